What follows belongs to an exercise in optimizing a design on an open flow for small area, a short achievable clock period and few clock cycles; a production flow would make more cautious choices. RTL that was checked went through simulation tests only; none was proved equivalent to the original. Runs are listed by start time; runs that overlapped did not see each other's results, and the first one shown may already differ from the original design. Not every run is shown, and edits may drop behaviour that the tests do not exercise. The RTL of runs 1 to 3 was laid out without a check of its function. Power and IR drop assume default switching activity.

==> design/flow/design.v <==
module frame_codec (
    input  wire        clk,
    input  wire        rst,        
    input  wire        ev_valid,
    input  wire [31:0] ev_word,
    output wire        ev_ready,
    input  wire [7:0]  rd_addr,
    output reg  [31:0] rd_data,
    output wire [7:0]  diag_cnt
);
    localparam [7:0] OP_RX_BYTE    = 8'h01;
    localparam [7:0] OP_TICK       = 8'h02;
    localparam [7:0] OP_TX_DONE    = 8'h03;
    localparam [7:0] OP_SET_PERIOD = 8'h10;
    localparam [7:0] OP_SET_PCMD   = 8'h11;
    localparam [7:0] OP_TB_WRITE   = 8'h12;
    localparam [7:0] OP_RXQ_POP    = 8'h13;
    localparam [7:0] OP_XC_ACK     = 8'h14;
    localparam [7:0] OP_TB_FROM_CB = 8'h15;
    localparam [7:0] OP_CB_WRITE   = 8'h20;
    localparam [7:0] OP_CB_LOAD    = 8'h21;
    localparam [7:0] OP_CB_CRC     = 8'h22;
    localparam [7:0] OP_CB_VERIFY  = 8'h23;
    localparam [7:0] OP_CB_SET_CRC = 8'h24;
    localparam [7:0] OP_CB_GET     = 8'h25;
    localparam [7:0] OP_CB_SET     = 8'h26;
    localparam [7:0] D_ILLEGAL_OP      = 8'h30;
    localparam [7:0] D_ILLEGAL_ARG     = 8'h31;
    localparam [7:0] D_SPURIOUS_TXDONE = 8'h32;
    localparam [7:0] D_RXQ_EMPTY       = 8'h33;
    localparam [7:0] D_SOURCE_EMPTY    = 8'h34;
    localparam [1:0] J_CRC = 2'd0, J_VERIFY = 2'd1, J_SET_CRC = 2'd2;
    reg [7:0]  cb [0:23];
    reg [7:0]  tb [0:23];
    reg [15:0] result;
    reg [15:0] period;
    reg [7:0]  pcmd;
    reg [7:0]  diag_code;
    reg [15:0] diag_a;
    reg [15:0] diag_b;
    reg [7:0]  diag_count;
    reg        busy;
    reg [1:0]  job;
    reg [4:0]  crc_idx;
    reg [15:0] crc;
    assign ev_ready = !busy;
    assign diag_cnt = diag_count;
    wire [7:0]  op  = ev_word[31:24];
    wire [7:0]  arg = ev_word[23:16];
    wire [15:0] dat = ev_word[15:0];
    wire form_n  = (ev_word[23:0] == 24'd0);
    wire form_b  = (ev_word[23:8] == 16'd0);
    wire form_ib = (ev_word[15:8] == 8'd0);
    wire form_h  = (ev_word[23:16] == 8'd0);
    wire form_s  = (ev_word[15:0] == 16'd0);
    reg       fld_ok;
    reg [4:0] fld_off;
    reg       fld_wide;
    reg       fld_s8;
    always @* begin
        fld_ok   = 1'b1;
        fld_off  = 5'd0;
        fld_wide = 1'b0;
        fld_s8   = 1'b0;
        case (arg)
            8'h00: fld_off = 5'd0;
            8'h01: fld_off = 5'd1;
            8'h02: fld_off = 5'd2;
            8'h03: begin fld_off = 5'd3;  fld_s8 = 1'b1; end
            8'h04: begin fld_off = 5'd4;  fld_s8 = 1'b1; end
            8'h05: fld_off = 5'd5;
            8'h06: fld_off = 5'd6;
            8'h07: begin fld_off = 5'd7;  fld_wide = 1'b1; end
            8'h08: begin fld_off = 5'd9;  fld_wide = 1'b1; end
            8'h09: fld_off = 5'd11;
            8'h0A: fld_off = 5'd12;
            8'h0B: fld_off = 5'd13;
            8'h0C: begin fld_off = 5'd14; fld_s8 = 1'b1; end
            8'h0D: begin fld_off = 5'd15; fld_s8 = 1'b1; end
            8'h0E: fld_off = 5'd16;
            8'h0F: fld_off = 5'd17;
            8'h10: begin fld_off = 5'd18; fld_wide = 1'b1; end
            8'h11: begin fld_off = 5'd20; fld_wide = 1'b1; end
            8'h12: begin fld_off = 5'd22; fld_wide = 1'b1; end
            8'h20: fld_off = 5'd0;
            8'h21: fld_off = 5'd1;
            8'h22: fld_off = 5'd2;
            8'h23: fld_off = 5'd3;
            8'h24: begin fld_off = 5'd4;  fld_wide = 1'b1; end
            8'h25: begin fld_off = 5'd6;  fld_wide = 1'b1; end
            8'h26: begin fld_off = 5'd8;  fld_wide = 1'b1; end
            8'h27: begin fld_off = 5'd10; fld_wide = 1'b1; end
            8'h28: begin fld_off = 5'd12; fld_wide = 1'b1; end
            8'h29: begin fld_off = 5'd14; fld_wide = 1'b1; end
            8'h2A: fld_off = 5'd16;
            8'h2B: fld_off = 5'd17;
            8'h2C: fld_off = 5'd18;
            8'h2D: fld_off = 5'd19;
            8'h2E: fld_off = 5'd20;
            8'h2F: fld_off = 5'd21;
            8'h30: begin fld_off = 5'd22; fld_wide = 1'b1; end
            default: fld_ok = 1'b0;
        endcase
    end
    reg form_ok;
    reg arg_ok;
    always @* begin
        form_ok = 1'b0;
        arg_ok  = 1'b1;
        case (op)
            OP_TICK:       form_ok = form_n;
            OP_TX_DONE:    form_ok = form_n;
            OP_SET_PERIOD: begin
                form_ok = form_h;
                arg_ok  = (dat >= 16'd300) && (dat <= 16'd1500);
            end
            OP_SET_PCMD: begin
                form_ok = form_b;
                arg_ok  = (dat[7:0] == 8'h00) || (dat[7:0] == 8'hA0) ||
                          (dat[7:0] == 8'h05);
            end
            OP_TB_WRITE: begin
                form_ok = form_ib;
                arg_ok  = (arg <= 8'd23);
            end
            OP_RXQ_POP:    form_ok = form_n;
            OP_XC_ACK:     form_ok = form_n;
            OP_TB_FROM_CB: form_ok = form_n;
            OP_CB_WRITE: begin
                form_ok = form_ib;
                arg_ok  = (arg <= 8'd23);
            end
            OP_CB_LOAD: begin
                form_ok = form_s;
                arg_ok  = (arg <= 8'd5);
            end
            OP_CB_CRC:     form_ok = form_n;
            OP_CB_VERIFY:  form_ok = form_n;
            OP_CB_SET_CRC: form_ok = form_n;
            OP_CB_GET: begin
                form_ok = form_s;
                arg_ok  = fld_ok;
            end
            OP_CB_SET: begin
                form_ok = 1'b1;
                arg_ok  = fld_ok;
            end
            default:       form_ok = 1'b0;
        endcase
    end
    reg [15:0] crc_next;
    integer    b;
    always @* begin
        crc_next = crc ^ {8'd0, cb[crc_idx]};
        for (b = 0; b < 8; b = b + 1) begin
            if (crc_next[0])
                crc_next = (crc_next >> 1) ^ 16'hA001;
            else
                crc_next = crc_next >> 1;
        end
    end
    wire [4:0]  fld_off1 = fld_off + 5'd1;
    reg  [15:0] fld_val;
    always @* begin
        if (fld_wide)
            fld_val = {cb[fld_off], cb[fld_off1]};
        else if (fld_s8)
            fld_val = {{8{cb[fld_off][7]}}, cb[fld_off]};
        else
            fld_val = {8'd0, cb[fld_off]};
    end
    wire accept = ev_valid && !busy;
    integer i;
    always @(posedge clk) begin
        if (rst) begin
            for (i = 0; i < 24; i = i + 1) begin
                cb[i] <= 8'd0;
                tb[i] <= 8'd0;
            end
            result     <= 16'd0;
            period     <= 16'd1000;
            pcmd       <= 8'd0;
            diag_code  <= 8'd0;
            diag_a     <= 16'd0;
            diag_b     <= 16'd0;
            diag_count <= 8'd0;
            busy       <= 1'b0;
            job        <= J_CRC;
            crc_idx    <= 5'd0;
            crc        <= 16'hFFFF;
        end else if (busy) begin
            crc     <= crc_next;
            crc_idx <= crc_idx + 5'd1;
            if (crc_idx == 5'd21) begin
                busy <= 1'b0;
                case (job)
                    J_CRC:    result <= crc_next;
                    J_VERIFY: result <= {15'd0, (crc_next == {cb[22], cb[23]})};
                    default: begin
                        cb[22] <= crc_next[15:8];
                        cb[23] <= crc_next[7:0];
                    end
                endcase
            end
        end else if (accept) begin
            if (!form_ok) begin
                diag_code  <= D_ILLEGAL_OP;
                diag_a     <= ev_word[31:16];
                diag_b     <= ev_word[15:0];
                diag_count <= diag_count + 8'd1;
            end else if (!arg_ok) begin
                diag_code  <= D_ILLEGAL_ARG;
                diag_a     <= ev_word[31:16];
                diag_b     <= ev_word[15:0];
                diag_count <= diag_count + 8'd1;
            end else begin
                case (op)
                    OP_TX_DONE: begin
                        diag_code  <= D_SPURIOUS_TXDONE;
                        diag_a     <= 16'd0;
                        diag_b     <= 16'd0;
                        diag_count <= diag_count + 8'd1;
                    end
                    OP_SET_PERIOD: period <= dat;
                    OP_SET_PCMD:   pcmd <= dat[7:0];
                    OP_TB_WRITE:   tb[arg[4:0]] <= dat[7:0];
                    OP_RXQ_POP: begin
                        diag_code  <= D_RXQ_EMPTY;
                        diag_a     <= 16'd0;
                        diag_b     <= 16'd0;
                        diag_count <= diag_count + 8'd1;
                    end
                    OP_TB_FROM_CB: begin
                        for (i = 0; i < 24; i = i + 1)
                            tb[i] <= cb[i];
                    end
                    OP_CB_WRITE:   cb[arg[4:0]] <= dat[7:0];
                    OP_CB_LOAD: begin
                        if (arg == 8'd0) begin
                            for (i = 0; i < 24; i = i + 1)
                                cb[i] <= tb[i];
                        end else begin
                            diag_code  <= D_SOURCE_EMPTY;
                            diag_a     <= {8'd0, arg};
                            diag_b     <= 16'd0;
                            diag_count <= diag_count + 8'd1;
                        end
                    end
                    OP_CB_CRC, OP_CB_VERIFY, OP_CB_SET_CRC: begin
                        busy    <= 1'b1;
                        crc_idx <= 5'd0;
                        crc     <= 16'hFFFF;
                        job     <= (op == OP_CB_CRC)    ? J_CRC :
                                   (op == OP_CB_VERIFY) ? J_VERIFY : J_SET_CRC;
                    end
                    OP_CB_GET:     result <= fld_val;
                    OP_CB_SET: begin
                        if (fld_wide) begin
                            cb[fld_off]  <= dat[15:8];
                            cb[fld_off1] <= dat[7:0];
                        end else begin
                            cb[fld_off]  <= dat[7:0];
                        end
                    end
                    default: ;  
                endcase
            end
        end
    end
    always @* begin
        rd_data = 32'd0;
        case (rd_addr)
            8'h01: rd_data = {16'd0, period};
            8'h02: rd_data = {24'd0, pcmd};
            8'h03: rd_data = {16'd0, result};
            8'h04: rd_data = {24'd0, diag_code};
            8'h05: rd_data = {16'd0, diag_a};
            8'h06: rd_data = {16'd0, diag_b};
            default: begin
                if (rd_addr >= 8'h40 && rd_addr <= 8'h57)
                    rd_data = {24'd0, tb[rd_addr - 8'h40]};
                else if (rd_addr >= 8'h60 && rd_addr <= 8'h77)
                    rd_data = {24'd0, cb[rd_addr - 8'h60]};
            end
        endcase
    end
endmodule
==> design/flow/run.sh <==
#!/bin/bash
# synth_recipe.tcl (not shown) runs the flow's synth.tcl, then flattens the netlist and writes it again
# the make line also repeats each setting of config.mk as NAME=value (left out here)
make -C /OpenROAD-flow-scripts/flow DESIGN_CONFIG=/design/flow/config.mk WORK_HOME=/design/flow/orfs CLKGATE_MAP_FILE= SYNTH_SCRIPT=/design/flow/synth_recipe.tcl finish
==> design/flow/config.mk <==
export PLATFORM = sky130hd
export DESIGN_NAME = frame_codec
export DESIGN_NICKNAME = frame_codec
export VERILOG_FILES = /design/flow/design.v
export SDC_FILE = /design/flow/constraint.sdc
export NUM_CORES = 4
export LEC_CHECK = 0
export ABC_AREA = 1
export CAP_MARGIN = 20
export CORE_MARGIN = 2
export CORE_UTILIZATION = 40
export PLACE_DENSITY = 0.6
export SLEW_MARGIN = 20
==> design/flow/constraint.sdc <==
create_clock -name core_clock -period 8.0 [get_ports {clk}]
set_input_delay 1.6000 -clock core_clock [delete_from_list [all_inputs] [get_ports {clk}]]
set_output_delay 1.6000 -clock core_clock [all_outputs]
set_load 0.01 [all_outputs]
==> summary.txt, run 1 <==
DR iter-0 viols 9,098; Residual DRC 0; post-synthesis compound-gate area fraction 27.2%; clk_skew around 0.03 ns; drt via density 6.67; Synth Register Bits between 600 and 700; Mean Syn Cell Area 7.51 sq um; Hold Crit Endpoint period[15]; die height roughly 320 um; first-pass GRT wire length 315,000 um; largest family of logic cells by synthesized area compound AO/OA/AOI/OAI gates; die area 105,000 sq um; top cells by area, synth edfxtp_1 (37%), nand2_1 (9.1%), o21ai_0 (8.5%), dfxtp_1 (5.5%), nand3_1 (5.4%); hpwl dp 161,000 um; I/O pin count 84; Max Clk Rate ~0.13 GHz; Crit. End Element output pin; sum of negative setup slack 0 ns; Max-slew headroom 16.2%; core area 102,000 sq um; Yosys top cell area share a little under two fifths; via count 45,600; Synth Flop Type edfxtp_1; Buffers on Ports 67; CTS resizes 0; XOR/XNOR Fraction of Synth Area 0.256%; fin util 44.9%; grt ovf 0; antenna viol nets, final 0; r2r endpoint cb[22][5]; final period utilization 97.6%; Post-CTS Setup Inserts 0; # nets final 5,466; Slew Viols, Final 0; sequential-to-total area share from yosys stat 42.9%; CP Max Fanout 31; WL/cell around 34 um; share of cells above drive strength 1 7.61%; Final Wtd Congestion 1.08; Layout area overhead 11.4%; Initial Util 40.3%; EDFF count, synth ~500; Critical Path RT 6.40 ns; RSZ-0062 raised after global routing no; Worst R2R Setup Slack 2.07 ns; Die Wd 325 um; Worst Hold Launch period[15]; Worst-Margin Slew 1.24 ns; Worst-Skew Late Latency 0.69 ns; leak pwr 17.7 nW; CTS sink count 625; mapped cell area 41,100 sq um; hold depth 2; Worst Setup Path Type input pin to output pin; Worst Setup SP rd_addr[0]; CTS Buffer Depth 3; Root Buffer clkbuf_16; CTS Buf Count 75; first-pass iteration count of the detailed router 7; Final Critical Period 7.81 ns; ys async rst share 0%; smallest hold slack 0.445 ns; Max-Cap Viols 0; clk slew on worst S/H paths approximately 0.060 ns; H-tree levels 3; Yosys cell types 63; initial antenna violation count 7; status no timing/DRC/antenna violations; Total GRT Usage 42.0%; worst min-delay path class flip-flop to flip-flop; Adder-Cell Fraction of Synth Area 0.579%; Synth Instances 5,469; largest net degree at the start of global routing between 150 and 200; CTS tree done; Rows 117; hold buffer count at CTS 0; VDD IR max ~0.00025 V; routed wire length between 200,000 and 250,000 um; Worst R2R Path Depth 24; Fin. Hold Viols 0; power per cell area 184 nW/um^2; cell taking the most area after synthesis edfxtp_1; Syn. warnings 1; Setup Viol. Count Final 0; post-synthesis simple-gate area fraction 19.8%; critical path arrival 6.21 ns; vias in the first global route 39,500; post-synthesis mux area share 0%; startpoint types input pin
## state kept, by name (all words and copies together), names as in the netlist, named ones only
name,cells
diag_b,16
crc_idx,5
tb,256
cb,256
period,16
job,2
crc,16
diag_count,8
result,16
pcmd,8
busy,1
diag_code,4
diag_a,16
## worst max path at each step
stage / end / depth (start not counted)
2_1_floorplan: cb[28][0] / 19
4_1_cts: rd_data[0] / 11
5_1_grt: rd_data[0] / 11
3_3_place_gp: rd_data[0] / 11
3_5_place_dp: rd_data[0] / 11
6_report: rd_data[0] / 10
## metrics by stage
| step | setup WS, ns | power, mW | instances | instance area, sq um |
|---|---|---|---|---|
| floorplan | 2.66 | 4.33 | 5548 | 41400 |
| detailed placement | 0.493 | 4.92 | 6694 | 43300 |
| global placement | 0.463 | 4.92 | 6694 | 43300 |
| CTS | 0.436 | 8.35 | 6830 | 45800 |
| global route | 0.331 | 8.57 | 6832 | 45800 |
| finish | 0.191 | 8.43 | 6835 | 45800 |
## kinds of logic after synthesis
family          after synthesis
xor+xnor                     12
fa+ha+maj                    19
flops                       625
compound gates             1931
simple gates               1923
buf+inv                     958
other cells                   1
## routing by layer
| layer | vias up | share of wire, % | GRT usage [%] |
|---|---|---|---|
| met5 | - | 0.034 | 0.317 |
| met4 | 12 | 6.8 | 23.4 |
| met3 | 693 | 16 | 14.3 |
| met2 | 4012 | 39 | 57.0 |
| met1 | 21600 | 38 | 58.0 |
| li1 | 19300 | - | - |
## cells in the final DEF (no fill, tap or decap), types with 23 or more instances in the layout
master / n
buf_4: 166
clkinv_1: 23
conb_1: 80
o22ai_1: 296
nand2_1: 995
clkdlybuf4s50_1: 57
nor3_1: 35
nor2_1: 364
inv_1: 421
o21ai_1: 133
a22oi_1: 23
o21ai_0: 699
nand3_1: 440
dfxtp_1: 111
a21oi_1: 423
a221oi_1: 50
o211ai_1: 118
a211oi_1: 29
inv_2: 52
clkbuf_16: 77
edfxtp_1: 512
a31oi_1: 37
o221ai_1: 52
nand4_1: 31
## worst max-delay path, cell delays in order
cell             delay [ns]
clkdlybuf4s50_1        0.58
inv_1                  0.18
nor2_4                 0.06
inv_2                  0.69
o22ai_1                0.13
o311ai_0               0.78
a31oi_1                0.26
o311ai_0               1.07
buf_4                  0.26
clkdlybuf4s50_1        0.54
## synth_stat cells (3+ instances only)
| cell | instances |
|---|---|
| o21a_1 | 6 |
| nand3_1 | 441 |
| o2111ai_1 | 15 |
| nor3_2 | 4 |
| nor2_1 | 369 |
| nor3_1 | 36 |
| buf_4 | 20 |
| o21ai_2 | 5 |
| a221oi_1 | 50 |
| inv_1 | 437 |
| nand4_1 | 31 |
| o22ai_1 | 296 |
| dfxtp_1 | 113 |
| a21oi_1 | 423 |
| nand2_2 | 6 |
| a2111oi_0 | 5 |
| edfxtp_1 | 512 |
| o311ai_0 | 19 |
| a22oi_1 | 23 |
| inv_2 | 37 |
| buf_2 | 97 |
| clkbuf_1 | 310 |
| o21ai_1 | 135 |
| xnor2_1 | 4 |
| nand3b_1 | 4 |
| nand2_1 | 999 |
| o21ai_4 | 3 |
| ha_1 | 19 |
| o211ai_1 | 118 |
| clkinv_1 | 16 |
| o221ai_1 | 52 |
| xor2_1 | 8 |
| nor2_2 | 7 |
| buf_1 | 37 |
| nor4_1 | 4 |
| a31oi_1 | 37 |
| nor2_4 | 8 |
| a211oi_1 | 29 |
| o31ai_1 | 5 |
| o21ai_0 | 699 |
## cell type report
cell class | count | area, sq um
diodes | 4 | 10.0
repair buffers | 245 | 2110
well taps | 1368 | 1710
clock buffers | 99 | 2110
flip-flops and latches | 625 | 17600
multi-input cells | 3965 | 20000
fillers | 10400 | 56100
inverters | 492 | 1860
clock inverters | 37 | 333
## power by group
group / total [mW] / switching, mW / internal, mW
Combinational: 1.18 / 0.909 / 0.269
Clock: 3.49 / 1.55 / 1.94
Sequential: 3.76 / 0.124 / 3.64
==> run 2: changes to the inputs <==
==> design/flow/design.v (replaced) <==
module frame_codec (
    input  wire        clk,
    input  wire        rst,        
    input  wire        ev_valid,
    input  wire [31:0] ev_word,
    output wire        ev_ready,
    input  wire [7:0]  rd_addr,
    output reg  [31:0] rd_data,
    output wire [7:0]  diag_cnt
);
    reg [191:0] cb;           
    reg [191:0] tb;           
    reg [15:0]  result;
    reg [10:0]  period;       
    reg         pcmd_a0;      
    reg         pcmd_05;      
    reg [2:0]   dcode;        
    reg [15:0]  diag_a;
    reg [15:0]  diag_b;
    reg [7:0]   diag_count;
    assign ev_ready = !rst;
    assign diag_cnt = diag_count;
    wire [7:0]  op  = ev_word[31:24];
    wire [7:0]  arg = ev_word[23:16];
    wire [15:0] dat = ev_word[15:0];
    wire form_n  = (ev_word[23:0] == 24'd0);
    wire form_b  = (ev_word[23:8] == 16'd0);
    wire form_ib = (ev_word[15:8] == 8'd0);
    wire form_h  = (ev_word[23:16] == 8'd0);
    wire form_s  = (ev_word[15:0] == 16'd0);
    reg       fld_ok;
    reg [4:0] fld_off;
    reg       fld_wide;
    reg       fld_s8;
    always @* begin
        fld_ok   = 1'b1;
        fld_off  = 5'd0;
        fld_wide = 1'b0;
        fld_s8   = 1'b0;
        case (arg)
            8'h00: fld_off = 5'd0;
            8'h01: fld_off = 5'd1;
            8'h02: fld_off = 5'd2;
            8'h03: begin fld_off = 5'd3;  fld_s8 = 1'b1; end
            8'h04: begin fld_off = 5'd4;  fld_s8 = 1'b1; end
            8'h05: fld_off = 5'd5;
            8'h06: fld_off = 5'd6;
            8'h07: begin fld_off = 5'd7;  fld_wide = 1'b1; end
            8'h08: begin fld_off = 5'd9;  fld_wide = 1'b1; end
            8'h09: fld_off = 5'd11;
            8'h0A: fld_off = 5'd12;
            8'h0B: fld_off = 5'd13;
            8'h0C: begin fld_off = 5'd14; fld_s8 = 1'b1; end
            8'h0D: begin fld_off = 5'd15; fld_s8 = 1'b1; end
            8'h0E: fld_off = 5'd16;
            8'h0F: fld_off = 5'd17;
            8'h10: begin fld_off = 5'd18; fld_wide = 1'b1; end
            8'h11: begin fld_off = 5'd20; fld_wide = 1'b1; end
            8'h12: begin fld_off = 5'd22; fld_wide = 1'b1; end
            8'h20: fld_off = 5'd0;
            8'h21: fld_off = 5'd1;
            8'h22: fld_off = 5'd2;
            8'h23: fld_off = 5'd3;
            8'h24: begin fld_off = 5'd4;  fld_wide = 1'b1; end
            8'h25: begin fld_off = 5'd6;  fld_wide = 1'b1; end
            8'h26: begin fld_off = 5'd8;  fld_wide = 1'b1; end
            8'h27: begin fld_off = 5'd10; fld_wide = 1'b1; end
            8'h28: begin fld_off = 5'd12; fld_wide = 1'b1; end
            8'h29: begin fld_off = 5'd14; fld_wide = 1'b1; end
            8'h2A: fld_off = 5'd16;
            8'h2B: fld_off = 5'd17;
            8'h2C: fld_off = 5'd18;
            8'h2D: fld_off = 5'd19;
            8'h2E: fld_off = 5'd20;
            8'h2F: fld_off = 5'd21;
            8'h30: begin fld_off = 5'd22; fld_wide = 1'b1; end
            default: fld_ok = 1'b0;
        endcase
    end
    reg [23:0] fsel_lo, fsel_hi, asel;
    integer i;
    always @* begin
        for (i = 0; i < 24; i = i + 1) begin
            fsel_lo[i] = fld_wide ? (fld_off == i - 1) : (fld_off == i);
            fsel_hi[i] = fld_wide && (fld_off == i);
            asel[i]    = (arg[4:0] == i);
        end
    end
    wire is_tick    = (op == 8'h02);
    wire is_txdone  = (op == 8'h03);
    wire is_period  = (op == 8'h10);
    wire is_pcmd    = (op == 8'h11);
    wire is_tbwrite = (op == 8'h12);
    wire is_rxqpop  = (op == 8'h13);
    wire is_xcack   = (op == 8'h14);
    wire is_tbfromcb= (op == 8'h15);
    wire is_cbwrite = (op == 8'h20);
    wire is_cbload  = (op == 8'h21);
    wire is_crc     = (op == 8'h22);
    wire is_verify  = (op == 8'h23);
    wire is_setcrc  = (op == 8'h24);
    wire is_get     = (op == 8'h25);
    wire is_set     = (op == 8'h26);
    wire form_ok =
        ((is_tick | is_txdone | is_rxqpop | is_xcack | is_tbfromcb |
          is_crc | is_verify | is_setcrc) & form_n) |
        (is_period & form_h) |
        (is_pcmd & form_b) |
        ((is_tbwrite | is_cbwrite) & form_ib) |
        ((is_cbload | is_get) & form_s) |
        is_set;
    wire arg_ok =
        is_period ? ((dat >= 16'd300) && (dat <= 16'd1500)) :
        is_pcmd   ? ((dat[7:0] == 8'h00) || (dat[7:0] == 8'hA0) ||
                     (dat[7:0] == 8'h05)) :
        (is_tbwrite | is_cbwrite) ? (arg <= 8'd23) :
        is_cbload ? (arg <= 8'd5) :
        (is_get | is_set) ? fld_ok :
        1'b1;
    wire accept  = ev_valid;
    wire ill_op  = accept & !form_ok;
    wire ill_arg = accept & form_ok & !arg_ok;
    wire good    = accept & form_ok & arg_ok;
    wire do_txdone  = good & is_txdone;
    wire do_period  = good & is_period;
    wire do_pcmd    = good & is_pcmd;
    wire do_tbwrite = good & is_tbwrite;
    wire do_rxqpop  = good & is_rxqpop;
    wire do_tbfromcb= good & is_tbfromcb;
    wire do_cbwrite = good & is_cbwrite;
    wire do_load    = good & is_cbload & (arg == 8'd0);
    wire do_srcempty= good & is_cbload & (arg != 8'd0);
    wire do_crc     = good & is_crc;
    wire do_verify  = good & is_verify;
    wire do_setcrc  = good & is_setcrc;
    wire do_get     = good & is_get;
    wire do_set     = good & is_set;
    reg [15:0] crc;
    reg        fb;
    integer    k;
    always @* begin
        crc = 16'hFFFF;
        for (i = 0; i < 22; i = i + 1) begin
            crc = crc ^ {8'd0, cb[8*i +: 8]};
            for (k = 0; k < 8; k = k + 1) begin
                fb  = crc[0];
                crc = (crc >> 1) ^ ({16{fb}} & 16'hA001);
            end
        end
    end
    wire crc_match = (crc == {cb[8*22 +: 8], cb[8*23 +: 8]});
    reg [7:0] get_lo, get_hi;
    always @* begin
        get_lo = 8'd0;
        get_hi = 8'd0;
        for (i = 0; i < 24; i = i + 1) begin
            get_lo = get_lo | ({8{fsel_lo[i]}} & cb[8*i +: 8]);
            get_hi = get_hi | ({8{fsel_hi[i]}} & cb[8*i +: 8]);
        end
        if (fld_s8)
            get_hi = {8{get_lo[7]}};
    end
    always @(posedge clk) begin
        if (rst) begin
            cb         <= 192'd0;
            tb         <= 192'd0;
            result     <= 16'd0;
            period     <= 11'd1000;
            pcmd_a0    <= 1'b0;
            pcmd_05    <= 1'b0;
            dcode      <= 3'd7;
            diag_a     <= 16'd0;
            diag_b     <= 16'd0;
            diag_count <= 8'd0;
        end else begin
            for (i = 0; i < 24; i = i + 1) begin
                if (do_load)
                    cb[8*i +: 8] <= tb[8*i +: 8];
                else if ((do_cbwrite & asel[i]) | (do_set & fsel_lo[i]))
                    cb[8*i +: 8] <= dat[7:0];
                else if (do_set & fsel_hi[i])
                    cb[8*i +: 8] <= dat[15:8];
            end
            if (do_setcrc)
                cb[8*22 +: 16] <= {crc[7:0], crc[15:8]};
            for (i = 0; i < 24; i = i + 1) begin
                if (do_tbfromcb)
                    tb[8*i +: 8] <= cb[8*i +: 8];
                else if (do_tbwrite & asel[i])
                    tb[8*i +: 8] <= dat[7:0];
            end
            if (do_get)
                result <= {get_hi, get_lo};
            else if (do_crc)
                result <= crc;
            else if (do_verify)
                result <= {15'd0, crc_match};
            if (do_period)
                period <= dat[10:0];
            if (do_pcmd) begin
                pcmd_a0 <= dat[7];
                pcmd_05 <= dat[0];
            end
            if (ill_op | ill_arg | do_txdone | do_rxqpop | do_srcempty) begin
                dcode      <= ill_op    ? 3'd0 :
                              ill_arg   ? 3'd1 :
                              do_txdone ? 3'd2 :
                              do_rxqpop ? 3'd3 : 3'd4;
                diag_a     <= {(ill_op | ill_arg) ? op : 8'd0, arg};
                diag_b     <= dat;
                diag_count <= diag_count + 8'd1;
            end
        end
    end
    wire [7:0] dcode_val = (dcode == 3'd7) ? 8'd0 : {5'b00110, dcode};
    always @* begin
        rd_data = 32'd0;
        case (rd_addr)
            8'h01: rd_data = {21'd0, period};
            8'h02: rd_data = {24'd0, pcmd_a0, 1'b0, pcmd_a0, 2'b00, pcmd_05, 1'b0, pcmd_05};
            8'h03: rd_data = {16'd0, result};
            8'h04: rd_data = {24'd0, dcode_val};
            8'h05: rd_data = {16'd0, diag_a};
            8'h06: rd_data = {16'd0, diag_b};
            default: begin
                if (rd_addr >= 8'h40 && rd_addr <= 8'h57)
                    rd_data = {24'd0, tb[8*(rd_addr[4:0]) +: 8]};
                else if (rd_addr >= 8'h60 && rd_addr <= 8'h77)
                    rd_data = {24'd0, cb[8*(rd_addr[4:0]) +: 8]};
            end
        endcase
    end
endmodule
--- a/design/flow/config.mk
+++ b/design/flow/config.mk
@@ -5,7 +5,7 @@
 export SDC_FILE = /design/flow/constraint.sdc
 export NUM_CORES = 4
 export LEC_CHECK = 0
-export ABC_AREA = 1
+export ABC_AREA = 0
 export CAP_MARGIN = 20
 export CORE_MARGIN = 2
 export CORE_UTILIZATION = 40
==> run 2 against run 1 <==
  * Global-route usage grew 3.4 points
  * Critical endpoint is now rd_data[6]
  * Still clean
  * Die area is 17% lower
  * Cell count is 27% lower
  * Hold slack gained 0.0052 ns
==> summary.txt, run 2 <==
core area 83,800 sq um (-18%); register area 9130 sq um (-48%); pre-CTS setup slack 1.06 ns (+0.564 ns); Max-slew headroom 18.9% (+2.7 points); Max-Cap Viols 0 (unchanged); I/O pin count 84 (unchanged); largest net degree at the start of global routing 107 (-37%); Fin. Hold Viols 0 (unchanged); reg2reg start cb[22]; critical path arrival 5.13 ns (-1.08 ns); VDD IR max 0.000163 V (-35%); sum of negative setup slack 0 ns (unchanged); die area 87,200 sq um (-17%); post-route worst setup slack 1.27 ns (+1.08 ns); clk_skew 0.0287 ns (-0.000491 ns); cell taking the most area after synthesis dfxtp_1; DR iter-0 viols 6,200 (-32%); Crit. End Element output pin; Final Wtd Congestion 1.12 (+3.9%); Total GRT Usage 45.4% (+3.4 points); Int Pwr 4.03 mW (-31%); Logic pwr share 10.4% (-3.6 points); Worst R2R Setup Slack 2.22 ns (+0.15 ns); Worst R2R Path Depth 11 (-54%); Reg power frac 41.1% (-3.5 points); hold buffer count at CTS 0 (unchanged); CTS resizes 0 (unchanged); CTS Buf Count 55 (-27%); Max Clk Rate 0.149 GHz (+16%); Critical Path RT 6.40 ns (about the same); commonest non-fill, non-tap cell in the layout dfxtp_1; # fillers 8,213 (-21%); routed wire length 202,000 um (-13%); startpoint types input pin; mapped cell area 33,900 sq um (-17%); antenna viol nets, final 0 (unchanged); Layout area overhead 12.4%; Mean Syn Cell Area 8.81 sq um (+17%); Setup Viol. Count Final 0 (unchanged); top cells by area, synth dfxtp_1 (27%), mux4_2 (7.6%), a21oi_1 (6.5%), a22oi_1 (6.1%), mux2_2 (5.2%); leak pwr 13.5 nW (-24%); hold depth 2 (unchanged); Synth Register Bits 456 (-27%); final period utilization 84.1% (-13 points); grt ovf 0 (unchanged); drt via density 6.98 (+4.6%); sw frac 27.6% (-3.1 points); Net Switching 1.54 mW (-41%); Synth Instances 3,854 (-30%); Worst-Margin Slew 1.22 ns (-0.0262 ns); vias in the first global route 31,900 (-19%); power per cell area 146 nW/um^2 (-21%); Buffers on Ports 67 (unchanged); ys async rst share 0% (unchanged); Root Buffer clkbuf_16; die height 295 um (-9.0%); first-pass iteration count of the detailed router 9 (+2); H-tree levels 2 (-1); CTS tree done; hpwl dp 147,000 um (-8.3%); Syn. warnings 1 (unchanged); Worst Hold Launch diag_b[8]; worst min-delay path class flip-flop to flip-flop; Worst-Skew Late Latency 0.67 ns (-0.02 ns); share of cells above drive strength 1 17.9% (+10 points); CTS Buffer Depth 3 (unchanged); r2r endpoint cb[184]; status no timing/DRC/antenna violations; clk slew on worst S/H paths 0.06 ns (about the same); met3 Use GR 14.7% (+0.40 points); RSZ-0062 raised after global routing no; global route hottest layer met2; Slew Viols, Final 0 (unchanged); sequential-to-total area share from yosys stat 26.9% (-16 points); Post-CTS Setup Inserts 0 (unchanged); commonest cells after routing, fill and taps aside dfxtp_1 (456), a21oi_1 (442), nand2_1 (398), nor2_1 (317), a22oi_1 (278); Synth Flop Type dfxtp_1; smallest hold slack 0.450 ns (+0.00517 ns); DP Cell Count 4,892 (-27%); EDFF count, synth 0 (-100%); most common cell in the netlist dfxtp_1; Rows 106 (-9.4%); Initial Util 40.5% (+0.16 points); Clock Power Share 48.5% (+7.1 points); Final Critical Period 6.73 ns (-1.08 ns); # nets final 3,873 (-29%); biggest regs cb x192, tb x192; WL/cell 40.3 um (+19%); Yosys top cell area share 26.9% (-11 points); grt met2 use 64.5% (+7.6 points); first-pass GRT wire length 273,000 um (-14%); initial antenna violation count 24 (+17); area of the multi-input gates 23,100 sq um (+15%); CTS sink count 456 (-27%); fin util 45.5% (+0.59 points); Hold Crit Endpoint diag_b[8]; Finished Layout Cells 5,005 (-27%); CP Max Fanout 47 (+52%); via count 34,900 (-23%); met1 Usage GRT 56.3% (-1.7 points); Worst Setup Path Type input pin to output pin; Die Wd 295 um (-9.0%); Yosys cell types 84 (+33%); ranking of synthesized cells by instance count dfxtp_1 (456), a21oi_1 (444), nand2_1 (398); Residual DRC 0 (unchanged)
run 2: changes by cell type in the layout (fill, tap and decap cells not counted), sizes merged, moves of 203 or more:
cell | before | now
dfxtp | 113 | 456
xnor2 | 4 | 207
nand2 | 1007 | 398
o22ai | 296 | 1
inv | 478 | 31
edfxtp | 512 | 0
o21ai | 842 | 88
a22oi | 23 | 278
nand3 | 442 | 89
run 2: per-stage QoR:
stage	area (sq um)	power, mW
2_1_floorplan	34000	2.67
5_1_grt	38100	5.66
4_1_cts	38100	5.54
3_5_place_dp	36200	2.89
6_report	38200	5.57
3_3_place_gp	36200	2.90
run 2: critical path, cell delays in order:
cell             delay [ns]
buf_4                  0.59
buf_12                 0.30
mux4_2                 0.52
mux2i_1                0.55
o21ai_0                0.21
nand2_1                0.15
inv_1                  0.05
a221oi_1               0.26
a31o_2                 0.18
nand3_1                0.12
clkdlybuf4s50_1        0.55
run 2: worst max-delay path by stage:
stage | start | to | slack, ns | depth (start not counted)
after global placement | ev_word[17] | result[12] | 1.16 | 16
after global routing | rd_addr[0] | rd_data[6] | 1.16 | 12
after floorplan | rd_addr[0] | rd_data[2] | 1.64 | 8
final | rd_addr[1] | rd_data[6] | 1.27 | 11
after detailed placement | ev_word[17] | result[11] | 1.06 | 16
after CTS | rd_addr[0] | rd_data[6] | 1.44 | 12
run 2: cell type report:
class	instances	area share, %
repair buffers	304	6.53
inverters	26	0.256
multi-input cells	2975	60.6
well taps	1134	3.72
diodes	10	0.0656
flip-flops and latches	456	23.9
clock buffers	80	4.14
clock inverters	20	0.803
run 2: power groups by stage:
stage,Sequential (mW),Combinational [mW],Clock [mW]
after global placement,2.34,0.555,0
final,2.29,0.580,2.70
after global routing,2.29,0.593,2.78
after floorplan,2.34,0.336,0
after CTS,2.29,0.556,2.69
after detailed placement,2.34,0.553,0
run 2: metal layers:
metal  vias up  share of wire [%]
met3       787                 13
met2      2833                 41
li1      14200                  -
met1     17000                 37
met4        10                9.7
met5         -              0.031
run 2: cells by family (layout without fill, tap and decap cells):
kind of cell | after synthesis | after routing | share of synthesized area [%]
AOI/OAI and AO/OA | 1202 | 1202 | 23.5
xor gates and xnor gates | 405 | 405 | 16.0
adders and majority gates | 12 | 12 | 0.442
buffers and inverters | 438 | 430 | 5.54
DFF | 456 | 456 | 26.9
muxes | 338 | 338 | 14.8
other | 1 | 26 | 0.0110
and+or+nand+nor | 1002 | 1002 | 12.8
==> run 3: changes to the inputs <==
--- a/design/flow/design.v
+++ b/design/flow/design.v
@@ -77,15 +77,16 @@
             default: fld_ok = 1'b0;
         endcase
     end
-    reg [23:0] fsel_lo, fsel_hi, asel;
+    reg [23:0] fsel, asel;
     integer i;
     always @* begin
         for (i = 0; i < 24; i = i + 1) begin
-            fsel_lo[i] = fld_wide ? (fld_off == i - 1) : (fld_off == i);
-            fsel_hi[i] = fld_wide && (fld_off == i);
-            asel[i]    = (arg[4:0] == i);
+            fsel[i] = (fld_off == i) || (fld_wide && (fld_off == i - 1));
+            asel[i] = (arg[4:0] == i);
         end
     end
+    wire hi_odd = fld_wide & fld_off[0];
+    wire hi_even = fld_wide & !fld_off[0];
     wire is_tick    = (op == 8'h02);
     wire is_txdone  = (op == 8'h03);
     wire is_period  = (op == 8'h10);
@@ -135,35 +136,533 @@
     wire do_setcrc  = good & is_setcrc;
     wire do_get     = good & is_get;
     wire do_set     = good & is_set;
-    reg [15:0] crc;
-    reg        fb;
-    integer    k;
+    wire [175:0] cbv = cb[175:0];
+    wire [15:0]  crc;
+    wire x176 = cbv[79] ^ cbv[80];
+    wire x177 = cbv[81] ^ cbv[82];
+    wire x178 = cbv[83] ^ cbv[84];
+    wire x179 = cbv[23] ^ cbv[24];
+    wire x180 = cbv[16] ^ x176;
+    wire x181 = cbv[85] ^ x178;
+    wire x182 = cbv[1] ^ cbv[113];
+    wire x183 = cbv[2] ^ cbv[114];
+    wire x184 = cbv[15] ^ cbv[75];
+    wire x185 = cbv[17] ^ cbv[25];
+    wire x186 = cbv[21] ^ cbv[29];
+    wire x187 = cbv[30] ^ cbv[142];
+    wire x188 = cbv[31] ^ cbv[143];
+    wire x189 = cbv[32] ^ cbv[144];
+    wire x190 = cbv[77] ^ cbv[78];
+    wire x191 = cbv[18] ^ x177;
+    wire x192 = cbv[38] ^ x179;
+    wire x193 = cbv[136] ^ x180;
+    wire x194 = cbv[9] ^ cbv[13];
+    wire x195 = cbv[19] ^ cbv[139];
+    wire x196 = cbv[37] ^ cbv[45];
+    wire x197 = cbv[39] ^ cbv[47];
+    wire x198 = cbv[43] ^ cbv[51];
+    wire x199 = cbv[44] ^ cbv[52];
+    wire x200 = cbv[46] ^ cbv[54];
+    wire x201 = cbv[93] ^ cbv[95];
+    wire x202 = cbv[94] ^ cbv[96];
+    wire x203 = cbv[97] ^ cbv[99];
+    wire x204 = cbv[137] ^ cbv[138];
+    wire x205 = cbv[140] ^ cbv[141];
+    wire x206 = cbv[14] ^ cbv[22];
+    wire x207 = cbv[0] ^ cbv[112];
+    wire x208 = cbv[135] ^ x184;
+    wire x209 = x187 ^ x188;
+    wire x210 = cbv[88] ^ x189;
+    wire x211 = cbv[86] ^ x181;
+    wire x212 = cbv[3] ^ cbv[115];
+    wire x213 = cbv[26] ^ cbv[33];
+    wire x214 = cbv[53] ^ cbv[67];
+    wire x215 = cbv[89] ^ cbv[103];
+    wire x216 = cbv[98] ^ cbv[100];
+    wire x217 = cbv[107] ^ cbv[108];
+    wire x218 = cbv[109] ^ cbv[110];
+    wire x219 = cbv[111] ^ cbv[125];
+    wire x220 = cbv[20] ^ cbv[28];
+    wire x221 = cbv[55] ^ x185;
+    wire x222 = cbv[65] ^ x198;
+    wire x223 = cbv[66] ^ x199;
+    wire x224 = cbv[68] ^ x200;
+    wire x225 = cbv[69] ^ x197;
+    wire x226 = cbv[122] ^ x217;
+    wire x227 = cbv[123] ^ x201;
+    wire x228 = cbv[124] ^ x202;
+    wire x229 = cbv[127] ^ x182;
+    wire x230 = cbv[128] ^ x183;
+    wire x231 = cbv[152] ^ x204;
+    wire x232 = cbv[155] ^ x203;
+    wire x233 = cbv[157] ^ x196;
+    wire x234 = cbv[169] ^ x205;
+    wire x235 = cbv[74] ^ x206;
+    wire x236 = cbv[76] ^ x190;
+    wire x237 = cbv[27] ^ x195;
+    wire x238 = cbv[150] ^ x192;
+    wire x239 = cbv[171] ^ x209;
+    wire x240 = x218 ^ x228;
+    wire x241 = cbv[87] ^ x210;
+    wire x242 = cbv[151] ^ x193;
+    wire x243 = cbv[10] ^ cbv[126];
+    wire x244 = cbv[40] ^ cbv[48];
+    wire x245 = cbv[41] ^ cbv[49];
+    wire x246 = cbv[73] ^ cbv[133];
+    wire x247 = cbv[101] ^ cbv[129];
+    wire x248 = cbv[104] ^ cbv[164];
+    wire x249 = cbv[105] ^ cbv[165];
+    wire x250 = cbv[121] ^ cbv[149];
+    wire x251 = cbv[145] ^ cbv[159];
+    wire x252 = cbv[153] ^ cbv[166];
+    wire x253 = cbv[154] ^ cbv[156];
+    wire x254 = cbv[158] ^ cbv[172];
+    wire x255 = cbv[167] ^ cbv[168];
+    wire x256 = cbv[173] ^ cbv[174];
+    wire x257 = cbv[42] ^ cbv[50];
+    wire x258 = cbv[134] ^ cbv[163];
+    wire x259 = cbv[7] ^ cbv[11];
+    wire x260 = cbv[8] ^ cbv[12];
+    wire x261 = cbv[170] ^ x186;
+    wire x262 = x194 ^ x219;
+    wire x263 = x215 ^ x251;
+    wire x264 = x191 ^ x221;
+    wire x265 = x208 ^ x246;
+    wire x266 = x214 ^ x227;
+    wire x267 = x216 ^ x230;
+    wire x268 = x222 ^ x232;
+    wire x269 = x223 ^ x226;
+    wire x270 = x224 ^ x231;
+    wire x271 = x225 ^ x252;
+    wire x272 = x229 ^ x233;
+    wire x273 = x234 ^ x253;
+    wire x274 = cbv[4] ^ x211;
+    wire x275 = x212 ^ x239;
+    wire x276 = x238 ^ x240;
+    wire x277 = x242 ^ x266;
+    wire x278 = x270 ^ x276;
+    wire x279 = cbv[34] ^ cbv[90];
+    wire x280 = cbv[5] ^ cbv[117];
+    wire x281 = cbv[35] ^ cbv[91];
+    wire x282 = cbv[102] ^ cbv[106];
+    wire x283 = cbv[6] ^ cbv[118];
+    wire x284 = cbv[36] ^ cbv[92];
+    wire x285 = cbv[70] ^ x243;
+    wire x286 = cbv[71] ^ x245;
+    wire x287 = cbv[130] ^ x254;
+    wire x288 = cbv[146] ^ x213;
+    wire x289 = cbv[160] ^ x244;
+    wire x290 = cbv[161] ^ x247;
+    wire x291 = x250 ^ x255;
+    wire x292 = cbv[72] ^ x257;
+    wire x293 = cbv[147] ^ x281;
+    wire x294 = cbv[162] ^ x258;
+    wire x295 = cbv[148] ^ x284;
+    wire x296 = x207 ^ x220;
+    wire x297 = cbv[175] ^ x263;
+    wire x298 = x256 ^ x289;
+    wire x299 = x261 ^ x262;
+    wire x300 = x279 ^ x288;
+    wire x301 = x235 ^ x236;
+    wire x302 = x282 ^ x294;
+    wire x303 = cbv[131] ^ x272;
+    wire x304 = x248 ^ x269;
+    wire x305 = x264 ^ x271;
+    wire x306 = x267 ^ x273;
+    wire x307 = x268 ^ x291;
+    wire x308 = x207 ^ x241;
+    wire x309 = cbv[116] ^ x274;
+    wire x310 = x275 ^ x287;
+    wire x311 = x249 ^ x277;
+    wire x312 = x278 ^ x307;
+    wire x313 = cbv[1] ^ cbv[107];
+    wire x314 = cbv[20] ^ cbv[132];
+    wire x315 = cbv[23] ^ cbv[87];
+    wire x316 = cbv[28] ^ cbv[103];
+    wire x317 = cbv[30] ^ cbv[90];
+    wire x318 = cbv[3] ^ cbv[108];
+    wire x319 = cbv[31] ^ cbv[91];
+    wire x320 = cbv[26] ^ cbv[32];
+    wire x321 = cbv[5] ^ cbv[110];
+    wire x322 = cbv[6] ^ cbv[111];
+    wire x323 = cbv[15] ^ cbv[78];
+    wire x324 = cbv[22] ^ cbv[58];
+    wire x325 = cbv[25] ^ cbv[61];
+    wire x326 = cbv[63] ^ cbv[119];
+    wire x327 = cbv[64] ^ cbv[120];
+    wire x328 = cbv[27] ^ x194;
+    wire x329 = cbv[57] ^ x186;
+    wire x330 = x280 ^ x314;
+    wire x331 = cbv[21] ^ x283;
+    wire x332 = cbv[109] ^ x259;
+    wire x333 = cbv[53] ^ x260;
+    wire x334 = cbv[92] ^ x320;
+    wire x335 = cbv[56] ^ x176;
+    wire x336 = cbv[98] ^ x178;
+    wire x337 = x177 ^ x220;
+    wire x338 = cbv[77] ^ x290;
+    wire x339 = x293 ^ x328;
+    wire x340 = x295 ^ x316;
+    wire x341 = x185 ^ x208;
+    wire x342 = x318 ^ x332;
+    wire x343 = cbv[60] ^ x191;
+    wire x344 = cbv[106] ^ x236;
+    wire x345 = x213 ^ x237;
+    wire x346 = cbv[34] ^ x237;
+    wire x347 = x190 ^ x336;
+    wire x348 = x285 ^ x296;
+    wire x349 = x181 ^ x323;
+    wire x350 = x260 ^ x292;
+    wire x351 = x324 ^ x337;
+    wire x352 = cbv[102] ^ x192;
+    wire x353 = x265 ^ x286;
+    wire x354 = x297 ^ x298;
+    wire x355 = x300 ^ x338;
+    wire x356 = x265 ^ x301;
+    wire x357 = x193 ^ x317;
+    wire x358 = cbv[17] ^ x299;
+    wire x359 = cbv[62] ^ x241;
+    wire x360 = x302 ^ x327;
+    wire x361 = x303 ^ x353;
+    wire x362 = x304 ^ x305;
+    wire x363 = x306 ^ x354;
+    wire x364 = x259 ^ x308;
+    wire x365 = x309 ^ x310;
+    wire x366 = x362 ^ x363;
+    wire x367 = x311 ^ x312;
+    wire x368 = x361 ^ x367;
+    wire x369 = cbv[11] ^ cbv[56];
+    wire x370 = cbv[112] ^ cbv[163];
+    wire x371 = x189 ^ x195;
+    wire x372 = x369 ^ x370;
+    wire x373 = x285 ^ x371;
+    wire x374 = x372 ^ x299;
+    wire x375 = x373 ^ x355;
+    wire x376 = x374 ^ x375;
+    wire x377 = x365 ^ x366;
+    wire x378 = x376 ^ x377;
+    wire x379 = x368 ^ x378;
+    wire x380 = cbv[12] ^ cbv[37];
+    wire x381 = cbv[79] ^ cbv[93];
+    wire x382 = x215 ^ x250;
+    wire x383 = x313 ^ x315;
+    wire x384 = x380 ^ x381;
+    wire x385 = x222 ^ x292;
+    wire x386 = x329 ^ x330;
+    wire x387 = x382 ^ x383;
+    wire x388 = x384 ^ x302;
+    wire x389 = x339 ^ x385;
+    wire x390 = x386 ^ x387;
+    wire x391 = x356 ^ x388;
+    wire x392 = x389 ^ x390;
+    wire x393 = x391 ^ x392;
+    wire x394 = cbv[2] ^ cbv[10];
+    wire x395 = cbv[13] ^ cbv[58];
+    wire x396 = cbv[88] ^ cbv[94];
+    wire x397 = x198 ^ x258;
+    wire x398 = x394 ^ x395;
+    wire x399 = x396 ^ x331;
+    wire x400 = x397 ^ x398;
+    wire x401 = x238 ^ x340;
+    wire x402 = x399 ^ x400;
+    wire x403 = x304 ^ x356;
+    wire x404 = x357 ^ x401;
+    wire x405 = x402 ^ x403;
+    wire x406 = x404 ^ x405;
+    wire x407 = cbv[29] ^ cbv[39];
+    wire x408 = cbv[59] ^ cbv[81];
+    wire x409 = cbv[89] ^ cbv[119];
+    wire x410 = cbv[134] ^ cbv[137];
+    wire x411 = cbv[149] ^ x179;
+    wire x412 = x196 ^ x199;
+    wire x413 = x248 ^ x319;
+    wire x414 = x407 ^ x408;
+    wire x415 = x409 ^ x410;
+    wire x416 = x411 ^ x412;
+    wire x417 = x413 ^ x414;
+    wire x418 = x415 ^ x301;
+    wire x419 = x341 ^ x342;
+    wire x420 = x416 ^ x417;
+    wire x421 = x418 ^ x419;
+    wire x422 = x420 ^ x421;
+    wire x423 = x311 ^ x422;
+    wire x424 = cbv[0] ^ cbv[4];
+    wire x425 = cbv[40] ^ cbv[45];
+    wire x426 = cbv[120] ^ cbv[166];
+    wire x427 = x249 ^ x424;
+    wire x428 = x425 ^ x426;
+    wire x429 = x333 ^ x334;
+    wire x430 = x427 ^ x428;
+    wire x431 = x341 ^ x343;
+    wire x432 = x344 ^ x429;
+    wire x433 = x430 ^ x357;
+    wire x434 = x431 ^ x432;
+    wire x435 = x278 ^ x433;
+    wire x436 = x434 ^ x435;
+    wire x437 = cbv[24] ^ cbv[41];
+    wire x438 = cbv[61] ^ cbv[83];
+    wire x439 = cbv[97] ^ cbv[121];
+    wire x440 = cbv[167] ^ x200;
+    wire x441 = x201 ^ x204;
+    wire x442 = x313 ^ x319;
+    wire x443 = x321 ^ x437;
+    wire x444 = x438 ^ x439;
+    wire x445 = x262 ^ x440;
+    wire x446 = x441 ^ x442;
+    wire x447 = x443 ^ x444;
+    wire x448 = x344 ^ x345;
+    wire x449 = x445 ^ x446;
+    wire x450 = x447 ^ x242;
+    wire x451 = x305 ^ x448;
+    wire x452 = x449 ^ x450;
+    wire x453 = x451 ^ x452;
+    wire x454 = cbv[2] ^ cbv[14];
+    wire x455 = cbv[42] ^ cbv[47];
+    wire x456 = cbv[62] ^ cbv[140];
+    wire x457 = cbv[154] ^ x202;
+    wire x458 = x244 ^ x255;
+    wire x459 = x322 ^ x454;
+    wire x460 = x455 ^ x456;
+    wire x461 = x226 ^ x231;
+    wire x462 = x334 ^ x335;
+    wire x463 = x457 ^ x458;
+    wire x464 = x459 ^ x460;
+    wire x465 = x264 ^ x346;
+    wire x466 = x347 ^ x348;
+    wire x467 = x461 ^ x462;
+    wire x468 = x463 ^ x464;
+    wire x469 = x465 ^ x466;
+    wire x470 = x467 ^ x468;
+    wire x471 = x469 ^ x470;
+    wire x472 = cbv[35] ^ cbv[43];
+    wire x473 = cbv[48] ^ cbv[63];
+    wire x474 = cbv[138] ^ cbv[153];
+    wire x475 = cbv[168] ^ x472;
+    wire x476 = x473 ^ x474;
+    wire x477 = x191 ^ x227;
+    wire x478 = x229 ^ x232;
+    wire x479 = x234 ^ x286;
+    wire x480 = x296 ^ x329;
+    wire x481 = x335 ^ x475;
+    wire x482 = x476 ^ x342;
+    wire x483 = x345 ^ x349;
+    wire x484 = x477 ^ x478;
+    wire x485 = x479 ^ x480;
+    wire x486 = x481 ^ x482;
+    wire x487 = x483 ^ x484;
+    wire x488 = x485 ^ x486;
+    wire x489 = x487 ^ x488;
+    wire x490 = cbv[36] ^ cbv[44];
+    wire x491 = cbv[49] ^ cbv[57];
+    wire x492 = cbv[64] ^ x182;
+    wire x493 = x187 ^ x490;
+    wire x494 = x491 ^ x180;
+    wire x495 = x261 ^ x492;
+    wire x496 = x493 ^ x240;
+    wire x497 = x346 ^ x350;
+    wire x498 = x351 ^ x494;
+    wire x499 = x495 ^ x274;
+    wire x500 = x306 ^ x496;
+    wire x501 = x497 ^ x498;
+    wire x502 = x499 ^ x500;
+    wire x503 = x501 ^ x502;
+    wire x504 = cbv[35] ^ cbv[50];
+    wire x505 = cbv[59] ^ cbv[73];
+    wire x506 = cbv[80] ^ cbv[95];
+    wire x507 = x183 ^ x205;
+    wire x508 = x247 ^ x315;
+    wire x509 = x321 ^ x504;
+    wire x510 = x505 ^ x506;
+    wire x511 = x233 ^ x507;
+    wire x512 = x508 ^ x509;
+    wire x513 = x510 ^ x211;
+    wire x514 = x268 ^ x351;
+    wire x515 = x511 ^ x512;
+    wire x516 = x275 ^ x358;
+    wire x517 = x513 ^ x514;
+    wire x518 = x515 ^ x516;
+    wire x519 = x517 ^ x518;
+    wire x520 = cbv[36] ^ cbv[46];
+    wire x521 = cbv[51] ^ cbv[59];
+    wire x522 = cbv[96] ^ cbv[141];
+    wire x523 = cbv[156] ^ x186;
+    wire x524 = x216 ^ x243;
+    wire x525 = x322 ^ x520;
+    wire x526 = x521 ^ x522;
+    wire x527 = x223 ^ x235;
+    wire x528 = x523 ^ x524;
+    wire x529 = x525 ^ x526;
+    wire x530 = x343 ^ x352;
+    wire x531 = x527 ^ x528;
+    wire x532 = x529 ^ x308;
+    wire x533 = x530 ^ x531;
+    wire x534 = x532 ^ x533;
+    wire x535 = x365 ^ x534;
+    wire x536 = cbv[19] ^ cbv[22];
+    wire x537 = cbv[33] ^ cbv[52];
+    wire x538 = cbv[60] ^ cbv[82];
+    wire x539 = cbv[101] ^ cbv[172];
+    wire x540 = cbv[173] ^ x179;
+    wire x541 = x184 ^ x197;
+    wire x542 = x203 ^ x214;
+    wire x543 = x280 ^ x325;
+    wire x544 = x536 ^ x537;
+    wire x545 = x538 ^ x539;
+    wire x546 = x209 ^ x263;
+    wire x547 = x540 ^ x541;
+    wire x548 = x542 ^ x543;
+    wire x549 = x544 ^ x545;
+    wire x550 = x546 ^ x547;
+    wire x551 = x548 ^ x549;
+    wire x552 = x303 ^ x550;
+    wire x553 = x551 ^ x309;
+    wire x554 = x364 ^ x552;
+    wire x555 = x553 ^ x554;
+    wire x556 = cbv[16] ^ cbv[76];
+    wire x557 = cbv[89] ^ cbv[104];
+    wire x558 = cbv[145] ^ cbv[158];
+    wire x559 = x182 ^ x188;
+    wire x560 = x283 ^ x325;
+    wire x561 = x556 ^ x557;
+    wire x562 = x558 ^ x224;
+    wire x563 = x330 ^ x333;
+    wire x564 = x559 ^ x560;
+    wire x565 = x561 ^ x211;
+    wire x566 = x267 ^ x298;
+    wire x567 = x300 ^ x352;
+    wire x568 = x562 ^ x563;
+    wire x569 = x564 ^ x359;
+    wire x570 = x565 ^ x566;
+    wire x571 = x567 ^ x568;
+    wire x572 = x569 ^ x570;
+    wire x573 = x571 ^ x572;
+    wire x574 = cbv[7] ^ cbv[24];
+    wire x575 = cbv[54] ^ cbv[84];
+    wire x576 = cbv[85] ^ cbv[86];
+    wire x577 = cbv[99] ^ cbv[105];
+    wire x578 = cbv[133] ^ cbv[174];
+    wire x579 = x183 ^ x212;
+    wire x580 = x245 ^ x326;
+    wire x581 = x574 ^ x575;
+    wire x582 = x576 ^ x577;
+    wire x583 = x578 ^ x221;
+    wire x584 = x225 ^ x331;
+    wire x585 = x579 ^ x580;
+    wire x586 = x581 ^ x582;
+    wire x587 = x297 ^ x339;
+    wire x588 = x583 ^ x584;
+    wire x589 = x585 ^ x586;
+    wire x590 = x355 ^ x359;
+    wire x591 = x587 ^ x588;
+    wire x592 = x589 ^ x590;
+    wire x593 = x591 ^ x592;
+    wire x594 = cbv[8] ^ cbv[126];
+    wire x595 = cbv[159] ^ cbv[164];
+    wire x596 = x177 ^ x206;
+    wire x597 = x254 ^ x256;
+    wire x598 = x257 ^ x326;
+    wire x599 = x594 ^ x595;
+    wire x600 = x230 ^ x237;
+    wire x601 = x290 ^ x293;
+    wire x602 = x596 ^ x597;
+    wire x603 = x598 ^ x599;
+    wire x604 = x239 ^ x269;
+    wire x605 = x271 ^ x273;
+    wire x606 = x340 ^ x347;
+    wire x607 = x600 ^ x601;
+    wire x608 = x602 ^ x603;
+    wire x609 = x358 ^ x360;
+    wire x610 = x604 ^ x605;
+    wire x611 = x606 ^ x607;
+    wire x612 = x608 ^ x364;
+    wire x613 = x609 ^ x610;
+    wire x614 = x611 ^ x612;
+    wire x615 = x613 ^ x614;
+    wire x616 = x368 ^ x615;
+    wire x617 = cbv[9] ^ cbv[29];
+    wire x618 = cbv[33] ^ cbv[76];
+    wire x619 = cbv[129] ^ cbv[132];
+    wire x620 = cbv[135] ^ cbv[139];
+    wire x621 = cbv[165] ^ cbv[170];
+    wire x622 = x219 ^ x617;
+    wire x623 = x618 ^ x619;
+    wire x624 = x620 ^ x621;
+    wire x625 = x210 ^ x235;
+    wire x626 = x295 ^ x622;
+    wire x627 = x623 ^ x624;
+    wire x628 = x272 ^ x348;
+    wire x629 = x349 ^ x350;
+    wire x630 = x625 ^ x626;
+    wire x631 = x627 ^ x360;
+    wire x632 = x628 ^ x629;
+    wire x633 = x630 ^ x277;
+    wire x634 = x310 ^ x631;
+    wire x635 = x632 ^ x312;
+    wire x636 = x366 ^ x633;
+    wire x637 = x634 ^ x635;
+    wire x638 = x636 ^ x637;
+    assign crc[0] = ~x379;
+    assign crc[1] = ~x393;
+    assign crc[2] = x406;
+    assign crc[3] = ~x423;
+    assign crc[4] = ~x436;
+    assign crc[5] = x453;
+    assign crc[6] = ~x471;
+    assign crc[7] = x489;
+    assign crc[8] = ~x503;
+    assign crc[9] = ~x519;
+    assign crc[10] = x535;
+    assign crc[11] = ~x555;
+    assign crc[12] = x573;
+    assign crc[13] = x593;
+    assign crc[14] = x616;
+    assign crc[15] = x638;
+    wire crc_match = (crc == {cb[8*22 +: 8], cb[8*23 +: 8]});
+    reg [7:0] get_ev, get_od;
     always @* begin
-        crc = 16'hFFFF;
-        for (i = 0; i < 22; i = i + 1) begin
-            crc = crc ^ {8'd0, cb[8*i +: 8]};
-            for (k = 0; k < 8; k = k + 1) begin
-                fb  = crc[0];
-                crc = (crc >> 1) ^ ({16{fb}} & 16'hA001);
-            end
+        get_ev = 8'd0;
+        get_od = 8'd0;
+        for (i = 0; i < 24; i = i + 2) begin
+            get_ev = get_ev | ({8{fsel[i]}} & cb[8*i +: 8]);
+            get_od = get_od | ({8{fsel[i+1]}} & cb[8*(i+1) +: 8]);
         end
     end
-    wire crc_match = (crc == {cb[8*22 +: 8], cb[8*23 +: 8]});
-    reg [7:0] get_lo, get_hi;
+    wire [7:0] get_lo = (fld_off[0] ^ fld_wide) ? get_od : get_ev;
+    wire [7:0] get_hi = hi_even ? get_ev :
+                        hi_odd  ? get_od :
+                        fld_s8  ? {8{get_lo[7]}} : 8'd0;
+    wire       wide_set = is_set & fld_wide;
+    wire [7:0] lane_ev = is_setcrc ? crc[15:8] :
+                         (wide_set & !fld_off[0]) ? dat[15:8] : dat[7:0];
+    wire [7:0] lane_od = is_setcrc ? crc[7:0] :
+                         (wide_set & fld_off[0]) ? dat[15:8] : dat[7:0];
+    reg [191:0] cb_d, tb_d;
+    reg         s_tb, s_ln, s_q;
+    reg         t_cb, t_lo, t_q;
     always @* begin
-        get_lo = 8'd0;
-        get_hi = 8'd0;
         for (i = 0; i < 24; i = i + 1) begin
-            get_lo = get_lo | ({8{fsel_lo[i]}} & cb[8*i +: 8]);
-            get_hi = get_hi | ({8{fsel_hi[i]}} & cb[8*i +: 8]);
+            s_tb = !rst & do_load;
+            s_ln = !rst & ((do_cbwrite & asel[i]) | (do_set & fsel[i]) |
+                           (do_setcrc & (i >= 22)));
+            s_q  = !rst & !do_load & !((do_cbwrite & asel[i]) | (do_set & fsel[i]) |
+                                       (do_setcrc & (i >= 22)));
+            cb_d[8*i +: 8] = ({8{s_tb}} & tb[8*i +: 8]) |
+                             ({8{s_ln}} & ((i % 2) ? lane_od : lane_ev)) |
+                             ({8{s_q}} & cb[8*i +: 8]);
+            t_cb = !rst & do_tbfromcb;
+            t_lo = !rst & do_tbwrite & asel[i];
+            t_q  = !rst & !do_tbfromcb & !(do_tbwrite & asel[i]);
+            tb_d[8*i +: 8] = ({8{t_cb}} & cb[8*i +: 8]) |
+                             ({8{t_lo}} & dat[7:0]) |
+                             ({8{t_q}} & tb[8*i +: 8]);
         end
-        if (fld_s8)
-            get_hi = {8{get_lo[7]}};
+    end
+    always @(posedge clk) begin
+        cb <= cb_d;
+        tb <= tb_d;
     end
     always @(posedge clk) begin
         if (rst) begin
-            cb         <= 192'd0;
-            tb         <= 192'd0;
             result     <= 16'd0;
             period     <= 11'd1000;
             pcmd_a0    <= 1'b0;
@@ -173,22 +672,6 @@
             diag_b     <= 16'd0;
             diag_count <= 8'd0;
         end else begin
-            for (i = 0; i < 24; i = i + 1) begin
-                if (do_load)
-                    cb[8*i +: 8] <= tb[8*i +: 8];
-                else if ((do_cbwrite & asel[i]) | (do_set & fsel_lo[i]))
-                    cb[8*i +: 8] <= dat[7:0];
-                else if (do_set & fsel_hi[i])
-                    cb[8*i +: 8] <= dat[15:8];
-            end
-            if (do_setcrc)
-                cb[8*22 +: 16] <= {crc[7:0], crc[15:8]};
-            for (i = 0; i < 24; i = i + 1) begin
-                if (do_tbfromcb)
-                    tb[8*i +: 8] <= cb[8*i +: 8];
-                else if (do_tbwrite & asel[i])
-                    tb[8*i +: 8] <= dat[7:0];
-            end
             if (do_get)
                 result <= {get_hi, get_lo};
             else if (do_crc)
--- a/design/flow/config.mk
+++ b/design/flow/config.mk
@@ -10,4 +10,5 @@
 export CORE_MARGIN = 2
 export CORE_UTILIZATION = 40
 export PLACE_DENSITY = 0.6
+export SETUP_SLACK_MARGIN = 3.0
 export SLEW_MARGIN = 20
==> run 3 against run 2 <==
  * Non-clock buffer count up 16
  * Combinational power down 2%
  * Setup slack better by 1.2 ns
  * Total power down 4.2%
  * Sequential share of layout area up 1.4 points
  * Still clean
  * Cell count down 14%
  * Register-to-register slack better by 0.69 ns
  * First-iteration DRC count down 13%
  * Synthesized cell count down 17%
  * Sequential power about the same
  * Wire length down 11%
==> summary.txt, run 3 <==
status no timing/DRC/antenna violations; Rows 99 (-6.6%); final period utilization 69.2% (-15 points); DR iter-0 viols 5,390 (-13%); Synth Flop Type dfxtp_1; first-pass iteration count of the detailed router 9 (unchanged); Crit. End Element output pin; Synth Instances 3,205 (-17%); VDD IR max 0.000162 V (-0.43%); Layout area overhead 22.0%; Syn. warnings 1 (unchanged); cell taking the most area after synthesis dfxtp_1; Int Pwr 3.90 mW (-3.2%); largest net degree at the start of global routing 164 (+53%); vias in the first global route 27,500 (-14%); # fillers 6,858 (-16%); Total GRT Usage 45.6% (+0.18 points); routed wire length 180,000 um (-11%); Yosys cell types 91 (+8.3%); DP Area 31,600 sq um (-13%); Buffers on Ports 67 (unchanged); Setup Viol. Count Final 0 (unchanged); core area 73,000 sq um (-13%); grt ovf 0 (unchanged); Die Wd 276 um (-6.7%); ys async rst share 0% (unchanged); CTS Buf Count 52 (-5.5%); Worst-Margin Slew 1.21 ns (-0.00475 ns); top cells by area, synth dfxtp_1 (31%), mux4_2 (9.1%), xnor2_1 (7.6%), a22oi_1 (6.3%), xnor3_1 (5.7%); most common cell in the netlist dfxtp_1; CTS Buffer Depth 3 (unchanged); Max-slew headroom 19.3% (+0.43 points); sequential-to-total area share from yosys stat 30.9% (+4.1 points); die height 276 um (-6.7%); Max-Cap Viols 0 (unchanged); Critical Path RT 6.40 ns (about the same); Max Clk Rate 0.181 GHz (+22%); hpwl dp 127,000 um (-13%); ranking of synthesized cells by instance count dfxtp_1 (456), nand2_1 (337), nor2_1 (308); I/O pin count 84 (unchanged); Net Switching 1.43 mW (-6.7%); mapped cell area 29,500 sq um (-13%); startpoint types input pin; RSZ-0062 raised after global routing yes; Root Buffer clkbuf_16; H-tree levels 2 (unchanged); share of cells above drive strength 1 20.3% (+2.4 points); Slew Viols, Final 0 (unchanged); fin area 36,000 sq um (-5.7%); first-pass GRT wire length 236,000 um (-13%); WL/cell 41.5 um (+3.0%); CTS sink count 456 (unchanged); Fin. Hold Viols 0 (unchanged); sw frac 26.9% (-0.72 points); Final Wtd Congestion 1.08 (-3.3%); via count 31,000 (-11%); Residual DRC 0 (unchanged); hold buffer count at CTS 0 (unchanged); commonest non-fill, non-tap cell in the layout dfxtp_1; Final Critical Period 5.54 ns (-1.19 ns); CTS tree done; Mean Syn Cell Area 9.20 sq um (+4.5%); Worst-Skew Late Latency 0.63 ns (-0.04 ns); Synth Register Bits 456 (unchanged); EDFF count, synth 0 (unchanged); power per cell area 148 nW/um^2 (+1.6%); Logic pwr share 10.6% (+0.2 points); clk slew on worst S/H paths 0.06 ns (about the same); antenna viol nets, final 0 (unchanged); worst min-delay path class flip-flop to flip-flop; initial antenna violation count 9 (-63%); CP Max Fanout 6 (-87%); Initial Util 40.4% (-0.063 points); Clock Power Share 46.4% (-2.1 points); Reg power frac 43.0% (+1.9 points); Worst Setup Path Type input pin to output pin; # nets final 3,376 (-13%); leak pwr 12.5 nW (-7.2%); commonest cells after routing, fill and taps aside dfxtp_1 (455), nand2_1 (328), nor2_1 (279), xnor2_1 (252), a22oi_1 (246); Yosys top cell area share 30.9% (+4.1 points); sum of negative setup slack 0 ns (unchanged); drt via density 7.16 (+2.6%); clk_skew 0.0177 ns (-0.0110 ns); biggest regs cb x192, tb x192; critical path arrival 3.94 ns (-1.19 ns); die area 75,900 sq um (-13%)
run 3: cell types whose count changed after synthesis, moves of 32 or more:
cell	change
a21oi_1	-192
a221o_1	+160
mux2_2	-153
a211oi_1	-143
clkbuf_1	-130
xnor2_1	+64
nand2_1	-61
a221oi_1	-32
nand3_1	-32
run 3: worst paths after layout:
kind                                 start    endpoint  slack [ns]  cells past startpoint
worst max-delay path            rd_addr[0]  rd_data[7]        2.46                      8
worst min-delay path             diag_a[2]   diag_a[2]        0.46                      2
worst max register to register      cb[83]   result[0]        2.91                     11
worst min register to register   diag_a[2]   diag_a[2]        0.46                      2
run 3: cell families (layout without fill, tap and decap cells):
family	count (synthesis)	count (layout)	synth area share, %
other	1	23	0.0127
adder cells (fa/ha/maj)	14	14	0.594
multiplexers	188	188	11.4
buffers and inverters	310	445	4.39
XOR/XNOR	396	396	15.5
AND/OR/NAND/NOR	873	875	13.0
AO/OA/AOI/OAI	967	968	24.1
flip-flops	456	456	30.9
run 3: routing by layer:
metal,GRT usage [%],vias up,wire (um)
met3,19.0,729,26800
li1,-,12300,-
met2,64.5,2785,72400
met1,56.8,15200,65200
met5,0,-,80
met4,29.2,12,15000
run 3: metrics by stage:
stage	instances	hold WS (ns)	power (mW)	worst slack, ns	utilization [%]
floorplan	3220	0.436	2.58	2.95	-
global placement	4101	0.448	2.77	1.23	43.3
detailed placement	4101	0.450	2.77	1.13	43.3
CTS	4273	0.459	5.27	2.51	47.9
global route	4317	0.500	5.42	2.48	49.3
finish	4324	0.460	5.34	2.46	49.3
run 3: power by group through the flow:
stage	Combinational, mW	Sequential (mW)	Clock (mW)
floorplan	0.243	2.34	0
global placement	0.426	2.34	0
detailed placement	0.425	2.34	0
CTS	0.499	2.29	2.47
global route	0.566	2.29	2.56
finish	0.567	2.29	2.48
run 3: worst max-delay path, stage by stage:
cell	delay [ns]
buf_16	0.16
buf_6	0.12
mux4_2	0.56
mux4_2	0.53
mux4_2	0.56
a21oi_4	0.21
a21oi_2	0.05
buf_2	0.15
run 3: what timing repair did:
item	4_1_cts	5_1_grt
setup buffers	67	39
endpoints found under the setup margin	471	415
gates cloned	12	5
resized for setup	218	100
pin swaps	27	32
run 3: area by class of cell:
type	count	area [sq um]	area share, %
tap	959	1200	3.33
sequential	456	9130	25.4
timing repair buffer	320	3440	9.55
clock buffer	77	1550	4.30
antenna	7	17.5	0.0487
multi-input combinational	2457	20400	56.6
clock inverter	16	185	0.514
inverter	32	123	0.341
==> run 4: changes to the inputs <==
--- a/design/flow/design.v
+++ b/design/flow/design.v
@@ -696,21 +696,30 @@
         end
     end
     wire [7:0] dcode_val = (dcode == 3'd7) ? 8'd0 : {5'b00110, dcode};
+    wire [7:0] pcmd_val  = {pcmd_a0, 1'b0, pcmd_a0, 2'b00, pcmd_05, 1'b0, pcmd_05};
+    wire [3:0] a10 = 4'b0001 << rd_addr[1:0];
+    wire [7:0] a42 = 8'b00000001 << rd_addr[4:2];
+    wire       in_tb = (rd_addr[7:5] == 3'b010);
+    wire       in_cb = (rd_addr[7:5] == 3'b011);
+    wire       in_rg = (rd_addr[7:3] == 5'b00000);
+    reg  [7:0] rd_lo;
+    reg  [7:0] rd_hi;
     always @* begin
-        rd_data = 32'd0;
-        case (rd_addr)
-            8'h01: rd_data = {21'd0, period};
-            8'h02: rd_data = {24'd0, pcmd_a0, 1'b0, pcmd_a0, 2'b00, pcmd_05, 1'b0, pcmd_05};
-            8'h03: rd_data = {16'd0, result};
-            8'h04: rd_data = {24'd0, dcode_val};
-            8'h05: rd_data = {16'd0, diag_a};
-            8'h06: rd_data = {16'd0, diag_b};
-            default: begin
-                if (rd_addr >= 8'h40 && rd_addr <= 8'h57)
-                    rd_data = {24'd0, tb[8*(rd_addr[4:0]) +: 8]};
-                else if (rd_addr >= 8'h60 && rd_addr <= 8'h77)
-                    rd_data = {24'd0, cb[8*(rd_addr[4:0]) +: 8]};
-            end
-        endcase
+        rd_lo = 8'd0;
+        for (i = 0; i < 24; i = i + 1) begin
+            rd_lo = rd_lo | ({8{a42[i/4] & a10[i%4] & in_tb}} & tb[8*i +: 8])
+                          | ({8{a42[i/4] & a10[i%4] & in_cb}} & cb[8*i +: 8]);
+        end
+        rd_lo = rd_lo | ({8{in_rg & a42[0] & a10[1]}} & period[7:0])
+                      | ({8{in_rg & a42[0] & a10[2]}} & pcmd_val)
+                      | ({8{in_rg & a42[0] & a10[3]}} & result[7:0])
+                      | ({8{in_rg & a42[1] & a10[0]}} & dcode_val)
+                      | ({8{in_rg & a42[1] & a10[1]}} & diag_a[7:0])
+                      | ({8{in_rg & a42[1] & a10[2]}} & diag_b[7:0]);
+        rd_hi = ({8{in_rg & a42[0] & a10[1]}} & {5'd0, period[10:8]})
+              | ({8{in_rg & a42[0] & a10[3]}} & result[15:8])
+              | ({8{in_rg & a42[1] & a10[1]}} & diag_a[15:8])
+              | ({8{in_rg & a42[1] & a10[2]}} & diag_b[15:8]);
+        rd_data = {16'd0, rd_hi, rd_lo};
     end
 endmodule
==> run 4 against run 3 <==
  * First-iteration DRC count increased by 33%
  * Combinational power decreased by about 20%
  * Hold slack got worse by 0.0025 ns
  * Non-clock buffer count increased by 77
  * Cell count increased by 6.0%
  * Area after synthesis decreased by 0.54%
  * Critical endpoint is now rd_data[2]
==> summary.txt, run 4 <==
status no timing/DRC/antenna violations; Int Pwr 3.91 mW (+0.17%); WL/cell 50.1 um (+21%); EDFF count, synth 0 (unchanged); ranking of synthesized cells by instance count a22oi_1 (487), dfxtp_1 (456), nand2_1 (446); Worst Setup Path Type input pin to output pin; Worst-Margin Slew 1.24 ns (+0.0265 ns); post-synthesis mux area share 2.26% (-9.2 points); H-tree levels 2 (unchanged); CP Max Fanout 8 (+2); Fin. Hold Viols 0 (unchanged); Net Switching 1.45 mW (+1.2%); biggest regs cb x192, tb x192; sequential-to-total area share from yosys stat 31.1% (+0.17 points); smallest hold slack 0.457 ns (-0.00252 ns); Worst path max stage delay 0.55 ns (about the same); die height 275 um (-0.27%); antenna viol nets, final 0 (unchanged); Residual DRC 0 (unchanged); register area 9130 sq um (about the same); Logic pwr share 8.5% (-2.1 points); mapped cell area 29,300 sq um (-0.54%); routed wire length 230,000 um (+28%); Setup Viol. Count Final 0 (unchanged); Adder-Cell Fraction of Synth Area 0.597% (+0.0032 points); share of cells above drive strength 1 20.8% (+0.50 points); sum of negative setup slack 0 ns (unchanged); Syn. warnings 1 (unchanged); Max-Cap Viols 0 (unchanged); fin util 49.9% (+0.59 points); Die Wd 275 um (-0.27%); cell taking the most area after synthesis dfxtp_1; CTS sink count 456 (unchanged); Power, Total 5.36 mW (+0.45%); # nets final 3,617 (+7.1%); Reg power frac 42.9% (about the same); Final Critical Period 5.44 ns (-0.100 ns); post-synthesis simple-gate area fraction 14.2% (+1.1 points); Final Wtd Congestion 1.19 (+10%); sw frac 27.1% (+0.20 points); hold buffer count at CTS 0 (unchanged); ys async rst share 0% (unchanged); Mean Syn Cell Area 8.52 sq um (-7.4%); power per cell area 147 nW/um^2 (-0.56%); area of the multi-input gates 20,200 sq um (-0.88%); Root Buffer clkbuf_16; Synth Instances 3,442 (+7.4%); worst min-delay path class flip-flop to flip-flop; Max-slew headroom 17.4% (-1.9 points); reg2reg start cb[142]; r2r endpoint cb[151]; Worst Hold Launch period[10]; grt ovf 0 (unchanged); Max Clk Rate 0.184 GHz (+1.8%); commonest cells after routing, fill and taps aside a22oi_1 (462), dfxtp_1 (456), nand2_1 (427), xnor2_1 (281), buf_4 (252); CTS Buf Count 51 (-1.9%); Yosys cell types 94 (+3.3%); first-pass GRT wire length 294,000 um (+25%); top cells by area, synth dfxtp_1 (31%), a22oi_1 (12%), xnor2_1 (8.4%), nand2_1 (5.7%), xnor3_1 (4.8%); Buffers on Ports 67 (unchanged); die area 75,500 sq um (-0.53%); DR iter-0 viols 7,183 (+33%); final period utilization 67.9% (-1.3 points); Synth Flop Type dfxtp_1; post-synthesis compound-gate area fraction 30.7% (+6.6 points); Crit. End Element output pin; Total GRT Usage 58.6% (+13 points); RSZ-0062 raised after global routing yes; first-pass iteration count of the detailed router 11 (+2); crit-path cells buf_8, nor2_2, nand2_2, nor2_1, buf_4, a22oi_2, nand4_1, nor4_4, nand2_1, buf_2; core area 72,800 sq um (-0.17%); Slew Viols, Final 0 (unchanged); Worst-Skew Late Latency 0.69 ns (+0.06 ns); pre-CTS setup slack 1.34 ns (+0.207 ns); Layout area overhead 24.0%; via count 35,700 (+15%); Yosys top cell area share 31.1% (+0.17 points); Clock Power Share 48.6% (+2.2 points); startpoint types input pin; leak pwr 13.5 nW (+7.6%); Rows 99 (unchanged); XOR/XNOR Fraction of Synth Area 15.7% (+0.16 points); I/O pin count 84 (unchanged); Worst R2R Path Depth 10 (-1); CTS Buffer Depth 3 (unchanged); largest net degree at the start of global routing 67 (-59%); Synth Register Bits 456 (unchanged); Worst R2R Setup Slack 2.97 ns (+0.06 ns); drt via density 7.78 (+8.7%); hpwl dp 167,000 um (+31%); post-route worst setup slack 2.56 ns (+0.100 ns); commonest non-fill, non-tap cell in the layout a22oi_1; Crit-path slowest cell a22oi_2; Hold Crit Endpoint period[10]; hold depth 2 (unchanged); CTS tree done; Critical Path RT 6.40 ns (about the same); Initial Util 40.3% (-0.15 points); clk slew on worst S/H paths 0.07 ns (about the same); # fillers 6,888 (+0.44%); critical path arrival 3.84 ns (-0.10 ns); most common cell in the netlist a22oi_1; initial antenna violation count 39 (+30); clk_skew 0.0486 ns (+0.0309 ns); VDD IR max 0.000211 V (+30%); largest family of logic cells by synthesized area compound AO/OA/AOI/OAI gates; vias in the first global route 31,100 (+13%)
run 4: how the worst max path moves through the flow:
stage                            from         end  slack [ns]  cells after the start
after floorplan            rd_addr[2]  rd_data[3]        3.10                      8
after global placement     rd_addr[2]  rd_data[2]        1.05                      9
after detailed placement  ev_word[17]     cb[142]        1.34                     13
after CTS                  rd_addr[3]  rd_data[0]        2.73                      9
after global routing       rd_addr[4]  rd_data[0]        2.65                      9
final                      rd_addr[5]  rd_data[2]        2.56                     10
run 4: critical path: cells and delay by family:
family                 cells  cell delay [ns]
AO/OA/AOI/OAI              1             0.55
buffers and inverters      3             0.49
AND/OR/NAND/NOR            6             1.16
run 4: kinds of logic after synthesis:
group                      count (synthesis)
and+or+nand+nor                          902
AOI/OAI and AO/OA                       1208
adders and majority gates                 14
xor gates and xnor gates                 419
buffers and inverters                    377
DFF                                      456
muxes                                     65
other                                      1
run 4: area by class of cell:
| cell class | count | area share (%) |
|---|---|---|
| Clock buffer | 76 | 4.29 |
| Clock inverter | 16 | 0.692 |
| Sequential cell | 456 | 25.1 |
| Antenna cell | 25 | 0.172 |
| Tap cell | 959 | 3.30 |
| Inverter | 27 | 0.279 |
| Timing Repair Buffer | 397 | 10.7 |
| Multi-Input combinational cell | 2627 | 55.5 |
run 4: power groups by stage:
| stage | logic, mW | registers, mW | clock network [mW] |
|---|---|---|---|
| after global routing | 0.451 | 2.30 | 2.66 |
| after global placement | 0.384 | 2.35 | 0 |
| after CTS | 0.412 | 2.30 | 2.58 |
| after detailed placement | 0.382 | 2.35 | 0 |
| final | 0.456 | 2.30 | 2.61 |
| after floorplan | 0.190 | 2.34 | 0 |
run 4: what timing repair did:
| item | in CTS | in global routing |
|---|---|---|
| endpoints found under the hold margin | 0 | 0 |
| pin swaps | 63 | 28 |
| gates resized for setup | 378 | 99 |
| gates cloned | 5 | 5 |
| endpoints found under the setup margin | 467 | 346 |
| setup buffers | 75 | 23 |
run 4: metal layers:
layer	wire length, um	up-vias	share of wire, %	track usage [%]
li1	-	13200	-	-
met1	80800	17100	35	67.6
met2	83400	3888	36	75.4
met3	39300	1326	17	35.6
met4	25300	45	11	49.1
met5	763	-	0.33	3.45
run 4: through the flow:
stage               std cells  cell area, sq um
detailed placement       4358             31700
finish                   4583             36400
global route             4560             36300
CTS                      4530             35600
floorplan                3457             29400
global placement         4358             31700
Testbench counts for the RTL of run 4, summed over its fixed seeds: cycles 18,134.
==> run 5: changes to the inputs <==
--- a/design/flow/config.mk
+++ b/design/flow/config.mk
@@ -8,7 +8,9 @@
 export ABC_AREA = 0
 export CAP_MARGIN = 20
 export CORE_MARGIN = 2
-export CORE_UTILIZATION = 40
-export PLACE_DENSITY = 0.6
+export CORE_UTILIZATION = 65
+export CTS_CLUSTER_DIAMETER = 60
+export CTS_CLUSTER_SIZE = 25
+export PLACE_DENSITY = 0.8
 export SETUP_SLACK_MARGIN = 3.0
 export SLEW_MARGIN = 20
==> run 5 against run 4 <==
  * The flow now stops in global routing
  * Area after synthesis stayed put
  * Synthesized cell count stayed put
==> summary.txt, run 5 <==
grt ovf 720; CTS Buffer Depth 3 (unchanged); CTS sink count 456 (unchanged); most common cell in the netlist a22oi_1; Final Wtd Congestion 1.63 (+37%); Yosys top cell area share 31.1% (unchanged); sequential-to-total area share from yosys stat 31.1% (unchanged); Adder-Cell Fraction of Synth Area 0.597% (unchanged); I/O pin count 84 (unchanged); Synth Flop Type dfxtp_1; XOR/XNOR Fraction of Synth Area 15.7% (unchanged); Mean Syn Cell Area 8.52 sq um (unchanged); cell taking the most area after synthesis dfxtp_1; Rows 77 (-22%); post-synthesis simple-gate area fraction 14.2% (unchanged); ys async rst share 0% (unchanged); Initial Util 66.1% (+26 points); vias in the first global route about 37,000; Synth Instances 3,442 (unchanged); H-tree levels 2 (unchanged); Syn. warnings 1 (unchanged); Error [ERROR GRT-0116] Global routing finished with congestion. Check the congestion regions in the DRC Viewer.; ranking of synthesized cells by instance count a22oi_1 (487), dfxtp_1 (456), nand2_1 (446); die height 216 um (-21%); top cells by area, synth dfxtp_1 (31%), a22oi_1 (12%), xnor2_1 (8.4%), nand2_1 (5.7%), xnor3_1 (4.8%); DP Area 30,100 sq um (-5.0%); status stopped before the end; mapped cell area 29,300 sq um (unchanged); hpwl dp 116,000 um (-31%); DP Cell Count 3,852 (-12%); Die Wd 216 um (-21%); Yosys cell types 94 (unchanged); Buffers on Ports 67 (unchanged); Root Buffer clkbuf_16; EDFF count, synth 0 (unchanged); post-synthesis compound-gate area fraction 30.7% (unchanged); Total GRT Usage 85.2%; largest family of logic cells by synthesized area compound AO/OA/AOI/OAI gates; failing step global routing; first-pass GRT wire length roughly 300,000 um; largest net degree at the start of global routing 96; post-synthesis mux area share 2.26% (unchanged); CTS Buf Count 35 (-31%); Synth Register Bits 456 (unchanged)
==> run 5: routing by layer <==
metal,global-route usage [%],GRT overflow
met1,86.3,80
met2,94.7,312
met3,78.3,78
met4,78.4,232
met5,63.0,18
==> run 5: cell families after synthesis <==
kind of cell,Yosys count
AO/OA/AOI/OAI,1208
AND/OR/NAND/NOR,902
flip-flops,456
XOR/XNOR,419
buffers and inverters,377
multiplexers,65
adder cells (fa/ha/maj),14
other,1
==> run 5: power by group through the flow <==
| stage | clock network, mW | registers [mW] | logic (mW) |
|---|---|---|---|
| 4_1_cts | 1.95 | 2.29 | 0.369 |
| 3_5_place_dp | 0 | 2.35 | 0.329 |
| 3_3_place_gp | 0 | 2.35 | 0.323 |
| 2_1_floorplan | 0 | 2.34 | 0.190 |
==> run 5: through the flow <==
| step | worst slack, ns | hold slack [ns] | utilization (%) |
|---|---|---|---|
| CTS | 2.86 | 0.462 | 75.3 |
| detailed placement | 1.12 | 0.450 | 67.7 |
| global placement | 1.37 | 0.439 | 67.7 |
| floorplan | 3.10 | 0.431 | - |
==> run 5: worst max-delay path by stage <==
stage,startpoint,endpoint,cells past startpoint
4_1_cts,rd_addr[4],rd_data[3],8
3_5_place_dp,ev_word[17],cb[14],13
3_3_place_gp,ev_word[17],cb[43],13
2_1_floorplan,rd_addr[2],rd_data[3],8
==> run 5: timing repair <==
item	in CTS
pin swaps	78
endpoints found under the hold margin	0
cloned	5
setup endpoints to repair	471
hold buffers	0
resized for setup	389
setup buffers	76
==> run 6: changes to the inputs <==
==> design/flow/design.v (replaced) <==
module frame_codec (
    input  wire        clk,
    input  wire        rst,        
    input  wire        ev_valid,
    input  wire [31:0] ev_word,
    output wire        ev_ready,
    input  wire [7:0]  rd_addr,
    output reg  [31:0] rd_data,
    output wire [7:0]  diag_cnt
);
    reg [191:0] cb;           
    reg [191:0] tb;           
    reg [15:0]  result;
    reg [10:0]  period;       
    reg         pcmd_a0;      
    reg         pcmd_05;      
    reg [2:0]   dcode;        
    reg [15:0]  diag_a;
    reg [15:0]  diag_b;
    reg [7:0]   diag_count;
    assign ev_ready = !rst;
    assign diag_cnt = diag_count;
    wire [7:0]  op  = ev_word[31:24];
    wire [7:0]  arg = ev_word[23:16];
    wire [15:0] dat = ev_word[15:0];
    wire form_n  = (ev_word[23:0] == 24'd0);
    wire form_b  = (ev_word[23:8] == 16'd0);
    wire form_ib = (ev_word[15:8] == 8'd0);
    wire form_h  = (ev_word[23:16] == 8'd0);
    wire form_s  = (ev_word[15:0] == 16'd0);
    reg       fld_ok;
    reg [4:0] fld_off;
    reg       fld_wide;
    reg       fld_s8;
    always @* begin
        fld_ok   = 1'b1;
        fld_off  = 5'd0;
        fld_wide = 1'b0;
        fld_s8   = 1'b0;
        case (arg)
            8'h00: fld_off = 5'd0;
            8'h01: fld_off = 5'd1;
            8'h02: fld_off = 5'd2;
            8'h03: begin fld_off = 5'd3;  fld_s8 = 1'b1; end
            8'h04: begin fld_off = 5'd4;  fld_s8 = 1'b1; end
            8'h05: fld_off = 5'd5;
            8'h06: fld_off = 5'd6;
            8'h07: begin fld_off = 5'd7;  fld_wide = 1'b1; end
            8'h08: begin fld_off = 5'd9;  fld_wide = 1'b1; end
            8'h09: fld_off = 5'd11;
            8'h0A: fld_off = 5'd12;
            8'h0B: fld_off = 5'd13;
            8'h0C: begin fld_off = 5'd14; fld_s8 = 1'b1; end
            8'h0D: begin fld_off = 5'd15; fld_s8 = 1'b1; end
            8'h0E: fld_off = 5'd16;
            8'h0F: fld_off = 5'd17;
            8'h10: begin fld_off = 5'd18; fld_wide = 1'b1; end
            8'h11: begin fld_off = 5'd20; fld_wide = 1'b1; end
            8'h12: begin fld_off = 5'd22; fld_wide = 1'b1; end
            8'h20: fld_off = 5'd0;
            8'h21: fld_off = 5'd1;
            8'h22: fld_off = 5'd2;
            8'h23: fld_off = 5'd3;
            8'h24: begin fld_off = 5'd4;  fld_wide = 1'b1; end
            8'h25: begin fld_off = 5'd6;  fld_wide = 1'b1; end
            8'h26: begin fld_off = 5'd8;  fld_wide = 1'b1; end
            8'h27: begin fld_off = 5'd10; fld_wide = 1'b1; end
            8'h28: begin fld_off = 5'd12; fld_wide = 1'b1; end
            8'h29: begin fld_off = 5'd14; fld_wide = 1'b1; end
            8'h2A: fld_off = 5'd16;
            8'h2B: fld_off = 5'd17;
            8'h2C: fld_off = 5'd18;
            8'h2D: fld_off = 5'd19;
            8'h2E: fld_off = 5'd20;
            8'h2F: fld_off = 5'd21;
            8'h30: begin fld_off = 5'd22; fld_wide = 1'b1; end
            default: fld_ok = 1'b0;
        endcase
    end
    reg [23:0] fsel, asel;
    integer i;
    always @* begin
        for (i = 0; i < 24; i = i + 1) begin
            fsel[i] = (fld_off == i) || (fld_wide && (fld_off == i - 1));
            asel[i] = (arg[4:0] == i);
        end
    end
    wire hi_odd = fld_wide & fld_off[0];
    wire hi_even = fld_wide & !fld_off[0];
    wire is_tick    = (op == 8'h02);
    wire is_txdone  = (op == 8'h03);
    wire is_period  = (op == 8'h10);
    wire is_pcmd    = (op == 8'h11);
    wire is_tbwrite = (op == 8'h12);
    wire is_rxqpop  = (op == 8'h13);
    wire is_xcack   = (op == 8'h14);
    wire is_tbfromcb= (op == 8'h15);
    wire is_cbwrite = (op == 8'h20);
    wire is_cbload  = (op == 8'h21);
    wire is_crc     = (op == 8'h22);
    wire is_verify  = (op == 8'h23);
    wire is_setcrc  = (op == 8'h24);
    wire is_get     = (op == 8'h25);
    wire is_set     = (op == 8'h26);
    wire form_ok =
        ((is_tick | is_txdone | is_rxqpop | is_xcack | is_tbfromcb |
          is_crc | is_verify | is_setcrc) & form_n) |
        (is_period & form_h) |
        (is_pcmd & form_b) |
        ((is_tbwrite | is_cbwrite) & form_ib) |
        ((is_cbload | is_get) & form_s) |
        is_set;
    wire arg_ok =
        is_period ? ((dat >= 16'd300) && (dat <= 16'd1500)) :
        is_pcmd   ? ((dat[7:0] == 8'h00) || (dat[7:0] == 8'hA0) ||
                     (dat[7:0] == 8'h05)) :
        (is_tbwrite | is_cbwrite) ? (arg <= 8'd23) :
        is_cbload ? (arg <= 8'd5) :
        (is_get | is_set) ? fld_ok :
        1'b1;
    wire accept  = ev_valid;
    wire ill_op  = accept & !form_ok;
    wire ill_arg = accept & form_ok & !arg_ok;
    wire arg_lt24 = (arg[7:5] == 3'd0) && (arg[4:3] != 2'b11);
    wire do_txdone  = accept & is_txdone & form_n;
    wire do_period  = accept & is_period & form_h & (dat >= 16'd300) & (dat <= 16'd1500);
    wire do_pcmd    = accept & is_pcmd & form_b & ((dat[7:0] == 8'h00) | (dat[7:0] == 8'hA0) |
                                                   (dat[7:0] == 8'h05));
    wire do_tbwrite = accept & is_tbwrite & form_ib & arg_lt24;
    wire do_rxqpop  = accept & is_rxqpop & form_n;
    wire do_tbfromcb= accept & is_tbfromcb & form_n;
    wire do_cbwrite = accept & is_cbwrite & form_ib & arg_lt24;
    wire do_load    = accept & is_cbload & form_s & (arg == 8'd0);
    wire do_srcempty= accept & is_cbload & form_s & (arg != 8'd0) & (arg <= 8'd5);
    wire do_crc     = accept & is_crc & form_n;
    wire do_verify  = accept & is_verify & form_n;
    wire do_setcrc  = accept & is_setcrc & form_n;
    wire do_get     = accept & is_get & form_s & fld_ok;
    wire do_set     = accept & is_set & fld_ok;
    wire [175:0] cbv = cb[175:0];
    wire [15:0]  crc;
    wire x176 = cbv[78] ^ cbv[79];
    wire x177 = cbv[80] ^ cbv[81];
    wire x178 = cbv[82] ^ cbv[83];
    wire x179 = cbv[84] ^ cbv[85];
    wire x180 = cbv[22] ^ cbv[23];
    wire x181 = cbv[76] ^ cbv[77];
    wire x182 = cbv[24] ^ cbv[25];
    wire x183 = cbv[12] ^ cbv[20];
    wire x184 = cbv[13] ^ cbv[21];
    wire x185 = cbv[14] ^ cbv[74];
    wire x186 = cbv[15] ^ x176;
    wire x187 = cbv[75] ^ x181;
    wire x188 = cbv[17] ^ x177;
    wire x189 = x178 ^ x179;
    wire x190 = cbv[87] ^ cbv[89];
    wire x191 = cbv[2] ^ cbv[28];
    wire x192 = cbv[16] ^ cbv[136];
    wire x193 = cbv[3] ^ cbv[29];
    wire x194 = cbv[0] ^ cbv[18];
    wire x195 = cbv[1] ^ cbv[33];
    wire x196 = cbv[19] ^ cbv[27];
    wire x197 = cbv[30] ^ cbv[142];
    wire x198 = cbv[31] ^ cbv[143];
    wire x199 = cbv[32] ^ cbv[88];
    wire x200 = cbv[37] ^ x180;
    wire x201 = cbv[72] ^ x183;
    wire x202 = cbv[73] ^ x184;
    wire x203 = cbv[134] ^ x185;
    wire x204 = cbv[39] ^ x182;
    wire x205 = cbv[144] ^ x199;
    wire x206 = cbv[135] ^ x186;
    wire x207 = cbv[137] ^ x188;
    wire x208 = cbv[141] ^ x189;
    wire x209 = cbv[42] ^ cbv[50];
    wire x210 = cbv[43] ^ cbv[51];
    wire x211 = cbv[102] ^ cbv[132];
    wire x212 = cbv[36] ^ cbv[44];
    wire x213 = cbv[92] ^ cbv[94];
    wire x214 = cbv[7] ^ cbv[11];
    wire x215 = cbv[45] ^ cbv[53];
    wire x216 = cbv[93] ^ cbv[95];
    wire x217 = cbv[26] ^ cbv[54];
    wire x218 = cbv[38] ^ cbv[46];
    wire x219 = cbv[47] ^ cbv[55];
    wire x220 = cbv[138] ^ cbv[139];
    wire x221 = cbv[40] ^ cbv[48];
    wire x222 = cbv[96] ^ cbv[98];
    wire x223 = cbv[41] ^ cbv[49];
    wire x224 = cbv[97] ^ cbv[99];
    wire x225 = cbv[4] ^ cbv[86];
    wire x226 = cbv[112] ^ x194;
    wire x227 = cbv[140] ^ x191;
    wire x228 = cbv[113] ^ x195;
    wire x229 = x197 ^ x198;
    wire x230 = cbv[145] ^ x190;
    wire x231 = cbv[133] ^ x187;
    wire x232 = x201 ^ x209;
    wire x233 = x202 ^ x231;
    wire x234 = x203 ^ x206;
    wire x235 = x192 ^ x207;
    wire x236 = x193 ^ x208;
    wire x237 = cbv[5] ^ cbv[9];
    wire x238 = cbv[35] ^ cbv[91];
    wire x239 = cbv[103] ^ cbv[107];
    wire x240 = cbv[106] ^ cbv[121];
    wire x241 = cbv[6] ^ cbv[10];
    wire x242 = cbv[52] ^ cbv[66];
    wire x243 = cbv[90] ^ cbv[118];
    wire x244 = cbv[104] ^ cbv[108];
    wire x245 = cbv[105] ^ cbv[119];
    wire x246 = cbv[109] ^ cbv[123];
    wire x247 = cbv[8] ^ cbv[68];
    wire x248 = cbv[110] ^ cbv[124];
    wire x249 = cbv[111] ^ cbv[125];
    wire x250 = cbv[26] ^ cbv[56];
    wire x251 = cbv[34] ^ cbv[62];
    wire x252 = cbv[100] ^ cbv[114];
    wire x253 = cbv[101] ^ cbv[115];
    wire x254 = cbv[65] ^ x210;
    wire x255 = cbv[147] ^ x238;
    wire x256 = cbv[162] ^ x211;
    wire x257 = cbv[163] ^ x239;
    wire x258 = cbv[122] ^ x213;
    wire x259 = cbv[164] ^ x244;
    wire x260 = x212 ^ x242;
    wire x261 = cbv[67] ^ x215;
    wire x262 = cbv[151] ^ x216;
    wire x263 = x218 ^ x247;
    wire x264 = cbv[69] ^ x219;
    wire x265 = cbv[153] ^ x220;
    wire x266 = cbv[70] ^ x221;
    wire x267 = cbv[126] ^ x222;
    wire x268 = cbv[63] ^ x223;
    wire x269 = cbv[127] ^ x224;
    wire x270 = cbv[128] ^ x252;
    wire x271 = cbv[116] ^ x225;
    wire x272 = cbv[149] ^ x200;
    wire x273 = x204 ^ x261;
    wire x274 = cbv[154] ^ x227;
    wire x275 = cbv[168] ^ x226;
    wire x276 = x228 ^ x269;
    wire x277 = cbv[157] ^ x229;
    wire x278 = cbv[158] ^ x205;
    wire x279 = x232 ^ x256;
    wire x280 = x234 ^ x257;
    wire x281 = cbv[165] ^ x235;
    wire x282 = cbv[155] ^ x236;
    wire x283 = cbv[1] ^ cbv[29];
    wire x284 = cbv[30] ^ cbv[150];
    wire x285 = cbv[88] ^ cbv[148];
    wire x286 = cbv[31] ^ cbv[91];
    wire x287 = cbv[32] ^ cbv[152];
    wire x288 = cbv[90] ^ cbv[105];
    wire x289 = cbv[106] ^ cbv[120];
    wire x290 = cbv[107] ^ cbv[167];
    wire x291 = cbv[20] ^ cbv[108];
    wire x292 = cbv[21] ^ cbv[57];
    wire x293 = cbv[28] ^ cbv[71];
    wire x294 = cbv[8] ^ cbv[22];
    wire x295 = cbv[34] ^ cbv[64];
    wire x296 = cbv[58] ^ cbv[170];
    wire x297 = cbv[156] ^ cbv[169];
    wire x298 = cbv[59] ^ cbv[87];
    wire x299 = cbv[86] ^ cbv[114];
    wire x300 = cbv[129] ^ cbv[171];
    wire x301 = cbv[60] ^ cbv[172];
    wire x302 = cbv[100] ^ cbv[130];
    wire x303 = cbv[0] ^ cbv[19];
    wire x304 = cbv[5] ^ cbv[61];
    wire x305 = cbv[101] ^ cbv[131];
    wire x306 = cbv[103] ^ cbv[159];
    wire x307 = cbv[117] ^ cbv[173];
    wire x308 = cbv[2] ^ cbv[6];
    wire x309 = cbv[76] ^ cbv[160];
    wire x310 = cbv[146] ^ cbv[174];
    wire x311 = cbv[3] ^ cbv[33];
    wire x312 = cbv[9] ^ cbv[175];
    wire x313 = x237 ^ x240;
    wire x314 = cbv[24] ^ x180;
    wire x315 = cbv[52] ^ x214;
    wire x316 = cbv[89] ^ x246;
    wire x317 = cbv[23] ^ x182;
    wire x318 = cbv[109] ^ x248;
    wire x319 = cbv[166] ^ x217;
    wire x320 = x288 ^ x289;
    wire x321 = cbv[18] ^ x196;
    wire x322 = cbv[110] ^ x249;
    wire x323 = x176 ^ x178;
    wire x324 = cbv[77] ^ x251;
    wire x325 = cbv[111] ^ x241;
    wire x326 = x196 ^ x250;
    wire x327 = x177 ^ x292;
    wire x328 = x294 ^ x295;
    wire x329 = x253 ^ x299;
    wire x330 = x303 ^ x305;
    wire x331 = x304 ^ x307;
    wire x332 = x179 ^ x217;
    wire x333 = x243 ^ x308;
    wire x334 = cbv[161] ^ x245;
    wire x335 = cbv[27] ^ x255;
    wire x336 = x258 ^ x259;
    wire x337 = x260 ^ x314;
    wire x338 = x262 ^ x286;
    wire x339 = x263 ^ x317;
    wire x340 = x204 ^ x264;
    wire x341 = x290 ^ x323;
    wire x342 = cbv[25] ^ x266;
    wire x343 = x267 ^ x325;
    wire x344 = x291 ^ x326;
    wire x345 = x214 ^ x268;
    wire x346 = cbv[16] ^ x270;
    wire x347 = x254 ^ x300;
    wire x348 = x271 ^ x301;
    wire x349 = x205 ^ x230;
    wire x350 = cbv[104] ^ x230;
    wire x351 = x310 ^ x332;
    wire x352 = x311 ^ x334;
    wire x353 = x272 ^ x273;
    wire x354 = x274 ^ x275;
    wire x355 = x265 ^ x276;
    wire x356 = x200 ^ x277;
    wire x357 = cbv[115] ^ x278;
    wire x358 = x306 ^ x349;
    wire x359 = x333 ^ x351;
    wire x360 = x233 ^ x279;
    wire x361 = x316 ^ x353;
    wire x362 = x280 ^ x336;
    wire x363 = x187 ^ x281;
    wire x364 = cbv[35] ^ x282;
    wire x365 = cbv[57] ^ cbv[93];
    wire x366 = cbv[117] ^ x190;
    wire x367 = x283 ^ x365;
    wire x368 = x254 ^ x313;
    wire x369 = x366 ^ x367;
    wire x370 = x272 ^ x335;
    wire x371 = x368 ^ x369;
    wire x372 = x370 ^ x371;
    wire x373 = x280 ^ x360;
    wire x374 = x372 ^ x373;
    wire x375 = cbv[38] ^ cbv[58];
    wire x376 = cbv[80] ^ x191;
    wire x377 = x192 ^ x210;
    wire x378 = x241 ^ x243;
    wire x379 = x284 ^ x285;
    wire x380 = x375 ^ x376;
    wire x381 = x377 ^ x378;
    wire x382 = x379 ^ x337;
    wire x383 = x380 ^ x381;
    wire x384 = x233 ^ x382;
    wire x385 = x383 ^ x384;
    wire x386 = x362 ^ x385;
    wire x387 = cbv[44] ^ cbv[59];
    wire x388 = x193 ^ x245;
    wire x389 = x387 ^ x259;
    wire x390 = x315 ^ x388;
    wire x391 = x338 ^ x389;
    wire x392 = x390 ^ x234;
    wire x393 = x391 ^ x361;
    wire x394 = x392 ^ x363;
    wire x395 = x393 ^ x394;
    wire x396 = cbv[4] ^ cbv[12];
    wire x397 = cbv[40] ^ cbv[60];
    wire x398 = cbv[82] ^ cbv[96];
    wire x399 = cbv[138] ^ x194;
    wire x400 = x213 ^ x215;
    wire x401 = x284 ^ x287;
    wire x402 = x396 ^ x397;
    wire x403 = x398 ^ x318;
    wire x404 = x319 ^ x320;
    wire x405 = x399 ^ x400;
    wire x406 = x401 ^ x402;
    wire x407 = x206 ^ x339;
    wire x408 = x403 ^ x404;
    wire x409 = x405 ^ x406;
    wire x410 = x407 ^ x408;
    wire x411 = x409 ^ x410;
    wire x412 = x363 ^ x411;
    wire x413 = cbv[13] ^ cbv[41];
    wire x414 = cbv[46] ^ cbv[61];
    wire x415 = cbv[97] ^ x181;
    wire x416 = x195 ^ x413;
    wire x417 = x414 ^ x265;
    wire x418 = x313 ^ x319;
    wire x419 = x321 ^ x322;
    wire x420 = x415 ^ x416;
    wire x421 = x338 ^ x340;
    wire x422 = x341 ^ x417;
    wire x423 = x418 ^ x419;
    wire x424 = x420 ^ x235;
    wire x425 = x421 ^ x422;
    wire x426 = x423 ^ x424;
    wire x427 = x425 ^ x426;
    wire x428 = cbv[14] ^ cbv[42];
    wire x429 = cbv[84] ^ x219;
    wire x430 = x220 ^ x287;
    wire x431 = x428 ^ x258;
    wire x432 = x324 ^ x429;
    wire x433 = x430 ^ x207;
    wire x434 = x341 ^ x342;
    wire x435 = x343 ^ x344;
    wire x436 = x431 ^ x432;
    wire x437 = x354 ^ x433;
    wire x438 = x434 ^ x435;
    wire x439 = x436 ^ x437;
    wire x440 = x438 ^ x439;
    wire x441 = cbv[43] ^ cbv[48];
    wire x442 = cbv[140] ^ cbv[169];
    wire x443 = x216 ^ x246;
    wire x444 = x293 ^ x441;
    wire x445 = x442 ^ x186;
    wire x446 = x327 ^ x443;
    wire x447 = x444 ^ x275;
    wire x448 = x344 ^ x345;
    wire x449 = x445 ^ x446;
    wire x450 = x355 ^ x447;
    wire x451 = x448 ^ x449;
    wire x452 = x450 ^ x451;
    wire x453 = x364 ^ x452;
    wire x454 = cbv[49] ^ cbv[79];
    wire x455 = cbv[94] ^ cbv[113];
    wire x456 = cbv[139] ^ x196;
    wire x457 = x197 ^ x212;
    wire x458 = x222 ^ x225;
    wire x459 = x283 ^ x296;
    wire x460 = x297 ^ x454;
    wire x461 = x455 ^ x318;
    wire x462 = x327 ^ x328;
    wire x463 = x456 ^ x457;
    wire x464 = x458 ^ x459;
    wire x465 = x460 ^ x208;
    wire x466 = x232 ^ x274;
    wire x467 = x346 ^ x461;
    wire x468 = x462 ^ x463;
    wire x469 = x464 ^ x465;
    wire x470 = x466 ^ x467;
    wire x471 = x468 ^ x469;
    wire x472 = x470 ^ x471;
    wire x473 = cbv[20] ^ cbv[45];
    wire x474 = cbv[50] ^ cbv[95];
    wire x475 = x224 ^ x237;
    wire x476 = x296 ^ x298;
    wire x477 = x473 ^ x474;
    wire x478 = x188 ^ x202;
    wire x479 = x227 ^ x322;
    wire x480 = x329 ^ x475;
    wire x481 = x476 ^ x477;
    wire x482 = x347 ^ x478;
    wire x483 = x479 ^ x480;
    wire x484 = x481 ^ x356;
    wire x485 = x482 ^ x483;
    wire x486 = x484 ^ x485;
    wire x487 = x364 ^ x486;
    wire x488 = cbv[21] ^ cbv[51];
    wire x489 = cbv[81] ^ cbv[102];
    wire x490 = cbv[156] ^ cbv[171];
    wire x491 = x185 ^ x218;
    wire x492 = x298 ^ x302;
    wire x493 = x488 ^ x489;
    wire x494 = x490 ^ x226;
    wire x495 = x229 ^ x491;
    wire x496 = x492 ^ x493;
    wire x497 = x337 ^ x343;
    wire x498 = x348 ^ x494;
    wire x499 = x495 ^ x496;
    wire x500 = x236 ^ x357;
    wire x501 = x497 ^ x498;
    wire x502 = x499 ^ x500;
    wire x503 = x501 ^ x502;
    wire x504 = cbv[15] ^ cbv[47];
    wire x505 = cbv[75] ^ cbv[112];
    wire x506 = x504 ^ x505;
    wire x507 = x189 ^ x315;
    wire x508 = x330 ^ x331;
    wire x509 = x506 ^ x273;
    wire x510 = x276 ^ x348;
    wire x511 = x507 ^ x508;
    wire x512 = x356 ^ x358;
    wire x513 = x509 ^ x510;
    wire x514 = x511 ^ x512;
    wire x515 = x513 ^ x514;
    wire x516 = cbv[53] ^ cbv[83];
    wire x517 = cbv[86] ^ cbv[98];
    wire x518 = x183 ^ x198;
    wire x519 = x211 ^ x221;
    wire x520 = x251 ^ x309;
    wire x521 = x516 ^ x517;
    wire x522 = x228 ^ x331;
    wire x523 = x518 ^ x519;
    wire x524 = x520 ^ x521;
    wire x525 = x278 ^ x339;
    wire x526 = x346 ^ x350;
    wire x527 = x522 ^ x523;
    wire x528 = x524 ^ x359;
    wire x529 = x525 ^ x526;
    wire x530 = x527 ^ x528;
    wire x531 = x529 ^ x530;
    wire x532 = cbv[7] ^ cbv[17];
    wire x533 = cbv[99] ^ cbv[129];
    wire x534 = cbv[133] ^ x184;
    wire x535 = x312 ^ x532;
    wire x536 = x533 ^ x268;
    wire x537 = x324 ^ x329;
    wire x538 = x534 ^ x535;
    wire x539 = x335 ^ x340;
    wire x540 = x352 ^ x536;
    wire x541 = x537 ^ x538;
    wire x542 = x358 ^ x359;
    wire x543 = x539 ^ x540;
    wire x544 = x541 ^ x542;
    wire x545 = x543 ^ x544;
    wire x546 = cbv[10] ^ cbv[54];
    wire x547 = cbv[64] ^ cbv[120];
    wire x548 = cbv[130] ^ cbv[145];
    wire x549 = cbv[148] ^ cbv[150];
    wire x550 = cbv[152] ^ cbv[159];
    wire x551 = cbv[166] ^ cbv[167];
    wire x552 = cbv[170] ^ cbv[172];
    wire x553 = cbv[173] ^ cbv[174];
    wire x554 = x240 ^ x248;
    wire x555 = x249 ^ x297;
    wire x556 = x309 ^ x312;
    wire x557 = x546 ^ x547;
    wire x558 = x548 ^ x549;
    wire x559 = x550 ^ x551;
    wire x560 = x552 ^ x553;
    wire x561 = x260 ^ x262;
    wire x562 = x263 ^ x264;
    wire x563 = x266 ^ x267;
    wire x564 = x270 ^ x554;
    wire x565 = x555 ^ x556;
    wire x566 = x557 ^ x558;
    wire x567 = x559 ^ x560;
    wire x568 = x277 ^ x347;
    wire x569 = x561 ^ x562;
    wire x570 = x563 ^ x564;
    wire x571 = x565 ^ x566;
    wire x572 = x567 ^ x279;
    wire x573 = x354 ^ x355;
    wire x574 = x357 ^ x568;
    wire x575 = x569 ^ x570;
    wire x576 = x571 ^ x281;
    wire x577 = x282 ^ x361;
    wire x578 = x572 ^ x573;
    wire x579 = x574 ^ x575;
    wire x580 = x362 ^ x576;
    wire x581 = x577 ^ x578;
    wire x582 = x579 ^ x580;
    wire x583 = x581 ^ x582;
    wire x584 = cbv[11] ^ cbv[36];
    wire x585 = cbv[78] ^ cbv[92];
    wire x586 = cbv[146] ^ cbv[161];
    wire x587 = x223 ^ x250;
    wire x588 = x285 ^ x293;
    wire x589 = x584 ^ x585;
    wire x590 = x586 ^ x203;
    wire x591 = x271 ^ x320;
    wire x592 = x328 ^ x330;
    wire x593 = x587 ^ x588;
    wire x594 = x589 ^ x590;
    wire x595 = x591 ^ x592;
    wire x596 = x593 ^ x594;
    wire x597 = x595 ^ x360;
    wire x598 = x596 ^ x597;
    wire x599 = cbv[10] ^ cbv[55];
    wire x600 = cbv[71] ^ cbv[74];
    wire x601 = cbv[85] ^ cbv[131];
    wire x602 = cbv[132] ^ cbv[160];
    wire x603 = cbv[175] ^ x253;
    wire x604 = x302 ^ x599;
    wire x605 = x600 ^ x601;
    wire x606 = x602 ^ x201;
    wire x607 = x255 ^ x321;
    wire x608 = x603 ^ x604;
    wire x609 = x605 ^ x342;
    wire x610 = x345 ^ x350;
    wire x611 = x352 ^ x606;
    wire x612 = x607 ^ x608;
    wire x613 = x233 ^ x609;
    wire x614 = x610 ^ x611;
    wire x615 = x612 ^ x613;
    wire x616 = x614 ^ x615;
    wire x10176 = x583 ^ x598;
    wire x10177 = x583 ^ x616;
    assign crc[0] = ~x10176;
    assign crc[1] = ~x374;
    assign crc[2] = x386;
    assign crc[3] = ~x395;
    assign crc[4] = ~x412;
    assign crc[5] = x427;
    assign crc[6] = ~x440;
    assign crc[7] = x453;
    assign crc[8] = ~x472;
    assign crc[9] = ~x487;
    assign crc[10] = x503;
    assign crc[11] = ~x515;
    assign crc[12] = x531;
    assign crc[13] = x545;
    assign crc[14] = x10177;
    assign crc[15] = x583;
    wire crc_match = (crc == {cb[8*22 +: 8], cb[8*23 +: 8]});
    reg [7:0] get_ev, get_od;
    always @* begin
        get_ev = 8'd0;
        get_od = 8'd0;
        for (i = 0; i < 24; i = i + 2) begin
            get_ev = get_ev | ({8{fsel[i]}} & cb[8*i +: 8]);
            get_od = get_od | ({8{fsel[i+1]}} & cb[8*(i+1) +: 8]);
        end
    end
    wire [7:0] get_lo = (fld_off[0] ^ fld_wide) ? get_od : get_ev;
    wire [7:0] get_hi = hi_even ? get_ev :
                        hi_odd  ? get_od :
                        fld_s8  ? {8{get_lo[7]}} : 8'd0;
    wire       wide_set = is_set & fld_wide;
    wire [7:0] lane_ev = is_setcrc ? crc[15:8] :
                         (wide_set & !fld_off[0]) ? dat[15:8] : dat[7:0];
    wire [7:0] lane_od = is_setcrc ? crc[7:0] :
                         (wide_set & fld_off[0]) ? dat[15:8] : dat[7:0];
    reg [191:0] cb_d, tb_d;
    reg         s_tb, s_ln, s_q;
    reg         t_cb, t_lo, t_q;
    always @* begin
        for (i = 0; i < 24; i = i + 1) begin
            s_tb = !rst & do_load;
            s_ln = !rst & ((do_cbwrite & asel[i]) | (do_set & fsel[i]) |
                           (do_setcrc & (i >= 22)));
            s_q  = !rst & !do_load & !((do_cbwrite & asel[i]) | (do_set & fsel[i]) |
                                       (do_setcrc & (i >= 22)));
            cb_d[8*i +: 8] = ({8{s_tb}} & tb[8*i +: 8]) |
                             ({8{s_ln}} & ((i % 2) ? lane_od : lane_ev)) |
                             ({8{s_q}} & cb[8*i +: 8]);
            t_cb = !rst & do_tbfromcb;
            t_lo = !rst & do_tbwrite & asel[i];
            t_q  = !rst & !do_tbfromcb & !(do_tbwrite & asel[i]);
            tb_d[8*i +: 8] = ({8{t_cb}} & cb[8*i +: 8]) |
                             ({8{t_lo}} & dat[7:0]) |
                             ({8{t_q}} & tb[8*i +: 8]);
        end
    end
    always @(posedge clk) begin
        cb <= cb_d;
        tb <= tb_d;
    end
    always @(posedge clk) begin
        if (rst) begin
            result     <= 16'd0;
            period     <= 11'd1000;
            pcmd_a0    <= 1'b0;
            pcmd_05    <= 1'b0;
            dcode      <= 3'd7;
            diag_a     <= 16'd0;
            diag_b     <= 16'd0;
            diag_count <= 8'd0;
        end else begin
            if (do_get)
                result <= {get_hi, get_lo};
            else if (do_crc)
                result <= crc;
            else if (do_verify)
                result <= {15'd0, crc_match};
            if (do_period)
                period <= dat[10:0];
            if (do_pcmd) begin
                pcmd_a0 <= dat[7];
                pcmd_05 <= dat[0];
            end
            if (ill_op | ill_arg | do_txdone | do_rxqpop | do_srcempty) begin
                dcode      <= ill_op    ? 3'd0 :
                              ill_arg   ? 3'd1 :
                              do_txdone ? 3'd2 :
                              do_rxqpop ? 3'd3 : 3'd4;
                diag_a     <= {(ill_op | ill_arg) ? op : 8'd0, arg};
                diag_b     <= dat;
                diag_count <= diag_count + 8'd1;
            end
        end
    end
    wire [7:0] dcode_val = (dcode == 3'd7) ? 8'd0 : {5'b00110, dcode};
    wire [7:0] pcmd_val  = {pcmd_a0, 1'b0, pcmd_a0, 2'b00, pcmd_05, 1'b0, pcmd_05};
    wire [3:0] a10 = 4'b0001 << rd_addr[1:0];
    wire [7:0] a42 = 8'b00000001 << rd_addr[4:2];
    wire       in_tb = (rd_addr[7:5] == 3'b010);
    wire       in_cb = (rd_addr[7:5] == 3'b011);
    wire       in_rg = (rd_addr[7:3] == 5'b00000);
    reg  [7:0] rd_tb, rd_cb, rd_rg;
    reg  [7:0] rd_hi;
    always @* begin
        rd_tb = 8'd0;
        rd_cb = 8'd0;
        for (i = 0; i < 24; i = i + 1) begin
            rd_tb = rd_tb | ({8{a42[i/4] & a10[i%4]}} & tb[8*i +: 8]);
            rd_cb = rd_cb | ({8{a42[i/4] & a10[i%4]}} & cb[8*i +: 8]);
        end
        rd_rg = ({8{a42[0] & a10[1]}} & period[7:0])
              | ({8{a42[0] & a10[2]}} & pcmd_val)
              | ({8{a42[0] & a10[3]}} & result[7:0])
              | ({8{a42[1] & a10[0]}} & dcode_val)
              | ({8{a42[1] & a10[1]}} & diag_a[7:0])
              | ({8{a42[1] & a10[2]}} & diag_b[7:0]);
        rd_hi = ({8{a42[0] & a10[1]}} & {5'd0, period[10:8]})
              | ({8{a42[0] & a10[3]}} & result[15:8])
              | ({8{a42[1] & a10[1]}} & diag_a[15:8])
              | ({8{a42[1] & a10[2]}} & diag_b[15:8]);
        rd_data = {16'd0, {8{in_rg}} & rd_hi,
                   ({8{in_tb}} & rd_tb) | ({8{in_cb}} & rd_cb) | ({8{in_rg}} & rd_rg)};
    end
endmodule
--- a/design/flow/config.mk
+++ b/design/flow/config.mk
@@ -8,9 +8,7 @@
 export ABC_AREA = 0
 export CAP_MARGIN = 20
 export CORE_MARGIN = 2
-export CORE_UTILIZATION = 65
-export CTS_CLUSTER_DIAMETER = 60
-export CTS_CLUSTER_SIZE = 25
-export PLACE_DENSITY = 0.8
+export CORE_UTILIZATION = 35
+export PLACE_DENSITY = 0.55
 export SETUP_SLACK_MARGIN = 3.0
 export SLEW_MARGIN = 20
==> run 6 against run 5 <==
  * The run now finishes clean
  * Area after synthesis down 4.4%
  * Synthesized cell count decreased by 7.8%
==> summary.txt, run 6 <==
first-pass iteration count of the detailed router 11; CP Max Fanout 9; Layout area overhead 21.4%; Fin. Hold Viols 0; Buffers on Ports 67 (unchanged); final period utilization between 60% and 70%; Worst-Margin Slew 1.29 ns; CTS sink count 456 (unchanged); grt ovf 0; Final Critical Period 5.27 ns; biggest regs cb x192, tb x192; Max-slew headroom 14.2%; drt via density 7.18; commonest cells after routing, fill and taps aside dfxtp_1 (456), inv_1 (266), a222oi_1 (263), xnor2_1 (258), a22oi_1 (242); Reg power frac 43.8%; Residual DRC 0; critical path arrival approximately 3.7 ns; pre-CTS setup slack 1.26 ns (+0.142 ns); core area 79,100 sq um; sw frac 27.3%; die height 287 um (+33%); Max Clk Rate between 0.15 and 0.2 GHz; post-route worst setup slack 2.73 ns; hpwl dp 151,000 um (+30%); # nets final 3,293; top cells by area, synth dfxtp_1 (33%), a222oi_1 (9.4%), xnor2_1 (8.1%), a22oi_1 (7.0%), xnor3_1 (5.0%); initial antenna violation count 23; vias in the first global route 27,900; Slew Viols, Final 0; ranking of synthesized cells by instance count dfxtp_1 (456), clkbuf_1 (282), inv_1 (270); VDD IR max 0.000148 V; Final Wtd Congestion 1.12 (-31%); CTS tree done; Crit-path slowest cell or2_4; Initial Util 35.4% (-31 points); Yosys top cell area share 32.6% (+1.4 points); I/O pin count 84 (unchanged); Worst Setup Path Type input pin to output pin; WL/cell between 40 and 50 um; antenna viol nets, final 0; sequential-to-total area share from yosys stat 32.6% (+1.4 points); Synth Register Bits 456 (unchanged); die area 82,400 sq um; smallest hold slack between 0.4 and 0.5 ns; most frequent cell on the critical path buf_12; Total GRT Usage between 40% and 50%; Max-Cap Viols 0; Root Buffer clkbuf_16; Worst-Skew Late Latency 0.65 ns; hold buffer count at CTS 0 (unchanged); Yosys cell types 80 (-15%); worst min-delay path class flip-flop to flip-flop; largest net degree at the start of global routing 146; Syn. warnings 1 (unchanged); sum of negative setup slack 0 ns; Rows 103 (+34%); H-tree levels 2 (unchanged); most common cell in the netlist dfxtp_1; Worst path max stage delay 0.33 ns; Die Wd 287 um (+33%); crit-path cells buf_8, or2_4, buf_12, nor2_4, buf_12, a22o_1, a221o_2, a21oi_1, o22a_1, o21ai_0, buf_2; Net Switching approximately 1.4 mW; DR iter-0 viols approximately 6,000; Mean Syn Cell Area 8.84 sq um (+3.7%); Int Pwr 3.81 mW; Crit. End Element output pin; Synth Instances 3,172 (-7.8%); RSZ-0062 raised after global routing yes; first-pass GRT wire length around 260,000 um; share of cells above drive strength 1 a little under a fifth; cell taking the most area after synthesis dfxtp_1; mapped cell area 28,000 sq um (-4.4%); Clock Power Share 47.0%; leak pwr 14.3 nW; status no timing/DRC/antenna violations; commonest non-fill, non-tap cell in the layout dfxtp_1; clk slew on worst S/H paths 0.06 ns; Synth Flop Type dfxtp_1; Logic pwr share 9.1%; cell family with most CP delay compound AO/OA/AOI/OAI gates; clk_skew around 0.031 ns; routed wire length a little over 200,000 um; Worst Path Buf+Inv 4; power per cell area ~150 nW/um^2; CTS Buf Count 53 (+51%); Power, Total 5.25 mW; EDFF count, synth 0 (unchanged); Setup Viol. Count Final 0; ys async rst share 0% (unchanged); CTS Buffer Depth 3 (unchanged); startpoint types input pin; via count a little over 30,000; Critical Path RT 6.40 ns
-- run 6: power by group through the flow --
| stage | clock network [mW] | logic (mW) | registers (mW) |
|---|---|---|---|
| final | 2.47 | 0.479 | 2.30 |
| after global routing | 2.58 | 0.476 | 2.30 |
| after CTS | 2.49 | 0.435 | 2.30 |
| after detailed placement | 0 | 0.402 | 2.35 |
| after global placement | 0 | 0.405 | 2.35 |
| after floorplan | 0 | 0.197 | 2.34 |
-- run 6: worst min-delay path: stages, from the launching register on --
cell     delay [ns]
dfxtp_1        0.33
mux2i_1        0.07
nand2_1        0.06
-- run 6: worst paths after layout --
| kind | startpoint | end | slack [ns] | cells past startpoint |
|---|---|---|---|---|
| worst min register to register | period[9] | period[9] | 0.49 | 2 |
| worst max register to register | cb[28] | cb[183] | 3.26 | 9 |
| worst max-delay path | rd_addr[4] | rd_data[1] | 2.73 | 11 |
| worst min-delay path | period[9] | period[9] | 0.49 | 2 |
-- run 6: kinds of logic (layout without fill, tap and decap cells) --
logic type / after synthesis / count (layout) / synth area share (%)
AOI/OAI and AO/OA: 1020 / 1020 / 29.1
buffers and inverters: 626 / 715 / 8.75
xor gates and xnor gates: 397 / 397 / 15.9
other: 1 / 27 / 0.0134
muxes: 68 / 68 / 2.50
DFF: 456 / 456 / 32.6
and+or+nand+nor: 590 / 591 / 10.6
adders and majority gates: 14 / 14 / 0.625
-- run 6: metal layers --
| metal | wire length (um) | global-route usage, % | up-vias |
|---|---|---|---|
| met1 | 72800 | 56.9 | 15200 |
| met3 | 28000 | 16.8 | 862 |
| met4 | 22500 | 42.7 | 12 |
| met2 | 81000 | 66.9 | 2941 |
| li1 | - | - | 12100 |
| met5 | 178 | 0 | - |
-- run 6: through the flow --
stage | instances | cell area, sq um | util, %
floorplan | 3187 | 28100 | -
global placement | 4118 | 30000 | 38.0
detailed placement | 4119 | 30000 | 38.0
CTS | 4293 | 33300 | 42.1
global route | 4329 | 34000 | 43.0
finish | 4338 | 34000 | 43.0
-- run 6: cell type report --
type	instances	area (sq um)
diodes	11	27.5
clock buffers	76	1490
clock inverters	20	256
fillers	7895	45100
inverters	270	1020
multi-input cells	2106	17700
flip-flops and latches	456	9130
well taps	1050	1310
repair buffers	349	3140
-- run 6: what timing repair did --
item | in CTS | in global routing
setup buffers | 75 | 30
gates resized for setup | 288 | 104
gates cloned | 3 | 4
endpoints found under the setup margin | 454 | 310
pin swaps | 39 | 50
Testbench counts for the RTL of run 6, summed over its fixed seeds: cycles 18,134.

## static timing again, ports no longer ideal
Ports are ideal in the flow. The routed layouts listed here were re-timed in OpenROAD. Step 1 assumes that a clkbuf_16 drives the clock port and a buf_2 every other input. Step 2, shift: input delay + t, output delay - t, t = (earliest + latest rising clock arrival at the registers) / 2. This alone moves slack from input paths to output paths. a / b / c = ideal ports / drivers / drivers and shift; a / b = the first two.
| run | t, ns | setup slack, ns | worst setup path at the end |
|---|---|---|---|
| run 1 | 0.750 | 0.191 / 0.160 / 0.160 | input to output |
| run 2 | 0.722 | 1.270 / 1.231 / 0.727 | input to register |
| run 3 | 0.686 | 2.465 / 1.979 / 1.979 | input to output |
| run 4 | 0.736 | 2.565 / 2.513 / 2.203 | input to register |
| run 6 | 0.706 | 2.730 / 2.687 / 2.295 | input to register |
After both steps setup and hold are still met in every run listed. For run 2, which loses most, drivers alone change the setup slack by -0.039 ns; drivers and shift together by -0.543 ns.
